This is an optimization exercise on Yosys and OpenROAD, whose aim is a short achievable clock period and few clock cycles, not a production implementation. RTL that was checked went through simulation tests only; none was proved equivalent to the original. Order is by start time. A run may have started before the one above it ended, and the first run may already hold edits. The series may have gaps, and a smaller design here may also do less where the tests do not look. Function not checked in runs 1 to 3: the RTL went through the layout flow alone.

$ cat flow/config.mk
export PLATFORM = sky130hd
export DESIGN_NAME = microsim_core
export DESIGN_NICKNAME = microsim_core
export VERILOG_FILES = /design/flow/design.v
export SDC_FILE = /design/flow/constraint.sdc
export NUM_CORES = 4
export LEC_CHECK = 0
export CAP_MARGIN = 20
export CORE_MARGIN = 2
export CORE_UTILIZATION = 40
export SLEW_MARGIN = 20
$ cat flow/constraint.sdc
create_clock -name core_clock -period 12.0 [get_ports {clk}]
set_input_delay 2.4000 -clock core_clock [delete_from_list [all_inputs] [get_ports {clk}]]
set_output_delay 2.4000 -clock core_clock [all_outputs]
set_load 0.01 [all_outputs]
$ cat flow/design.v
module microsim_core (
    input  wire        clk,
    input  wire        rst,           
    output reg         mem_valid,
    output reg         mem_we,
    output reg  [19:0] mem_addr,
    output reg  [31:0] mem_wdata,
    input  wire        mem_ready,
    input  wire [31:0] mem_rdata,
    output wire        halted,
    output reg         err_valid,
    output reg  [1:0]  err_code,
    output reg  [19:0] err_addr,
    output reg  [31:0] err_ir,
    input  wire [3:0]  dbg_sel,
    output wire [19:0] dbg_rdata,
    output wire [3:0]  flags          
);
    localparam [4:0] OP_HLT = 5'd0,  OP_MOV = 5'd1,  OP_LDR = 5'd2,  OP_STR = 5'd3,
                     OP_ADD = 5'd4,  OP_ADC = 5'd5,  OP_SUB = 5'd6,  OP_SBC = 5'd7,
                     OP_CMP = 5'd8,  OP_LSL = 5'd9,  OP_LSR = 5'd10, OP_ASR = 5'd11,
                     OP_ROL = 5'd12, OP_ROR = 5'd13, OP_AND = 5'd14, OP_ORR = 5'd15,
                     OP_EOR = 5'd16, OP_NOT = 5'd17, OP_JMP = 5'd18, OP_BCC = 5'd19,
                     OP_BCS = 5'd20, OP_BPL = 5'd21, OP_BMI = 5'd22, OP_BNE = 5'd23,
                     OP_BEQ = 5'd24, OP_BVC = 5'd25, OP_BVS = 5'd26;
    localparam [2:0] S_FETCH  = 3'd0,   
                     S_DECODE = 3'd1,   
                     S_EXEC   = 3'd2,   
                     S_MEM    = 3'd3,   
                     S_LOAD   = 3'd4,   
                     S_HALT   = 3'd5;
    reg [2:0]  state;
    reg [19:0] regs [0:14];
    reg [19:0] pc;
    reg [31:0] ir;
    reg        fc, fz, fn, fv;
    wire [4:0]  op    = ir[31:27];
    wire [1:0]  mode  = ir[26:25];
    wire [3:0]  ra    = ir[23:20];
    wire [3:0]  rb    = ir[19:16];
    wire [19:0] imm20 = ir[19:0];
    wire [19:0] a    = (ra == 4'd15) ? pc : regs[ra];
    wire [19:0] xrb  = (rb == 4'd15) ? pc : regs[rb];
    wire [19:0] b    = mode[0] ? xrb : imm20;
    wire op_valid    = (op <= OP_BVS);
    wire grp_implied = (op == OP_HLT) || (op == OP_NOT);
    wire grp_address = (op == OP_LDR) || (op == OP_STR) || (op >= OP_JMP && op <= OP_BVS);
    wire mode_ok     = grp_implied ? (mode == 2'b00) :
                       grp_address ? mode[1] : !mode[1];
    reg [19:0] res;
    reg        wr_en;       
    reg        nc, nz, nn, nv;
    reg        br_taken;
    reg [20:0] sum;
    reg [20:0] t21;
    reg [39:0] t40;
    reg [4:0]  k;
    always @(*) begin
        res      = 20'd0;
        wr_en    = 1'b0;
        nc = fc; nz = fz; nn = fn; nv = fv;
        br_taken = 1'b0;
        sum      = 21'd0;
        t21      = 21'd0;
        t40      = 40'd0;
        k        = 5'd0;
        case (op)
            OP_MOV: begin
                res = b; wr_en = 1'b1;
            end
            OP_ADD, OP_ADC: begin
                sum = {1'b0, a} + {1'b0, b} + ((op == OP_ADC) ? {20'd0, fc} : 21'd0);
                res = sum[19:0]; wr_en = 1'b1;
                nc = sum[20];
                nz = (res == 20'd0); nn = res[19];
                nv = (a[19] == b[19]) && (res[19] != a[19]);
            end
            OP_SUB, OP_SBC, OP_CMP: begin
                sum = {1'b0, a} - {1'b0, b} - ((op == OP_SBC) ? {20'd0, ~fc} : 21'd0);
                res = sum[19:0]; wr_en = (op != OP_CMP);
                nc = sum[20];
                nz = (res == 20'd0); nn = res[19];
                nv = (a[19] != b[19]) && (res[19] != a[19]);
            end
            OP_LSL: begin
                wr_en = 1'b1;
                if (b == 20'd0) begin
                    res = a;
                end else if (b <= 20'd20) begin
                    t21 = {1'b0, a} << b[4:0];
                    res = t21[19:0]; nc = t21[20];
                end else begin
                    res = 20'd0; nc = 1'b0;
                end
                nz = (res == 20'd0); nn = res[19]; nv = a[19] ^ res[19];
            end
            OP_LSR: begin
                wr_en = 1'b1;
                if (b == 20'd0) begin
                    res = a;
                end else if (b <= 20'd20) begin
                    t21 = {a, 1'b0} >> b[4:0];
                    res = t21[20:1]; nc = t21[0];
                end else begin
                    res = 20'd0; nc = 1'b0;
                end
                nz = (res == 20'd0); nn = res[19]; nv = a[19] ^ res[19];
            end
            OP_ASR: begin
                wr_en = 1'b1;
                if (b == 20'd0) begin
                    res = a;
                end else begin
                    t21 = $signed({a, 1'b0}) >>> ((b >= 20'd20) ? 5'd20 : b[4:0]);
                    res = t21[20:1]; nc = t21[0];
                end
                nz = (res == 20'd0); nn = res[19]; nv = a[19] ^ res[19];
            end
            OP_ROL, OP_ROR: begin
                if (b == 20'd0) begin
                    nz = (a == 20'd0); nn = a[19];
                end else begin
                    k = ((b - 20'd1) % 20'd20) + 20'd1;
                    if (op == OP_ROL) begin
                        t40 = {a, a} << k;
                        res = t40[39:20]; nc = res[0];
                    end else begin
                        t40 = {a, a} >> k;
                        res = t40[19:0];  nc = res[19];
                    end
                    wr_en = 1'b1;
                    nz = (res == 20'd0); nn = res[19]; nv = a[19] ^ res[19];
                end
            end
            OP_AND, OP_ORR, OP_EOR, OP_NOT: begin
                case (op)
                    OP_AND:  res = a & b;
                    OP_ORR:  res = a | b;
                    OP_EOR:  res = a ^ b;
                    default: res = ~a;
                endcase
                wr_en = 1'b1;
                nz = (res == 20'd0); nn = res[19];
            end
            OP_JMP: br_taken = 1'b1;
            OP_BCC: br_taken = !fc;
            OP_BCS: br_taken =  fc;
            OP_BPL: br_taken = !fn;
            OP_BMI: br_taken =  fn;
            OP_BNE: br_taken = !fz;
            OP_BEQ: br_taken =  fz;
            OP_BVC: br_taken = !fv;
            OP_BVS: br_taken =  fv;
            default: ;
        endcase
    end
    integer i;
    always @(posedge clk) begin
        if (rst) begin
            state     <= S_FETCH;
            pc        <= 20'd0;
            ir        <= 32'd0;
            {fc, fz, fn, fv} <= 4'b0000;
            for (i = 0; i < 15; i = i + 1)
                regs[i] <= 20'd0;
            err_valid <= 1'b0;
            err_code  <= 2'd0;
            err_addr  <= 20'd0;
            err_ir    <= 32'd0;
        end else begin
            err_valid <= 1'b0;
            case (state)
                S_FETCH: begin
                    if (mem_ready) begin
                        pc    <= pc + 20'd1;
                        state <= S_DECODE;
                    end
                end
                S_DECODE: begin
                    ir    <= mem_rdata;
                    state <= S_EXEC;
                end
                S_EXEC: begin
                    if (!op_valid || !mode_ok) begin
                        err_valid <= 1'b1;
                        err_code  <= !op_valid ? 2'd3 : 2'd2;
                        err_addr  <= pc - 20'd1;
                        err_ir    <= ir;
                        state     <= S_FETCH;
                    end else if (op == OP_HLT) begin
                        state <= S_HALT;
                    end else if (op == OP_LDR || op == OP_STR) begin
                        state <= S_MEM;
                    end else begin
                        {fc, fz, fn, fv} <= {nc, nz, nn, nv};
                        if (wr_en) begin
                            if (ra == 4'd15) pc <= res;
                            else             regs[ra] <= res;
                        end
                        if (br_taken) pc <= b;
                        state <= S_FETCH;
                    end
                end
                S_MEM: begin
                    if (mem_ready)
                        state <= (op == OP_LDR) ? S_LOAD : S_FETCH;
                end
                S_LOAD: begin
                    if (ra == 4'd15) pc <= mem_rdata[19:0];
                    else             regs[ra] <= mem_rdata[19:0];
                    state <= S_FETCH;
                end
                default: state <= S_HALT;    
            endcase
        end
    end
    always @(*) begin
        mem_valid = 1'b0;
        mem_we    = 1'b0;
        mem_addr  = pc;
        mem_wdata = {12'd0, a};
        case (state)
            S_FETCH: mem_valid = 1'b1;
            S_MEM: begin
                mem_valid = 1'b1;
                mem_we    = (op == OP_STR);
                mem_addr  = b;
            end
            default: ;
        endcase
    end
    assign halted    = (state == S_HALT);
    assign dbg_rdata = (dbg_sel == 4'd15) ? pc : regs[dbg_sel];
    assign flags     = {fv, fn, fz, fc};
endmodule
$ cat flow/run.sh
#!/bin/bash
# synth_recipe.tcl (not shown) runs the flow's synth.tcl, then flattens the netlist and writes it again
# the make line also repeats each setting of config.mk as NAME=value (left out here)
make -C /OpenROAD-flow-scripts/flow DESIGN_CONFIG=/design/flow/config.mk WORK_HOME=/design/flow/orfs CLKGATE_MAP_FILE= SYNTH_SCRIPT=/design/flow/synth_recipe.tcl finish
==> flow_summary_export.csv, run 1 <==
group,metric,value,unit
yosys,ys_seq_area_frac,0.303,
worst_setup_path,cp_common_cell,"buf_4",
clocking,hold_buffers,0,
yosys,yosys_most_used_dff,"edfxtp_1",
route,dr.pass1.iters,8,
cells_and_area,nets,4845,
clocking,cts.sinks,442,
sta,period_needed,11.54,ns
route,wl,194,mm
die,initial_core_util,0.404,
sta,period_share,0.962,
route,viasPerCell,6.75,
worst_setup_path,r2r-end,"regs[4][17]$_SDFFCE_PN0P_",
grt,grt_max_degree,73,
yosys,syn_area,39800,um2
grt,gr-total-overflow,0,
sta,finalHoldViolations,0,
yosys,synth_area_leader_cell,"edfxtp_1",
cells_and_area,drive_gt1_frac,0.186,
die,ios,173,
yosys,postSynthCellCount,4519,
grt,track_usage,0.365,
worst_setup_path,critical-path-slowest-cell,"nor2_2",
grt,antenna_found_initial,3,
yosys,synth-edff-count,320,
yosys,synth-seq-cells,442,
yosys,synthTopCellsByArea,"edfxtp_1 24%, mux4_2 13%, nor2_1 6.4%",
route,routedWlPerCell,32.1,um
clocking,cts_tree,"done",
clocking,cts_made_buffers,49,
clocking,clk_latency,0.62,ns
min_path,hold_path_depth,2,
clocking,htreeDepth,2,
cells_and_area,fill_cells,9486,
yosys,yosysUniqueCellTypes,126,
status,status,"timing/DRC/antenna clean",
sta,setup_tns,0,ns
placed_design,finalWeightedCongestion,1.06,
sta,tightest_slew,1.19,ns
route,ant_nets,0,
worst_setup_path,ff2ff_setup_slack,0.46,ns
min_path,holdPathEnd,"err_ir[24]$_SDFFE_PP0P_",
die,chipHeight,320,um
job,drv_cap,0,
clocking,clock_path_buffers,3,
grt,grt_pass1_wl,274,mm
sta,rsz0062_at_grt,"false",
sta,max_freq,86.6,MHz
worst_setup_path,startpoint_type,"flop",
worst_setup_path,r2r_cells,40,
worst_setup_path,crit_fanout,16,
min_path,worstHoldPathType,"flop to flop",
min_path,min_from,"ir[24]$_SDFFE_PP0P_",
worst_setup_path,cpPeakStageDelay,0.57,ns
cells_and_area,area_growth,16.4,%
route,vias,40800,
worst_setup_path,end_kind,"flop",
cells_and_area,ff_latch_area,12100,um2
die,fp.dieW,320,um
sta,slew_headroom,0.201,
sta,skew,0.0404,ns
die,rows,115,
placed_design,io_buffers,160,
yosys,syn-mean-instance-area,8.82,um2
sta,slew_viol_final,0,
die,core_area,98600,um2
worst_setup_path,worstPathArrival,11.88,ns
route,drc_errors,0,
worst_setup_path,critPathKind,"flop to flop",
route,drt_iter0_drc,6024,
sta,setup_viol,0,
cells_and_area,multi_input_area,25800,um2
yosys,yosysWarnings,1,
yosys,ys_async_sr_fraction,0,
yosys,synth_top_area_share,0.241,
clocking,clock-root-buffer,"clkbuf_16",
grt,grt_pass1_vias,38300,
clocking,clkTransAtPathRegs,0.07,ns
die,dieArea,102000,um2
placed_design,dp_hpwl,140,mm
worst_setup_path,critPathRequiredTime,12.34,ns
stage by stage:
step	cell area [um2]	setup WS [ns]	utilization	instances	hold slack, ns
6_report	46400	0.457	0.470	6046	0.450
3_3_place_gp	44500	0.349	0.451	5947	0.442
3_5_place_dp	44500	0.326	0.451	5947	0.445
2_1_floorplan	40000	1.18	-	4550	0.432
5_1_grt	46400	0.0180	0.470	6045	0.470
4_1_cts	46200	0.298	0.468	6036	0.453
synth_stat cells (31+ instances only):
| library cell | number |
|---|---|
| nor2_1 | 682 |
| nand2_1 | 510 |
| edfxtp_1 | 320 |
| a21oi_1 | 291 |
| clkbuf_1 | 269 |
| mux4_2 | 230 |
| o21ai_0 | 226 |
| mux2i_1 | 150 |
| dfxtp_1 | 122 |
| inv_1 | 99 |
| nand3_1 | 99 |
| a211oi_1 | 84 |
| ha_1 | 82 |
| xnor2_1 | 82 |
| nor3_1 | 79 |
| a22oi_1 | 63 |
| buf_2 | 56 |
| a31oi_1 | 55 |
| nand4_1 | 53 |
| buf_1 | 45 |
| a221oi_1 | 42 |
| mux2_2 | 41 |
| nand2b_1 | 41 |
| o21a_1 | 38 |
| o22ai_1 | 37 |
| o21bai_1 | 33 |
| and2_1 | 31 |
worst max-delay path: cells and delay by family, from the launching register on:
| kind | cells | cell delay [ns] |
|---|---|---|
| flip-flops | 1 | 0.46 |
| buffers and inverters | 10 | 1.97 |
| multiplexers | 2 | 0.59 |
| AND/OR/NAND/NOR | 16 | 4.40 |
| AO/OA/AOI/OAI | 12 | 3.79 |
cell usage in the layout, fill, tap and decap left out, types with 26 or more instances in the layout:
cell	instances
o21a_1	38
mux2i_1	150
nand2b_1	40
nor2_1	678
o211ai_1	29
clkdlybuf4s50_1	156
a22oi_1	63
inv_1	99
a221oi_1	42
xnor2_1	79
nand2_1	505
buf_12	26
edfxtp_1	320
nor3_1	73
buf_4	345
dfxtp_1	114
ha_1	82
mux2_2	41
nand3_1	98
a21oi_1	290
mux4_2	230
o22ai_1	36
o21bai_1	33
and2_1	31
nand4_1	53
nor4_1	26
a211oi_1	83
o21ai_1	26
or3_1	26
o21ai_0	224
a31oi_1	55
o22a_1	29
clkbuf_16	50
and3_1	27
conb_1	32
final cells by class:
| class | instances | share of cell area |
|---|---|---|
| Antenna cell | 1 | 0.0000540 |
| Tap cell | 1287 | 0.0347 |
| Clock buffer | 59 | 0.0286 |
| Inverter | 123 | 0.00996 |
| Timing Repair Buffer | 529 | 0.101 |
| Multi-Input combinational cell | 3575 | 0.557 |
| Clock inverter | 30 | 0.00804 |
| Sequential cell | 442 | 0.260 |
registers in the layout, indices dropped and copies added, names as in the netlist, named ones only:
signal     count
err_addr      20
err_code       2
err_ir        32
err_valid      1
fc             1
fn             1
fv             1
fz             1
ir            32
pc            20
regs         320
state          3
how the worst max path moves through the flow:
stage	startpoint	endpoint	slack, ns
2_1_floorplan	flop	regs[11][18]$_SDFFCE_PN0P_	1.18
5_1_grt	flop	regs[10][5]$_SDFFCE_PN0P_	0.02
6_report	flop	regs[4][17]$_SDFFCE_PN0P_	0.46
3_5_place_dp	flop	regs[5][2]$_SDFFCE_PN0P_	0.33
3_3_place_gp	flop	regs[12][17]$_SDFFCE_PN0P_	0.35
4_1_cts	flop	regs[2][2]$_SDFFCE_PN0P_	0.30
cells by family after synthesis:
| group | count (synthesis) | share of synthesized area |
|---|---|---|
| and+or+nand+nor | 1685 | 0.190 |
| AOI/OAI and AO/OA | 1225 | 0.212 |
| buffers and inverters | 533 | 0.0568 |
| DFF | 442 | 0.303 |
| muxes | 437 | 0.186 |
| xor gates and xnor gates | 108 | 0.0237 |
| adders and majority gates | 88 | 0.0283 |
| other | 1 | 0.0000941 |
layer usage:
| layer | share of wire | GRT usage | wire [um] | up-vias |
|---|---|---|---|---|
| met5 | 0.00040 | 0 | 78 | - |
| met4 | 0.065 | 0.197 | 12500 | 4 |
| met3 | 0.11 | 0.0793 | 22200 | 632 |
| met2 | 0.44 | 0.569 | 86100 | 2980 |
| met1 | 0.38 | 0.474 | 72900 | 19800 |
| li1 | - | - | - | 17400 |
repair_timing:
action	CTS	global route
endpoints found under the hold margin	0	0
gates resized for setup	0	9
endpoints found under the setup margin	0	342
setup buffers	0	9
Power of run 1 is not shown: the default activity estimate is doubtful for this run.
==> run 2: changes to the inputs <==
==> flow/design.v (replaced) <==
module microsim_core (
    input  wire        clk,
    input  wire        rst,           
    output reg         mem_valid,
    output reg         mem_we,
    output reg  [19:0] mem_addr,
    output reg  [31:0] mem_wdata,
    input  wire        mem_ready,
    input  wire [31:0] mem_rdata,
    output reg         halted,
    output reg         err_valid,
    output reg  [1:0]  err_code,
    output reg  [19:0] err_addr,
    output reg  [31:0] err_ir,
    input  wire [3:0]  dbg_sel,
    output wire [19:0] dbg_rdata,
    output wire [3:0]  flags          
);
    localparam [4:0] OP_HLT = 5'd0,  OP_MOV = 5'd1,  OP_LDR = 5'd2,  OP_STR = 5'd3,
                     OP_ADD = 5'd4,  OP_ADC = 5'd5,  OP_SUB = 5'd6,  OP_SBC = 5'd7,
                     OP_CMP = 5'd8,  OP_LSL = 5'd9,  OP_LSR = 5'd10, OP_ASR = 5'd11,
                     OP_ROL = 5'd12, OP_ROR = 5'd13, OP_AND = 5'd14, OP_ORR = 5'd15,
                     OP_EOR = 5'd16, OP_NOT = 5'd17, OP_JMP = 5'd18, OP_BCC = 5'd19,
                     OP_BCS = 5'd20, OP_BPL = 5'd21, OP_BMI = 5'd22, OP_BNE = 5'd23,
                     OP_BEQ = 5'd24, OP_BVC = 5'd25, OP_BVS = 5'd26;
    reg [19:0] regs [0:14];
    reg        fc, fz, fn, fv;
    reg [19:0] fpc;         
    reg [19:0] f_addr;      
    reg        d_arr;       
    reg        d_buf;       
    reg [31:0] dbuf;
    reg        e_v;         
    reg        e_ldw;       
    reg [31:0] e_ir;
    reg [19:0] e_pc1;       
    reg [19:0] e_a, e_b;
    reg [3:0]  e_ra;
    reg        e_err;       
    reg [1:0]  e_ecode;
    reg        e_hlt, e_ldr, e_str, e_br, e_wr, e_wpc;
    reg [3:0]  e_cc;        
    reg        e_cinv, e_jmp;
    reg        e_mov, e_add, e_sub, e_usec, e_flg_arith, e_logic, e_sh, e_rot;
    reg [1:0]  e_lop;       
    reg [1:0]  e_sop;       
    reg        e_rol;
    wire [19:0] a = e_a;
    wire [19:0] b = e_b;
    wire [19:0] bx   = e_sub ? ~b : b;
    wire        cin  = e_usec ? fc : e_sub;
    wire [20:0] sum  = {1'b0, a} + {1'b0, bx} + {20'd0, cin};
    wire        add_c = sum[20] ^ e_sub;
    wire        add_v = (a[19] == bx[19]) && (sum[19] != a[19]);
    wire        b_zero = (b == 20'd0);
    wire        b_big  = (|b[19:5]) || (b[4:0] > 5'd20);
    wire [20:0] lsl_t  = {1'b0, a} << b[4:0];
    wire [20:0] lsr_t  = {a, 1'b0} >> b[4:0];
    wire [20:0] asr_t  = $signed({a, 1'b0}) >>> b[4:0];
    reg  [19:0] sh_res;
    reg         sh_c;
    always @(*) begin
        case (e_sop)
            2'd0: begin sh_res = lsl_t[19:0];  sh_c = lsl_t[20]; end
            2'd1: begin sh_res = lsr_t[20:1];  sh_c = lsr_t[0];  end
            default: begin sh_res = asr_t[20:1]; sh_c = asr_t[0]; end
        endcase
        if (b_big) begin
            if (e_sop == 2'd2) begin sh_res = {20{a[19]}}; sh_c = a[19]; end
            else               begin sh_res = 20'd0;       sh_c = 1'b0;  end
        end
        if (b_zero) sh_c = fc;
    end
    function [2:0] mod5_4;
        input [3:0] x;
        mod5_4 = (x >= 4'd15) ? x - 4'd15 : (x >= 4'd10) ? x - 4'd10 : (x >= 4'd5) ? x - 4'd5 : x;
    endfunction
    function [2:0] mod5_5;
        input [4:0] x;
        mod5_5 = (x >= 5'd20) ? x - 5'd20 : (x >= 5'd15) ? x - 5'd15 :
                 (x >= 5'd10) ? x - 5'd10 : (x >= 5'd5) ? x - 5'd5 : x;
    endfunction
    wire [4:0]  qs = {2'b0, mod5_4(b[3:0])} + {2'b0, mod5_4(b[7:4])} + {2'b0, mod5_4(b[11:8])}
                   + {2'b0, mod5_4(b[15:12])} + {2'b0, mod5_4(b[19:16])};
    wire [2:0]  q  = mod5_5(qs);
    wire [1:0]  p  = b[1:0];
    wire [39:0] aa = {a, a};
    reg  [19:0] r1, rot_res;
    always @(*) begin
        if (e_rol) begin
            case (p)
                2'd0: r1 = a;
                2'd1: r1 = {a[14:0], a[19:15]};
                2'd2: r1 = {a[9:0],  a[19:10]};
                default: r1 = {a[4:0], a[19:5]};
            endcase
            case (q)
                3'd0: rot_res = r1;
                3'd1: rot_res = {r1[3:0],  r1[19:4]};
                3'd2: rot_res = {r1[7:0],  r1[19:8]};
                3'd3: rot_res = {r1[11:0], r1[19:12]};
                default: rot_res = {r1[15:0], r1[19:16]};
            endcase
        end else begin
            case (p)
                2'd0: r1 = a;
                2'd1: r1 = {a[4:0],  a[19:5]};
                2'd2: r1 = {a[9:0],  a[19:10]};
                default: r1 = {a[14:0], a[19:15]};
            endcase
            case (q)
                3'd0: rot_res = r1;
                3'd1: rot_res = {r1[15:0], r1[19:16]};
                3'd2: rot_res = {r1[11:0], r1[19:12]};
                3'd3: rot_res = {r1[7:0],  r1[19:8]};
                default: rot_res = {r1[3:0],  r1[19:4]};
            endcase
        end
    end
    wire rot_c = e_rol ? rot_res[0] : rot_res[19];
    reg [19:0] log_res;
    always @(*) begin
        case (e_lop)
            2'd0: log_res = a & b;
            2'd1: log_res = a | b;
            2'd2: log_res = a ^ b;
            default: log_res = ~a;
        endcase
    end
    wire [19:0] res = ({20{e_mov}}   & b)
                    | ({20{e_add}}   & sum[19:0])
                    | ({20{e_logic}} & log_res)
                    | ({20{e_sh}}    & sh_res)
                    | ({20{e_rot}}   & rot_res);
    wire res_z = (res == 20'd0);
    reg nc, nz, nn, nv;
    always @(*) begin
        nc = fc; nz = fz; nn = fn; nv = fv;
        if (e_flg_arith) begin    
            nc = add_c; nv = add_v; nz = res_z; nn = res[19];
        end
        if (e_logic) begin
            nz = res_z; nn = res[19];
        end
        if (e_sh) begin
            nc = sh_c; nv = a[19] ^ res[19]; nz = res_z; nn = res[19];
        end
        if (e_rot) begin
            nz = res_z; nn = res[19];
            if (!b_zero) begin nc = rot_c; nv = a[19] ^ res[19]; end
        end
    end
    wire cond = (|(e_cc & {fv, fn, fz, fc})) ^ e_cinv;
    wire e_ok     = e_v && !e_err;
    wire e_mem    = e_ok && (e_ldr || e_str);
    wire e_take   = e_ok && e_br && (e_jmp || cond);       
    wire e_redir  = e_ok && e_wpc;                          
    wire e_halt   = e_ok && e_hlt;
    wire ld_pc    = e_ldw && (e_ra == 4'd15);
    always @(*) begin
        mem_valid = 1'b0;
        mem_we    = 1'b0;
        mem_addr  = fpc;
        mem_wdata = {12'd0, e_a};
        if (e_mem) begin
            mem_valid = 1'b1;
            mem_we    = e_str;
            mem_addr  = e_b;
        end else if (e_take) begin
            mem_valid = 1'b1;
            mem_addr  = e_b;
        end else if (!halted && !e_redir && !e_halt && !ld_pc) begin
            mem_valid = 1'b1;
        end
    end
    wire stall  = mem_valid && !mem_ready;
    wire acc    = mem_valid && mem_ready;
    wire f_acc  = acc && !e_mem;         
    wire        d_v  = d_arr || d_buf;
    wire [31:0] w    = d_buf ? dbuf : mem_rdata;
    wire [4:0]  d_op   = w[31:27];
    wire [1:0]  d_mode = w[26:25];
    wire [3:0]  d_ra   = w[23:20];
    wire [3:0]  d_rb   = w[19:16];
    wire [19:0] d_pc1  = f_addr + 20'd1;
    wire smc = e_mem && e_str && d_v && (e_b == f_addr);
    wire d_kill = !stall && (e_take || e_redir || ld_pc || smc);
    wire e_free = !stall && (!e_v || e_err || !(e_ldr || e_hlt));
    wire d_take = d_v && e_free && !d_kill;
    wire        wb_ld  = e_ldw;                              
    wire        wb_alu = e_ok && e_wr && !stall;
    wire        wb_en  = wb_ld || wb_alu;
    wire [3:0]  wb_r   = e_ra;
    wire [19:0] wb_d   = wb_ld ? mem_rdata[19:0] : res;
    function [19:0] rd;
        input [3:0] r;
        begin
            if (r == 4'd15)               rd = d_pc1;
            else if (wb_en && wb_r == r)  rd = wb_d;
            else                          rd = regs[r];
        end
    endfunction
    wire d_opv   = (d_op <= OP_BVS);
    wire d_gimp  = (d_op == OP_HLT) || (d_op == OP_NOT);
    wire d_gadr  = (d_op == OP_LDR) || (d_op == OP_STR) || (d_op >= OP_JMP && d_op <= OP_BVS);
    wire d_mok   = d_gimp ? (d_mode == 2'b00) : d_gadr ? d_mode[1] : !d_mode[1];
    wire d_wr    = (d_op == OP_MOV) || (d_op >= OP_ADD && d_op <= OP_NOT && d_op != OP_CMP);
    wire d_movpc = (d_op == OP_MOV) && (d_ra == 4'd15);
    integer i;
    always @(posedge clk) begin
        if (rst) begin
            fpc    <= 20'd0;
            f_addr <= 20'd0;
            d_arr  <= 1'b0;
            d_buf  <= 1'b0;
            e_v    <= 1'b0;
            e_ldw  <= 1'b0;
            e_pc1  <= 20'd0;
            halted <= 1'b0;
            {fc, fz, fn, fv} <= 4'b0000;
            for (i = 0; i < 15; i = i + 1)
                regs[i] <= 20'd0;
            err_valid <= 1'b0;
            err_code  <= 2'd0;
            err_addr  <= 20'd0;
            err_ir    <= 32'd0;
        end else begin
            err_valid <= 1'b0;
            if (wb_en && wb_r != 4'd15)
                regs[wb_r] <= wb_d;
            if (f_acc) begin
                f_addr <= mem_addr;
                fpc    <= mem_addr + 20'd1;
            end
            d_arr <= f_acc;
            d_buf <= d_v && !d_take && !d_kill;
            if (!d_buf) dbuf <= mem_rdata;
            if (e_redir && !stall) fpc <= res;
            if (ld_pc)             fpc <= mem_rdata[19:0];
            if (smc && !stall)     fpc <= f_addr;
            if (e_ldw) e_ldw <= 1'b0;
            if (!stall && e_ok) begin
                {fc, fz, fn, fv} <= {nc, nz, nn, nv};
                if (e_hlt) halted <= 1'b1;
                if (e_ldr) begin e_ldw <= 1'b1; e_v <= 1'b0; end
            end
            if (!stall && e_v && e_err) begin
                err_valid <= 1'b1;
                err_code  <= e_ecode;
                err_addr  <= e_pc1 - 20'd1;
                err_ir    <= e_ir;
            end
            if (e_free) begin
                e_v   <= d_take;
                e_ir  <= w;
                e_pc1 <= d_pc1;
                e_ra  <= d_ra;
                e_a   <= rd(d_ra);
                e_b   <= d_mode[0] ? rd(d_rb) : w[19:0];
                e_err   <= !d_opv || !d_mok;
                e_ecode <= !d_opv ? 2'd3 : 2'd2;
                e_hlt   <= (d_op == OP_HLT);
                e_ldr   <= (d_op == OP_LDR);
                e_str   <= (d_op == OP_STR);
                e_br    <= (d_op >= OP_JMP) || d_movpc;
                e_jmp   <= (d_op == OP_JMP) || d_movpc;
                e_wr    <= d_wr && !d_movpc;
                e_wpc   <= d_wr && !d_movpc && (d_ra == 4'd15);
                e_cc    <= {d_op >= OP_BVC, d_op == OP_BPL || d_op == OP_BMI,
                            d_op == OP_BNE || d_op == OP_BEQ, d_op == OP_BCC || d_op == OP_BCS};
                e_cinv  <= d_op[0];     
                e_mov   <= (d_op == OP_MOV);
                e_add   <= (d_op >= OP_ADD && d_op <= OP_CMP);
                e_sub   <= (d_op >= OP_SUB && d_op <= OP_CMP);
                e_usec  <= (d_op == OP_ADC) || (d_op == OP_SBC);
                e_flg_arith <= (d_op >= OP_ADD && d_op <= OP_CMP);
                e_logic <= (d_op >= OP_AND && d_op <= OP_NOT);
                e_lop   <= (d_op == OP_AND) ? 2'd0 : (d_op == OP_ORR) ? 2'd1 :
                           (d_op == OP_EOR) ? 2'd2 : 2'd3;
                e_sh    <= (d_op >= OP_LSL && d_op <= OP_ASR);
                e_sop   <= (d_op == OP_LSL) ? 2'd0 : (d_op == OP_LSR) ? 2'd1 : 2'd2;
                e_rot   <= (d_op == OP_ROL) || (d_op == OP_ROR);
                e_rol   <= (d_op == OP_ROL);
            end
        end
    end
    assign dbg_rdata = (dbg_sel == 4'd15) ? e_pc1 : regs[dbg_sel];
    assign flags     = {fv, fn, fz, fc};
endmodule
==> run 2 against run 1 <==
Still clean on timing, DRC and antenna. Clock skew shrank 0.0039 ns. Core utilization shrank 2.2 points. Die area grew 4.4%. Wire length shrank 5.9%. Critical endpoint is now e_b[14]$_DFFE_PP_. Largest cell class unchanged. Highest routed layer unchanged.
==> flow_summary_export.csv, run 2 <==
group,metric,value,unit
sta,period_share,0.776,
clocking,hold_buffers,0,
min_path,hold_path_depth,2,
grt,track_usage,0.330,
status,status,"timing/DRC/antenna clean",
clocking,clock_path_buffers,3,
route,drt_iter0_drc,6300,
yosys,syn_area,41600,um2
clocking,cts_tree,"done",
grt,grt_pass1_wl,261,mm
cells_and_area,drive_gt1_frac,0.107,
yosys,ys_seq_area_frac,0.384,
cells_and_area,largest_reg_flops,320,
cells_and_area,nets,4843,
yosys,synth-edff-count,449,
worst_setup_path,crit_path_start,"e_b[1]$_DFFE_PP_",
cells_and_area,final_cell_mix,"901 x nand2_1, 541 x nor2_1, 449 x edfxtp_1",
die,fp.dieW,326,um
cells_and_area,regMostFlops,"regs",
worst_setup_path,r2r_cells,28,
yosys,yosysWarnings,1,
die,dieArea,107000,um2
worst_setup_path,critPathKind,"flop to flop",
clocking,clkTransAtPathRegs,0.07,ns
worst_setup_path,critical-path-slowest-cell,"mux2i_2",
die,ios,173,
sta,slew_headroom,0.119,
sta,finalHoldViolations,0,
die,rows,118,
min_path,min_from,"err_ir[27]$_SDFFE_PP0P_",
worst_setup_path,r2r-end,"e_b[14]$_DFFE_PP_",
cells_and_area,layout_commonest_cell,"nand2_1",
placed_design,dpl_cell_area,44400,um2
route,dr.pass1.iters,10,
grt,grt_max_degree,77,
worst_setup_path,crit_fanout,23,
route,viasPerCell,6.59,
cells_and_area,n_antenna_cell,0,
yosys,ys_async_sr_fraction,0,
yosys,postSynthCellCount,4738,
cells_and_area,fill_cells,10100,
grt,gr-total-overflow,0,
sta,tightest_slew,1.32,ns
worst_setup_path,end_kind,"flop",
grt,grt_pass1_vias,37100,
route,wl,182,mm
clocking,cts_resized,0,
sta,slew_viol_final,0,
yosys,synthTopCellsByArea,"edfxtp_1 32%, nand2_1 8.2%, mux4_2 7.4%",
yosys,synth-seq-cells,573,
worst_setup_path,critPathRequiredTime,12.42,ns
route,drc_errors,0,
sta,rsz0062_at_grt,"false",
cells_and_area,stdcell_area,46300,um2
worst_setup_path,ff2ff_setup_slack,2.69,ns
sta,period_needed,9.31,ns
sta,setup_viol,0,
clocking,htreeDepth,2,
route,vias,40300,
clocking,clk_latency,0.68,ns
route,ant_nets,0,
clocking,cts_made_buffers,60,
placed_design,io_buffers,160,
yosys,yosys_most_used_dff,"edfxtp_1",
worst_setup_path,r2r-start,"e_b[1]$_DFFE_PP_",
grt,antenna_found_initial,9,
yosys,syn-mean-instance-area,8.78,um2
sta,max_freq,107,MHz
clocking,cts_setup_buffers,0,
sta,setup_tns,0,ns
yosys,synth_top_area_share,0.324,
worst_setup_path,cp-endpoint,"e_b[14]$_DFFE_PP_",
placed_design,finalWeightedCongestion,1.05,
yosys,yosysUniqueCellTypes,111,
die,initial_core_util,0.403,
cells_and_area,area_growth,11.4,%
sta,skew,0.0366,ns
job,drv_cap,0,
clocking,clock-root-buffer,"clkbuf_16",
worst_setup_path,startpoint_type,"flop",
die,chipHeight,326,um
route,routedWlPerCell,29.8,um
placed_design,dp_hpwl,119,mm
yosys,yosysMostFrequentCell,"nand2_1",
clocking,cts.sinks,573,
yosys,ys_top_cells_by_count,"913 x nand2_1, 542 x nor2_1, 449 x edfxtp_1",
worst_setup_path,worstPathArrival,9.73,ns
worst_setup_path,cpPeakStageDelay,0.94,ns
yosys,synth_area_leader_cell,"edfxtp_1",
min_path,worstHoldPathType,"flop to flop",
die,core_area,103000,um2
[run 2: cell count changes in the layout (fill, tap and decap cells not counted), moves of 86 or more]
| cell | before | now |
|---|---|---|
| mux4_2 | 230 | 136 |
| nor2_1 | 678 | 541 |
| buf_4 | 345 | 140 |
| mux2i_1 | 150 | 54 |
| nand3_1 | 98 | 277 |
| edfxtp_1 | 320 | 449 |
| nand2_1 | 505 | 901 |
| o21ai_0 | 224 | 138 |
[run 2: routing by layer]
layer / up-vias / global-route usage / share of wire
met5: - / 0 / 0.00037
li1: 17200 / - / -
met1: 19500 / 0.429 / 0.37
met2: 3019 / 0.495 / 0.43
met3: 657 / 0.0848 / 0.13
met4: 10 / 0.201 / 0.071
[run 2: worst min-delay path by stage]
stage                                   end  slack (ns)
global route        err_ir[27]$_SDFFE_PP0P_        0.47
finish              err_ir[27]$_SDFFE_PP0P_        0.45
floorplan                  e_v$_SDFFE_PP0P_        0.47
detailed placement  err_ir[16]$_SDFFE_PP0P_        0.45
global placement    err_ir[28]$_SDFFE_PP0P_        0.44
CTS                  err_ir[0]$_SDFFE_PP0P_        0.46
[run 2: worst max-delay path: cells and delay by family (launching register included)]
| kind | cells | cell delay (ns) |
|---|---|---|
| fa+ha+maj | 7 | 3.30 |
| xor+xnor | 1 | 0.18 |
| flops | 1 | 0.44 |
| buf+inv | 5 | 0.76 |
| mux | 1 | 0.94 |
| compound gates | 9 | 1.88 |
| simple gates | 5 | 1.57 |
[run 2: metrics by stage]
step | hold slack, ns | worst slack (ns) | std cells | utilization
detailed placement | 0.449 | 2.86 | 6005 | 0.430
finish | 0.452 | 2.69 | 6118 | 0.448
global route | 0.475 | 2.25 | 6118 | 0.448
global placement | 0.444 | 2.87 | 6004 | 0.430
CTS | 0.458 | 2.87 | 6118 | 0.448
floorplan | 0.467 | 1.94 | 4769 | -
[run 2: kinds of logic (layout without fill, tap and decap cells)]
logic type,Yosys count,count (layout),synth area share
compound gates,1011,1011,0.173
fa+ha+maj,117,117,0.0370
flops,573,573,0.384
buf+inv,590,559,0.0575
other cells,1,32,0.0000901
xor+xnor,123,123,0.0261
simple gates,2060,2060,0.215
mux,263,263,0.108
[run 2: area by class of cell]
cell class | instances | area (um2) | area share
Timing Repair Buffer | 298 | 2620 | 0.0566
Clock buffer | 85 | 1700 | 0.0367
Tap cell | 1380 | 1730 | 0.0373
Sequential cell | 573 | 16000 | 0.345
Clock inverter | 28 | 199 | 0.00429
Inverter | 148 | 562 | 0.0121
Multi-Input combinational cell | 3606 | 23600 | 0.509
Power of run 2 is not shown: the default activity estimate is doubtful for this run.
==> run 3: changes to the inputs <==
--- a/flow/design.v
+++ b/flow/design.v
@@ -71,20 +71,33 @@
         end
         if (b_zero) sh_c = fc;
     end
-    function [2:0] mod5_4;
+    function [4:0] nib5;          
         input [3:0] x;
-        mod5_4 = (x >= 4'd15) ? x - 4'd15 : (x >= 4'd10) ? x - 4'd10 : (x >= 4'd5) ? x - 4'd5 : x;
+        begin
+            nib5[0] = (x == 4'd0) || (x == 4'd5) || (x == 4'd10) || (x == 4'd15);
+            nib5[1] = (x == 4'd1) || (x == 4'd6) || (x == 4'd11);
+            nib5[2] = (x == 4'd2) || (x == 4'd7) || (x == 4'd12);
+            nib5[3] = (x == 4'd3) || (x == 4'd8) || (x == 4'd13);
+            nib5[4] = (x == 4'd4) || (x == 4'd9) || (x == 4'd14);
+        end
     endfunction
-    function [2:0] mod5_5;
-        input [4:0] x;
-        mod5_5 = (x >= 5'd20) ? x - 5'd20 : (x >= 5'd15) ? x - 5'd15 :
-                 (x >= 5'd10) ? x - 5'd10 : (x >= 5'd5) ? x - 5'd5 : x;
+    function [4:0] add5;          
+        input [4:0] x, y;
+        integer i, j;
+        begin
+            add5 = 5'd0;
+            for (i = 0; i < 5; i = i + 1)
+                for (j = 0; j < 5; j = j + 1)
+                    if ((i + j) % 5 == 0) add5[0] = add5[0] | (x[i] & y[j]);
+                    else if ((i + j) % 5 == 1) add5[1] = add5[1] | (x[i] & y[j]);
+                    else if ((i + j) % 5 == 2) add5[2] = add5[2] | (x[i] & y[j]);
+                    else if ((i + j) % 5 == 3) add5[3] = add5[3] | (x[i] & y[j]);
+                    else add5[4] = add5[4] | (x[i] & y[j]);
+        end
     endfunction
-    wire [4:0]  qs = {2'b0, mod5_4(b[3:0])} + {2'b0, mod5_4(b[7:4])} + {2'b0, mod5_4(b[11:8])}
-                   + {2'b0, mod5_4(b[15:12])} + {2'b0, mod5_4(b[19:16])};
-    wire [2:0]  q  = mod5_5(qs);
-    wire [1:0]  p  = b[1:0];
-    wire [39:0] aa = {a, a};
+    wire [4:0]  q = add5(add5(nib5(b[3:0]), nib5(b[7:4])),
+                         add5(add5(nib5(b[11:8]), nib5(b[15:12])), nib5(b[19:16])));
+    wire [1:0]  p = b[1:0];
     reg  [19:0] r1, rot_res;
     always @(*) begin
         if (e_rol) begin
@@ -94,13 +107,11 @@
                 2'd2: r1 = {a[9:0],  a[19:10]};
                 default: r1 = {a[4:0], a[19:5]};
             endcase
-            case (q)
-                3'd0: rot_res = r1;
-                3'd1: rot_res = {r1[3:0],  r1[19:4]};
-                3'd2: rot_res = {r1[7:0],  r1[19:8]};
-                3'd3: rot_res = {r1[11:0], r1[19:12]};
-                default: rot_res = {r1[15:0], r1[19:16]};
-            endcase
+            rot_res = ({20{q[0]}} & r1)
+                    | ({20{q[1]}} & {r1[3:0],  r1[19:4]})
+                    | ({20{q[2]}} & {r1[7:0],  r1[19:8]})
+                    | ({20{q[3]}} & {r1[11:0], r1[19:12]})
+                    | ({20{q[4]}} & {r1[15:0], r1[19:16]});
         end else begin
             case (p)
                 2'd0: r1 = a;
@@ -108,13 +119,11 @@
                 2'd2: r1 = {a[9:0],  a[19:10]};
                 default: r1 = {a[14:0], a[19:15]};
             endcase
-            case (q)
-                3'd0: rot_res = r1;
-                3'd1: rot_res = {r1[15:0], r1[19:16]};
-                3'd2: rot_res = {r1[11:0], r1[19:12]};
-                3'd3: rot_res = {r1[7:0],  r1[19:8]};
-                default: rot_res = {r1[3:0],  r1[19:4]};
-            endcase
+            rot_res = ({20{q[0]}} & r1)
+                    | ({20{q[1]}} & {r1[15:0], r1[19:16]})
+                    | ({20{q[2]}} & {r1[11:0], r1[19:12]})
+                    | ({20{q[3]}} & {r1[7:0],  r1[19:8]})
+                    | ({20{q[4]}} & {r1[3:0],  r1[19:4]});
         end
     end
     wire rot_c = e_rol ? rot_res[0] : rot_res[19];
@@ -188,7 +197,7 @@
     wire e_free = !stall && (!e_v || e_err || !(e_ldr || e_hlt));
     wire d_take = d_v && e_free && !d_kill;
     wire        wb_ld  = e_ldw;                              
-    wire        wb_alu = e_ok && e_wr && !stall;
+    wire        wb_alu = e_ok && e_wr;    
     wire        wb_en  = wb_ld || wb_alu;
     wire [3:0]  wb_r   = e_ra;
     wire [19:0] wb_d   = wb_ld ? mem_rdata[19:0] : res;
@@ -226,7 +235,7 @@
             err_ir    <= 32'd0;
         end else begin
             err_valid <= 1'b0;
-            if (wb_en && wb_r != 4'd15)
+            if ((wb_ld || (wb_alu && !stall)) && wb_r != 4'd15)
                 regs[wb_r] <= wb_d;
             if (f_acc) begin
                 f_addr <= mem_addr;
--- a/flow/config.mk
+++ b/flow/config.mk
@@ -8,4 +8,5 @@
 export CAP_MARGIN = 20
 export CORE_MARGIN = 2
 export CORE_UTILIZATION = 40
+export SETUP_SLACK_MARGIN = 5
 export SLEW_MARGIN = 20
==> run 3 against run 2 <==
Global-route usage is 0.96 points lower. Sequential share of layout area is 0.89 points higher. Hold slack better by 0.0042 ns. Count of clock-buffer cells in the layout is 3 higher. Cell count is 0.82% lower. Fmax is 33% higher. Non-clock buffer count is 24 lower. Flip-flop and latch count stayed put. Die area is 3.1% lower.
==> flow_summary_export.csv, run 3 <==
group,metric,value,unit
status,status,"timing/DRC/antenna clean",
clocking,cts_tree,"done",
worst_setup_path,crit_buf_inv,4,
cells_and_area,layout_commonest_cell,"nand2_1",
cells_and_area,final_cell_mix,"979 x nand2_1, 558 x nor2_1, 449 x edfxtp_1",
grt,antenna_found_initial,4,
route,routedWlPerCell,28.2,um
route,vias,39500,
route,ant_nets,0,
die,ios,173,
die,initial_core_util,0.403,
yosys,synth_top_area_share,0.335,
cells_and_area,top_regs,"regs x320, dbuf x32, err_ir x32",
yosys,synth-seq-cells,573,
worst_setup_path,ff2ff_setup_slack,5.21,ns
worst_setup_path,path_cells,"buf_16, clkbuf_16, nand2b_4, buf_4, o22a_1, mux4_2, o21a_1, clkdlybuf4s50_1",
sta,finalHoldViolations,0,
die,rows,116,
sta,slew_headroom,0.207,
route,dr.pass1.iters,7,
sta,rsz0062_at_grt,"false",
worst_setup_path,cpPeakStageDelay,0.51,ns
clocking,hold_buffers,0,
sta,max_freq,143,MHz
worst_setup_path,critical-path-slowest-cell,"mux4_2",
die,chipHeight,321,um
clocking,clock-root-buffer,"clkbuf_16",
cells_and_area,fill_cells,9725,
worst_setup_path,cp_top_family,"buffers and inverters",
yosys,ys_seq_area_frac,0.396,
sta,setup_viol,0,
worst_setup_path,crit_fanout,33,
route,viasPerCell,6.51,
yosys,yosysWarnings,1,
yosys,postSynthCellCount,4798,
placed_design,dpl_cell_area,42600,um2
grt,track_usage,0.321,
placed_design,dp_slack,3.95,ns
yosys,synth-edff-count,449,
cells_and_area,largest_reg_flops,320,
yosys,syn_area,40300,um2
yosys,ys_top_cells_by_count,"985 x nand2_1, 560 x nor2_1, 449 x edfxtp_1",
route,drt_iter0_drc,6060,
worst_setup_path,startpoint_type,"input pin",
sta,setup_tns,0,ns
placed_design,finalWeightedCongestion,0.971,
yosys,yosysUniqueCellTypes,85,
min_path,worstHoldPathType,"flop to flop",
yosys,yosys_most_used_dff,"edfxtp_1",
cells_and_area,drive_gt1_frac,0.0900,
worst_setup_path,critPathRequiredTime,9.60,ns
worst_setup_path,critPathKind,"input pin to primary output",
route,drc_errors,0,
cells_and_area,nets,4818,
sta,period_share,0.584,
placed_design,dp_hpwl,112,mm
sta,slew_viol_final,0,
clocking,clkTransAtPathRegs,0.06,ns
yosys,syn-mean-instance-area,8.40,um2
worst_setup_path,worstPathArrival,4.61,ns
worst_setup_path,end_kind,"primary output",
job,drv_cap,0,
clocking,cts_made_buffers,66,
yosys,yosysMostFrequentCell,"nand2_1",
sta,period_needed,7.01,ns
yosys,ys_async_sr_fraction,0,
cells_and_area,area_growth,12.1,%
clocking,cts.sinks,573,
cells_and_area,regMostFlops,"regs",
grt,grt_max_degree,165,
yosys,synth_area_leader_cell,"edfxtp_1",
clocking,htreeDepth,3,
clocking,clock_path_buffers,3,
grt,grt_pass1_wl,247,mm
cells_and_area,stdcell_area,45200,um2
die,dieArea,103000,um2
grt,gr-total-overflow,0,
die,fp.dieW,321,um
sta,worst_slack,4.99,ns
die,core_area,100000,um2
sta,skew,0.0425,ns
grt,grt_pass1_vias,35900,
yosys,synthTopCellsByArea,"edfxtp_1 33%, nand2_1 9.2%, dfxtp_1 6.2%",
sta,tightest_slew,1.19,ns
cells_and_area,final_core_util,0.452,
route,wl,171,mm
clocking,clk_latency,0.65,ns
placed_design,io_buffers,160,
## run 3: cell count changes after synthesis, moves of 25 or more
| cell | before | now |
|---|---|---|
| inv_1 | 140 | 115 |
| o22ai_1 | 14 | 99 |
| nand3_1 | 277 | 408 |
| buf_4 | 23 | 49 |
| and3_1 | 109 | 82 |
| a31oi_1 | 28 | 104 |
| a21oi_1 | 234 | 162 |
| mux4_2 | 136 | 102 |
| ha_1 | 107 | 63 |
| nand2_1 | 913 | 985 |
| o311ai_0 | 35 | 3 |
## run 3: timing repair
action / in CTS / in global routing
pin swaps: 2 / 0
gates cloned: 6 / 3
endpoints found under the setup margin: 20 / 37
setup buffers: 5 / 1
gates resized for setup: 26 / 13
hold endpoints to repair: 0 / 0
## run 3: kinds of logic after synthesis
| logic type | after synthesis | synth area share |
|---|---|---|
| other | 1 | 0.0000931 |
| AO/OA/AOI/OAI | 1005 | 0.171 |
| AND/OR/NAND/NOR | 2245 | 0.241 |
| XOR/XNOR | 128 | 0.0278 |
| adder cells (fa/ha/maj) | 65 | 0.0206 |
| multiplexers | 194 | 0.0818 |
| buffers and inverters | 587 | 0.0612 |
| flip-flops | 573 | 0.396 |
## run 3: tightest hold or removal path, delay by kind of cell (launching register included)
kind | cells | cell delay, ns
compound gates | 1 | 0.05
flops | 1 | 0.31
simple gates | 1 | 0.05
## run 3: metal layers
layer  share of wire  wire length [um]  track usage  up-vias
met5        0.000076                13            0        -
met3            0.12             21100       0.0839      564
met4           0.065             11200        0.174        2
met1            0.37             63800        0.412    18900
met2            0.44             74900        0.493     2793
li1                -                 -            -    17200
## run 3: through the flow
step                      hold slack (ns)  cells
after floorplan                     0.437   4829
after global placement              0.445   5928
after detailed placement            0.448   5928
after CTS                           0.456   6060
after global routing                0.474   6065
final                               0.456   6068
## run 3: final cells by class
class | count | area (um2) | share of cell area
antenna | 3 | 7.51 | 0.000166
clock buffer | 88 | 1810 | 0.0401
clock inverter | 33 | 347 | 0.00767
inverter | 129 | 490 | 0.0109
multi-input combinational | 3670 | 22200 | 0.491
sequential | 573 | 16000 | 0.354
tap | 1298 | 1620 | 0.0360
timing repair buffer | 274 | 2760 | 0.0612
## run 3: path summary, 6_finish.rpt
kind / start / endpoint / cells past startpoint
setup reg to reg: e_b[2]$_DFFE_PP_ / e_a[16]$_DFFE_PP_ / 16
hold / removal: err_ir[22]$_SDFFE_PP0P_ / err_ir[22]$_SDFFE_PP0P_ / 2
setup / recovery: dbg_sel[1] / dbg_rdata[0] / 8
hold reg to reg: err_ir[22]$_SDFFE_PP0P_ / err_ir[22]$_SDFFE_PP0P_ / 2
Power of run 3 is not shown: the default activity estimate is doubtful for this run.
==> run 4: changes to the inputs <==
--- a/flow/design.v
+++ b/flow/design.v
@@ -45,6 +45,19 @@
     reg [1:0]  e_lop;       
     reg [1:0]  e_sop;       
     reg        e_rol;
+    reg        e_addpc;     
+    reg        e_pk;        
+    reg        e_pred;      
+    reg [19:0] e_alt;       
+    reg [19:0] e_addr;      
+    localparam NB = 8;
+    reg [NB-1:0] bv;
+    reg [19:0]   btag [0:NB-1];
+    reg [31:0]   bword [0:NB-1];
+    reg [19:0]   btgt [0:NB-1];
+    reg [2:0]    brr;
+    reg          d_pred;    
+    reg [NB-1:0] d_phit;    
     wire [19:0] a = e_a;
     wire [19:0] b = e_b;
     wire [19:0] bx   = e_sub ? ~b : b;
@@ -162,7 +175,10 @@
     wire cond = (|(e_cc & {fv, fn, fz, fc})) ^ e_cinv;
     wire e_ok     = e_v && !e_err;
     wire e_mem    = e_ok && (e_ldr || e_str);
-    wire e_take   = e_ok && e_br && (e_jmp || cond);       
+    wire e_taken  = e_ok && ((e_br && (e_jmp || cond)) || e_addpc);    
+    wire e_take   = e_ok && !e_pred && e_br && (e_jmp || cond);         
+    wire e_altf   = e_ok && (e_pred ? (e_br && !e_jmp && !cond)        
+                                    : e_addpc);                        
     wire e_redir  = e_ok && e_wpc;                          
     wire e_halt   = e_ok && e_hlt;
     wire ld_pc    = e_ldw && (e_ra == 4'd15);
@@ -178,6 +194,9 @@
         end else if (e_take) begin
             mem_valid = 1'b1;
             mem_addr  = e_b;
+        end else if (e_altf) begin
+            mem_valid = 1'b1;
+            mem_addr  = e_alt;
         end else if (!halted && !e_redir && !e_halt && !ld_pc) begin
             mem_valid = 1'b1;
         end
@@ -193,7 +212,33 @@
     wire [3:0]  d_rb   = w[19:16];
     wire [19:0] d_pc1  = f_addr + 20'd1;
     wire smc = e_mem && e_str && d_v && (e_b == f_addr);
-    wire d_kill = !stall && (e_take || e_redir || ld_pc || smc);
+    wire d_kill = !stall && (e_take || e_altf || e_redir || ld_pc || smc);
+    reg [NB-1:0] f_hit;
+    reg [19:0]   f_tgt;
+    integer k;
+    always @(*) begin
+        f_tgt = 20'd0;
+        for (k = 0; k < NB; k = k + 1) begin
+            f_hit[k] = bv[k] && (btag[k] == mem_addr);
+            f_tgt = f_tgt | ({20{f_hit[k]}} & btgt[k]);
+        end
+    end
+    reg [31:0] d_pword;
+    always @(*) begin
+        d_pword = 32'd0;
+        for (k = 0; k < NB; k = k + 1)
+            d_pword = d_pword | ({32{d_phit[k]}} & bword[k]);
+    end
+    wire d_wm  = (w == d_pword);
+    wire d_fix = d_v && d_pred && !d_wm && !stall && !d_kill;
+    reg [NB-1:0] e_hit;
+    always @(*)
+        for (k = 0; k < NB; k = k + 1)
+            e_hit[k] = bv[k] && (btag[k] == e_addr);
+    wire e_done  = e_v && !stall && !(e_ok && e_hlt);
+    wire b_write = e_done && e_pk && e_taken;
+    wire b_clear = e_done && !(e_pk && e_taken) && (|e_hit);
+    wire [19:0] e_tgt = e_addpc ? e_alt : e_b;
     wire e_free = !stall && (!e_v || e_err || !(e_ldr || e_hlt));
     wire d_take = d_v && e_free && !d_kill;
     wire        wb_ld  = e_ldw;                              
@@ -215,6 +260,9 @@
     wire d_mok   = d_gimp ? (d_mode == 2'b00) : d_gadr ? d_mode[1] : !d_mode[1];
     wire d_wr    = (d_op == OP_MOV) || (d_op >= OP_ADD && d_op <= OP_NOT && d_op != OP_CMP);
     wire d_movpc = (d_op == OP_MOV) && (d_ra == 4'd15);
+    wire d_addpc = (d_op == OP_ADD) && (d_mode == 2'b00) && (d_ra == 4'd15);
+    wire d_pk    = ((d_op >= OP_JMP) && (d_op <= OP_BVS) && (d_mode == 2'b10))
+                || (d_movpc && d_mode == 2'b00) || d_addpc;
     integer i;
     always @(posedge clk) begin
         if (rst) begin
@@ -226,6 +274,9 @@
             e_ldw  <= 1'b0;
             e_pc1  <= 20'd0;
             halted <= 1'b0;
+            bv     <= {NB{1'b0}};
+            brr    <= 3'd0;
+            d_pred <= 1'b0;
             {fc, fz, fn, fv} <= 4'b0000;
             for (i = 0; i < 15; i = i + 1)
                 regs[i] <= 20'd0;
@@ -239,9 +290,16 @@
                 regs[wb_r] <= wb_d;
             if (f_acc) begin
                 f_addr <= mem_addr;
-                fpc    <= mem_addr + 20'd1;
+                fpc    <= (|f_hit) ? f_tgt : mem_addr + 20'd1;
+                d_pred <= |f_hit;
+                d_phit <= f_hit;
             end
             d_arr <= f_acc;
+            if (d_fix) begin
+                fpc    <= d_pc1;
+                d_pred <= 1'b0;
+                d_arr  <= 1'b0;
+            end
             d_buf <= d_v && !d_take && !d_kill;
             if (!d_buf) dbuf <= mem_rdata;
             if (e_redir && !stall) fpc <= res;
@@ -259,8 +317,29 @@
                 err_addr  <= e_pc1 - 20'd1;
                 err_ir    <= e_ir;
             end
+            if (b_write) begin
+                if (|e_hit) begin
+                    for (k = 0; k < NB; k = k + 1)
+                        if (e_hit[k]) begin
+                            bword[k] <= e_ir;
+                            btgt[k]  <= e_tgt;
+                        end
+                end else begin
+                    bv[brr]    <= 1'b1;
+                    btag[brr]  <= e_addr;
+                    bword[brr] <= e_ir;
+                    btgt[brr]  <= e_tgt;
+                    brr        <= brr + 3'd1;
+                end
+            end
+            if (b_clear) bv <= bv & ~e_hit;
             if (e_free) begin
                 e_v   <= d_take;
+                e_addr  <= f_addr;
+                e_pred  <= d_pred && d_wm;
+                e_alt   <= d_addpc ? d_pc1 + w[19:0] : d_pc1;
+                e_addpc <= d_addpc;
+                e_pk    <= d_pk;
                 e_ir  <= w;
                 e_pc1 <= d_pc1;
                 e_ra  <= d_ra;
@@ -274,7 +353,7 @@
                 e_br    <= (d_op >= OP_JMP) || d_movpc;
                 e_jmp   <= (d_op == OP_JMP) || d_movpc;
                 e_wr    <= d_wr && !d_movpc;
-                e_wpc   <= d_wr && !d_movpc && (d_ra == 4'd15);
+                e_wpc   <= d_wr && !d_movpc && !d_addpc && (d_ra == 4'd15);
                 e_cc    <= {d_op >= OP_BVC, d_op == OP_BPL || d_op == OP_BMI,
                             d_op == OP_BNE || d_op == OP_BEQ, d_op == OP_BCC || d_op == OP_BCS};
                 e_cinv  <= d_op[0];     
==> run 4 against run 3 <==
Worst setup slack worse by 0.0049 ns. Wire length is 78% higher. Global-route usage is 0.92 points higher. Count of clock-buffer cells in the layout is 68 higher. Critical path depth is 3 lower. Core utilization is 0.49 points higher. First-iteration DRC count is 68% higher. Cell area is 76% higher. Sequential share of layout area is 8.8 points higher. Die area is 73% higher. Flip-flop and latch count is 639 higher. Largest cell class is now sequential cells. Highest routed layer unchanged.
==> flow_summary_export.csv, run 4 <==
group,metric,value,unit
sta,setup_viol,0,
die,fp.dieW,422,um
placed_design,placedCellCount,9119,
worst_setup_path,path_cells,"clkdlybuf4s50_1, buf_6, mux4_2, o21a_1, clkdlybuf4s50_1",
job,drv_cap,0,
clocking,htreeDepth,4,
route,dr.pass1.iters,9,
yosys,synth-edff-count,1076,
clocking,clock-root-buffer,"clkbuf_16",
yosys,yosysWarnings,1,
yosys,synthTopCellsByArea,"edfxtp_1 46%, nand2_1 5.7%, dfxtp_1 3.9%",
sta,rsz0062_at_grt,"false",
sta,worst_slack,4.98,ns
clocking,hold_buffers,0,
route,drc_errors,0,
die,initial_core_util,0.402,
placed_design,dpl_cell_area,74200,um2
placed_design,dp_hpwl,197,mm
die,rows,153,
grt,grt_pass1_wl,428,mm
worst_setup_path,startpoint_type,"input pin",
grt,track_usage,0.330,
cells_and_area,top_regs,"regs x320, bword x256",
cells_and_area,stdcell_area,79400,um2
sta,period_share,0.585,
die,core_area,174000,um2
worst_setup_path,cpPeakStageDelay,0.71,ns
clocking,cts.sinks,1212,
cells_and_area,layout_commonest_cell,"edfxtp_1",
sta,tightest_slew,1.23,ns
worst_setup_path,end_kind,"primary output",
sta,max_freq,143,MHz
yosys,yosys_most_used_dff,"edfxtp_1",
route,routedWlPerCell,32.4,um
clocking,clock_path_buffers,3,
worst_setup_path,cp_top_family,"buffers and inverters",
cells_and_area,fill_cells,16200,
route,drt_iter0_drc,10200,
grt,grt_max_degree,144,
worst_setup_path,critPathRequiredTime,9.60,ns
yosys,yosysMostFrequentCell,"edfxtp_1",
yosys,ys_async_sr_fraction,0,
grt,grt_pass1_vias,57000,
sta,skew,0.0522,ns
cells_and_area,instances_no_fill,9402,
route,viasPerCell,6.55,
die,chipHeight,422,um
clocking,cts_tree,"done",
grt,antenna_found_initial,19,
yosys,synth_area_leader_cell,"edfxtp_1",
placed_design,dp_slack,3.83,ns
route,vias,61600,
yosys,syn_area,70000,um2
clocking,cts_made_buffers,132,
cells_and_area,final_cell_mix,"1,076 x edfxtp_1, 1,046 x nand2_1, 627 x nor2_1",
die,dieArea,178000,um2
yosys,synth-seq-cells,1212,
clocking,clk_latency,0.82,ns
sta,period_needed,7.02,ns
worst_setup_path,crit_buf_inv,3,
cells_and_area,largest_reg_flops,320,
cells_and_area,drive_gt1_frac,0.105,
yosys,postSynthCellCount,6951,
min_path,worstHoldPathType,"flop to flop",
cells_and_area,nets,7086,
clocking,clkTransAtPathRegs,0.06,ns
die,ios,173,
cells_and_area,area_growth,13.4,%
worst_setup_path,crit_fanout,22,
yosys,ys_top_cells_by_count,"1,076 x edfxtp_1, 1,056 x nand2_1, 634 x nor2_1",
yosys,ys_seq_area_frac,0.501,
yosys,synth_top_area_share,0.462,
sta,setup_tns,0,ns
sta,slew_headroom,0.183,
placed_design,finalWeightedCongestion,1.03,
placed_design,io_buffers,160,
worst_setup_path,critical-path-slowest-cell,"mux4_2",
worst_setup_path,cp_common_cell,"clkdlybuf4s50_1",
worst_setup_path,critPathKind,"input pin to primary output",
yosys,syn-mean-instance-area,10.1,um2
sta,finalHoldViolations,0,
sta,slew_viol_final,0,
grt,gr-total-overflow,0,
cells_and_area,regMostFlops,"regs",
status,status,"timing/DRC/antenna clean",
route,ant_nets,0,
route,wl,304,mm
yosys,yosysUniqueCellTypes,107,
worst_setup_path,worstPathArrival,4.62,ns
run 4: changes by cell type after synthesis, sizes merged, moves of 60 or more:
cell,delta
inv,+60
nand4,+112
nand2,+71
nor2,+75
xor2,+132
edfxtp,+627
nor3,+77
a22oi,+164
a21oi,+107
o21ai,+81
xnor2,+221
run 4: per-layer routing:
layer  share of wire  track usage  up-vias
met5         0.00042            0        -
met4           0.079        0.217       16
met3            0.12       0.0792     1040
met2            0.43        0.490     4513
met1            0.37        0.429    30200
li1                -            -    25900
run 4: final timing paths:
check | slack (ns) | cells after the start | end | startpoint
max reg2reg | 5.05 | 17 | e_b[15]$_DFFE_PP_ | e_b[8]$_DFFE_PP_
max | 4.98 | 5 | dbg_rdata[19] | dbg_sel[3]
min | 0.44 | 2 | fpc[8]$_SDFFE_PP0P_ | fpc[8]$_SDFFE_PP0P_
min reg2reg | 0.44 | 2 | fpc[8]$_SDFFE_PP0P_ | fpc[8]$_SDFFE_PP0P_
run 4: cell families after synthesis:
logic type,share of synthesized area
DFF,0.501
xor gates and xnor gates,0.0603
and+or+nand+nor,0.174
muxes,0.0560
buffers and inverters,0.0439
other,0.0000536
AOI/OAI and AO/OA,0.149
adders and majority gates,0.0162
run 4: worst reg2reg max path: cells and delay by family (launching register included):
| family | cells | cell delay [ns] |
|---|---|---|
| buffers and inverters | 3 | 1.41 |
| AO/OA/AOI/OAI | 10 | 2.96 |
| AND/OR/NAND/NOR | 3 | 1.69 |
| multiplexers | 1 | 0.31 |
| flip-flops | 1 | 0.34 |
run 4: metrics by stage:
step / utilization / hold slack, ns
floorplan: - / 0.406
global route: 0.457 / 0.467
global placement: 0.427 / 0.443
finish: 0.457 / 0.445
CTS: 0.455 / 0.448
detailed placement: 0.427 / 0.439
run 4: what timing repair did:
item / in CTS / in global routing
gates resized for setup: 30 / 22
pin swaps: 4 / 3
cloned: 6 / 2
setup buffers: 10 / 11
endpoints found under the setup margin: 39 / 114
run 4: layout make-up:
cell class                      count  area [um2]  share of cell area
Antenna cell                       10        25.0            0.000315
Clock buffer                      156        3520              0.0443
Clock inverter                     87         995              0.0125
Inverter                          187         723             0.00911
Multi-Input combinational cell   5026       32400               0.409
Sequential cell                  1212       35000               0.441
Tap cell                         2325        2910              0.0367
Timing Repair Buffer              399        3710              0.0468
Testbench counts for the RTL of run 4, summed over its fixed seeds: cycles 56,134.
Power of run 4 is not shown: the default activity estimate is doubtful for this run.
==> run 5: changes to the inputs <==
--- a/flow/design.v
+++ b/flow/design.v
@@ -53,11 +53,9 @@
     localparam NB = 8;
     reg [NB-1:0] bv;
     reg [19:0]   btag [0:NB-1];
-    reg [31:0]   bword [0:NB-1];
     reg [19:0]   btgt [0:NB-1];
     reg [2:0]    brr;
     reg          d_pred;    
-    reg [NB-1:0] d_phit;    
     wire [19:0] a = e_a;
     wire [19:0] b = e_b;
     wire [19:0] bx   = e_sub ? ~b : b;
@@ -223,21 +221,16 @@
             f_tgt = f_tgt | ({20{f_hit[k]}} & btgt[k]);
         end
     end
-    reg [31:0] d_pword;
-    always @(*) begin
-        d_pword = 32'd0;
-        for (k = 0; k < NB; k = k + 1)
-            d_pword = d_pword | ({32{d_phit[k]}} & bword[k]);
-    end
-    wire d_wm  = (w == d_pword);
-    wire d_fix = d_v && d_pred && !d_wm && !stall && !d_kill;
-    reg [NB-1:0] e_hit;
+    reg [NB-1:0] e_hit, s_hit;
     always @(*)
-        for (k = 0; k < NB; k = k + 1)
+        for (k = 0; k < NB; k = k + 1) begin
             e_hit[k] = bv[k] && (btag[k] == e_addr);
+            s_hit[k] = bv[k] && (btag[k] == e_b);      
+        end
     wire e_done  = e_v && !stall && !(e_ok && e_hlt);
     wire b_write = e_done && e_pk && e_taken;
     wire b_clear = e_done && !(e_pk && e_taken) && (|e_hit);
+    wire s_clear = e_ok && e_str && !stall;
     wire [19:0] e_tgt = e_addpc ? e_alt : e_b;
     wire e_free = !stall && (!e_v || e_err || !(e_ldr || e_hlt));
     wire d_take = d_v && e_free && !d_kill;
@@ -260,7 +253,11 @@
     wire d_mok   = d_gimp ? (d_mode == 2'b00) : d_gadr ? d_mode[1] : !d_mode[1];
     wire d_wr    = (d_op == OP_MOV) || (d_op >= OP_ADD && d_op <= OP_NOT && d_op != OP_CMP);
     wire d_movpc = (d_op == OP_MOV) && (d_ra == 4'd15);
-    wire d_addpc = (d_op == OP_ADD) && (d_mode == 2'b00) && (d_ra == 4'd15);
+    wire d_add15 = (d_op == OP_ADD) && (d_mode == 2'b00) && (d_ra == 4'd15);
+    wire d_add0  = d_add15 && (w[19:0] == 20'd0);
+    wire d_addpc = d_add15 && !d_add0;
+    wire d_jnext = (((d_op >= OP_JMP) && (d_op <= OP_BVS) && (d_mode == 2'b10))
+                    || (d_movpc && d_mode == 2'b00)) && (w[19:0] == d_pc1);
     wire d_pk    = ((d_op >= OP_JMP) && (d_op <= OP_BVS) && (d_mode == 2'b10))
                 || (d_movpc && d_mode == 2'b00) || d_addpc;
     integer i;
@@ -292,14 +289,8 @@
                 f_addr <= mem_addr;
                 fpc    <= (|f_hit) ? f_tgt : mem_addr + 20'd1;
                 d_pred <= |f_hit;
-                d_phit <= f_hit;
             end
             d_arr <= f_acc;
-            if (d_fix) begin
-                fpc    <= d_pc1;
-                d_pred <= 1'b0;
-                d_arr  <= 1'b0;
-            end
             d_buf <= d_v && !d_take && !d_kill;
             if (!d_buf) dbuf <= mem_rdata;
             if (e_redir && !stall) fpc <= res;
@@ -320,26 +311,24 @@
             if (b_write) begin
                 if (|e_hit) begin
                     for (k = 0; k < NB; k = k + 1)
-                        if (e_hit[k]) begin
-                            bword[k] <= e_ir;
+                        if (e_hit[k])
                             btgt[k]  <= e_tgt;
-                        end
                 end else begin
                     bv[brr]    <= 1'b1;
                     btag[brr]  <= e_addr;
-                    bword[brr] <= e_ir;
                     btgt[brr]  <= e_tgt;
                     brr        <= brr + 3'd1;
                 end
             end
             if (b_clear) bv <= bv & ~e_hit;
+            if (s_clear) bv <= bv & ~s_hit;
             if (e_free) begin
                 e_v   <= d_take;
                 e_addr  <= f_addr;
-                e_pred  <= d_pred && d_wm;
+                e_pred  <= d_pred;
                 e_alt   <= d_addpc ? d_pc1 + w[19:0] : d_pc1;
                 e_addpc <= d_addpc;
-                e_pk    <= d_pk;
+                e_pk    <= d_pk && !d_jnext;
                 e_ir  <= w;
                 e_pc1 <= d_pc1;
                 e_ra  <= d_ra;
@@ -350,10 +339,10 @@
                 e_hlt   <= (d_op == OP_HLT);
                 e_ldr   <= (d_op == OP_LDR);
                 e_str   <= (d_op == OP_STR);
-                e_br    <= (d_op >= OP_JMP) || d_movpc;
+                e_br    <= ((d_op >= OP_JMP) || d_movpc) && !d_jnext;
                 e_jmp   <= (d_op == OP_JMP) || d_movpc;
-                e_wr    <= d_wr && !d_movpc;
-                e_wpc   <= d_wr && !d_movpc && !d_addpc && (d_ra == 4'd15);
+                e_wr    <= d_wr && !d_movpc && !d_add0;
+                e_wpc   <= d_wr && !d_movpc && !d_add15 && (d_ra == 4'd15);
                 e_cc    <= {d_op >= OP_BVC, d_op == OP_BPL || d_op == OP_BMI,
                             d_op == OP_BNE || d_op == OP_BEQ, d_op == OP_BCC || d_op == OP_BCS};
                 e_cinv  <= d_op[0];     
@@ -372,6 +361,15 @@
             end
         end
     end
-    assign dbg_rdata = (dbg_sel == 4'd15) ? e_pc1 : regs[dbg_sel];
+    reg [15:0] dsel;
+    reg [19:0] dbg_r;
+    always @(*) begin
+        for (k = 0; k < 16; k = k + 1)
+            dsel[k] = (dbg_sel == k);
+        dbg_r = {20{dsel[15]}} & e_pc1;
+        for (k = 0; k < 15; k = k + 1)
+            dbg_r = dbg_r | ({20{dsel[k]}} & regs[k]);
+    end
+    assign dbg_rdata = dbg_r;
     assign flags     = {fv, fn, fz, fc};
 endmodule
==> flow/flow/run.sh (new file) <==
#!/bin/bash
set -euo pipefail
bash standard.sh SETUP_SLACK_MARGIN=6.5 finish > standard_flow.log 2>&1
==> flow/standard.sh (new file) <==
#!/bin/bash
# synth_recipe.tcl (not shown) runs the flow's synth.tcl, then flattens the netlist and writes it again
# the make line also repeats each setting of config.mk as NAME=value (left out here)
make -C /OpenROAD-flow-scripts/flow DESIGN_CONFIG=/design/flow/config.mk WORK_HOME=/design/flow/orfs CLKGATE_MAP_FILE= SYNTH_SCRIPT=/design/flow/synth_recipe.tcl "${@:-finish}"
--- a/flow/config.mk
+++ b/flow/config.mk
@@ -7,6 +7,6 @@
 export LEC_CHECK = 0
 export CAP_MARGIN = 20
 export CORE_MARGIN = 2
-export CORE_UTILIZATION = 40
+export CORE_UTILIZATION = 45
 export SETUP_SLACK_MARGIN = 5
 export SLEW_MARGIN = 20
removed: flow/run.sh
==> run 5 against run 4 <==
Still clean on timing, DRC and antenna. Wire length grew 0.37%. Fmax increased by 12%. Non-clock buffer count is 265 higher. Worst setup slack improved by 0.73 ns. Largest cell class is now multi-input gates. Highest routed layer unchanged.
==> flow_summary_export.csv, run 5 <==
group,metric,value,unit
yosys,yosys_most_used_dff,"edfxtp_1",
min_path,holdPathEnd,"e_pred$_DFFE_PP_",
route,drc_errors,0,
grt,gr-total-overflow,0,
worst_setup_path,r2r-start,"e_cc[2]$_DFFE_PP_",
die,ios,173,
cells_and_area,stdcell_area,72500,um2
grt,grt_pass1_wl,420,mm
cells_and_area,nets,7013,
min_path,min_from,"d_pred$_SDFFE_PP0P_",
yosys,synth_area_leader_cell,"edfxtp_1",
status,status,"timing/DRC/antenna clean",
placed_design,dpl_cell_area,64400,um2
placed_design,io_buffers,160,
route,vias,60600,
worst_setup_path,r2r_cells,27,
sta,slew_viol_final,0,
clocking,clkTransAtPathRegs,0.07,ns
clocking,htreeDepth,3,
worst_setup_path,r2r-end,"fpc[12]$_SDFFE_PP0P_",
clocking,cts.sinks,948,
die,initial_core_util,0.454,
yosys,synth_top_area_share,0.407,
sta,period_needed,6.28,ns
worst_setup_path,startpoint_type,"input pin",
sta,max_freq,159,MHz
clocking,clock-root-buffer,"clkbuf_16",
sta,skew,0.0609,ns
yosys,ys_seq_area_frac,0.453,
grt,track_usage,0.429,
yosys,yosysMostFrequentCell,"nand2_1",
cells_and_area,regMostFlops,"regs",
worst_setup_path,critPathKind,"input pin to primary output",
clocking,clk_latency,0.77,ns
placed_design,finalWeightedCongestion,1.07,
clocking,clock_path_buffers,3,
die,core_area,132000,um2
die,dieArea,136000,um2
route,viasPerCell,6.93,
route,routedWlPerCell,35.0,um
clocking,cts_made_buffers,105,
die,chipHeight,369,um
worst_setup_path,crit_fanout,7,
die,fp.dieW,369,um
sta,rsz0062_at_grt,"true",
worst_setup_path,critPathRequiredTime,9.60,ns
yosys,ys_async_sr_fraction,0,
sta,period_share,0.524,
yosys,synth-seq-cells,948,
yosys,yosysWarnings,1,
sta,setup_tns,0,ns
yosys,postSynthCellCount,6630,
yosys,ys_top_cells_by_count,"1,087 x nand2_1, 812 x edfxtp_1, 629 x nor2_1",
yosys,syn-mean-instance-area,9.03,um2
grt,grt_pass1_vias,55000,
min_path,hold_path_depth,0,
sta,slew_headroom,0.165,
cells_and_area,top_regs,"regs x320, btag x160, btgt x160",
yosys,synth-edff-count,812,
clocking,cts_tree,"done",
min_path,worstHoldPathType,"flop to flop",
yosys,yosysUniqueCellTypes,106,
cells_and_area,fill_cells,11900,
cells_and_area,largest_reg_flops,320,
worst_setup_path,worstPathArrival,3.88,ns
route,ant_nets,0,
job,drv_cap,0,
cells_and_area,drive_gt1_frac,0.170,
grt,grt_max_degree,111,
sta,setup_viol,0,
worst_setup_path,ff2ff_setup_slack,6.15,ns
grt,antenna_found_initial,16,
route,drt_iter0_drc,10700,
route,wl,305,mm
sta,finalHoldViolations,0,
yosys,syn_area,59900,um2
worst_setup_path,end_kind,"primary output",
die,rows,133,
cells_and_area,final_cell_mix,"1,073 x nand2_1, 812 x edfxtp_1, 599 x nor2_1",
yosys,synthTopCellsByArea,"edfxtp_1 41%, nand2_1 6.8%, dfxtp_1 4.5%",
placed_design,dp_hpwl,197,mm
cells_and_area,layout_commonest_cell,"nand2_1",
route,dr.pass1.iters,15,
cells_and_area,area_growth,21.1,%
sta,tightest_slew,1.24,ns
## run 5: cell count changes after synthesis, sizes merged, moves of 57 or more
| cell | previous run | this run |
|---|---|---|
| xor2 | 185 | 242 |
| a22o | 29 | 125 |
| mux4 | 116 | 25 |
| a22oi | 175 | 117 |
| edfxtp | 1076 | 812 |
| a221oi | 38 | 133 |
| nand3 | 409 | 480 |
## run 5: worst max-delay path, stage by stage
cell and delay, ns:
buf_12 0.11, nand2b_4 0.19, nor2_4 0.07, buf_12 0.15
buf_16 0.15, a22o_1 0.22, a221oi_2 0.16, nand4_1 0.20
buf_2 0.20
## run 5: metrics by stage
step	cells	hold WS, ns	util	setup WS (ns)
2_1_floorplan	6661	0.406	-	6.29
3_3_place_gp	8266	0.414	0.488	4.17
3_5_place_dp	8267	0.420	0.489	4.18
4_1_cts	8598	0.428	0.534	5.71
5_1_grt	8731	0.442	0.550	5.68
6_report	8740	0.437	0.550	5.72
## run 5: area by class of cell
class | instances | area (um2) | area share
multi-input cells | 4983 | 32200 | 0.445
flip-flops and latches | 948 | 27100 | 0.374
repair buffers | 664 | 6630 | 0.0913
clock buffers | 129 | 2840 | 0.0392
well taps | 1755 | 2200 | 0.0303
inverters | 182 | 825 | 0.0114
clock inverters | 69 | 666 | 0.00918
diodes | 10 | 25.0 | 0.000345
## run 5: logic make-up (layout without fill, tap and decap cells)
logic type               count (synthesis)  after routing  share of synthesized area
flip-flops                             948            948                      0.453
XOR/XNOR                               511            511                     0.0747
other                                    1             42                  0.0000626
AND/OR/NAND/NOR                       2781           2781                      0.208
adder cells (fa/ha/maj)                 90             90                     0.0192
AO/OA/AOI/OAI                         1470           1470                      0.174
multiplexers                            99             99                     0.0225
buffers and inverters                  730           1044                     0.0488
## run 5: repair_timing
action                                  in CTS  in global routing
resized for setup                          515                287
cloned                                      15                  8
endpoints found under the setup margin     578                354
pin swaps                                   65                130
setup buffers                              118                123
hold endpoints to repair                     0                  0
hold buffers                                 0                  0
## run 5: routing by layer
layer  up-vias  wire length [um]  track usage
li1      24900                 -            -
met1     28900            106000        0.531
met2      5243            128000        0.633
met3      1474             41500        0.128
met4        18             30300        0.319
met5         -               125            0
## run 5: how the worst max path moves through the flow
| stage | startpoint | end | slack, ns | cells after the start |
|---|---|---|---|---|
| 6_report | dbg_sel[0] | dbg_rdata[2] | 5.72 | 9 |
| 5_1_grt | dbg_sel[0] | dbg_rdata[12] | 5.68 | 8 |
| 4_1_cts | dbg_sel[3] | dbg_rdata[4] | 5.71 | 8 |
| 3_5_place_dp | e_cc[2]$_DFFE_PP_ | fpc[14]$_SDFFE_PP0P_ | 4.18 | 20 |
| 3_3_place_gp | e_cc[2]$_DFFE_PP_ | fpc[14]$_SDFFE_PP0P_ | 4.17 | 20 |
| 2_1_floorplan | dbg_sel[2] | dbg_rdata[8] | 6.29 | 6 |
Testbench counts for the RTL of run 5, summed over its fixed seeds: cycles 55,448.
Power of run 5 is not shown: the default activity estimate is doubtful for this run.
==> run 6: changes to the inputs <==
==> flow/run.sh (new file) <==
#!/bin/bash
# synth_recipe.tcl (not shown) runs the flow's synth.tcl, then flattens the netlist and writes it again
# the make line also repeats each setting of config.mk as NAME=value (left out here)
make -C /OpenROAD-flow-scripts/flow DESIGN_CONFIG=/design/flow/config.mk WORK_HOME=/design/flow/orfs CLKGATE_MAP_FILE= SYNTH_SCRIPT=/design/flow/synth_recipe.tcl finish
removed: flow/flow/run.sh
removed: flow/standard.sh
==> run 6 against run 5 <==
Sequential share of layout area rose by 2.7 points. Non-clock buffer count fell by 255. Cell area fell by 6.8%. Hold slack got worse by 0.019 ns. Clock skew fell by 0.018 ns. Die area did not move. First-iteration DRC count fell by 6.3%. Via count fell by 2.9%. Flip-flop and latch count did not move. Count of clock-buffer cells in the layout rose by 1. Core utilization fell by 3.7 points. Critical path type is now flop to flop.
==> flow_summary_export.csv, run 6 <==
group,metric,value,unit
status,status,"timing/DRC/antenna clean",
cells_and_area,top_regs,"regs x320, btag x160, btgt x160",
yosys,yosysWarnings,1,
yosys,syn_area,59900,um2
clocking,clock-root-buffer,"clkbuf_16",
grt,grt_max_degree,85,
cells_and_area,nets,6758,
yosys,synth-seq-cells,948,
grt,top_usage_layer,"met2",
clocking,clk_latency,0.77,ns
die,ios,173,
clocking,clkTransAtPathRegs,0.07,ns
clocking,hold_buffers,0,
cells_and_area,final_cell_mix,"1,076 x nand2_1, 812 x edfxtp_1, 615 x nor2_1",
grt,grt_use_met1,0.517,
yosys,yosysUniqueCellTypes,106,
grt,grt.met2_usage,0.609,
sta,setup_viol,0,
worst_setup_path,end_kind,"flop",
worst_setup_path,critPathRequiredTime,12.60,ns
clocking,htreeDepth,3,
worst_setup_path,cp_top_family,"simple AND/OR/NAND/NOR gates",
grt,gr-total-overflow,0,
clocking,cts_tree,"done",
yosys,yosysMostFrequentCell,"nand2_1",
die,dieArea,136000,um2
sta,tightest_slew,1.30,ns
cells_and_area,drive_gt1_frac,0.0925,
route,dr.pass1.iters,10,
clocking,clock_path_buffers,3,
sta,finalHoldViolations,0,
route,viasPerCell,6.94,
worst_setup_path,cpPeakStageDelay,0.53,ns
worst_setup_path,startpoint_type,"flop",
placed_design,finalWeightedCongestion,1.06,
sta,skew,0.0426,ns
sta,rsz0062_at_grt,"true",
route,ant_nets,0,
die,core_area,132000,um2
route,drc_errors,0,
yosys,synthTopCellsByArea,"edfxtp_1 41%, nand2_1 6.8%, dfxtp_1 4.5%",
yosys,yosys_most_used_dff,"edfxtp_1",
cells_and_area,area_growth,12.9,%
cells_and_area,layout_commonest_cell,"nand2_1",
cells_and_area,stdcell_area,67600,um2
grt,grt_pass1_vias,53800,
clocking,cts.sinks,948,
yosys,synth_area_leader_cell,"edfxtp_1",
yosys,postSynthCellCount,6630,
route,routedWlPerCell,34.3,um
worst_setup_path,critical-path-slowest-cell,"and3_2",
yosys,ys_seq_area_frac,0.453,
worst_setup_path,critPathKind,"flop to flop",
clocking,cts_made_buffers,105,
sta,period_needed,7.07,ns
grt,use_met3,0.119,
sta,slew_viol_final,0,
grt,antenna_found_initial,25,
min_path,min_from,"d_pred$_SDFFE_PP0P_",
die,chipHeight,369,um
cells_and_area,regMostFlops,"regs",
min_path,worstHoldPathType,"flop to flop",
job,drv_cap,0,
worst_setup_path,path_cells,"a22o_1, or3_1, a21oi_2, o31a_2, buf_6, and3_2, or2_2, clkinv_1, a2bb2oi_1, nand4_1, nor4_2, buf_4, nor4_1, nand2_1, buf_6, nand4_1, o211ai_1, o21ai_1, o21ai_0, a211oi_1",
yosys,ys_async_sr_fraction,0,
die,rows,133,
route,vias,58800,
die,initial_core_util,0.454,
sta,hold_slack,0.418,ns
yosys,synth-edff-count,812,
worst_setup_path,crit_fanout,50,
route,wl,291,mm
yosys,ys_top_cells_by_count,"1,087 x nand2_1, 812 x edfxtp_1, 629 x nor2_1",
cells_and_area,largest_reg_flops,320,
yosys,syn-mean-instance-area,9.03,um2
placed_design,io_buffers,160,
die,fp.dieW,369,um
worst_setup_path,crit_path_start,"fc$_SDFFE_PP0P_",
sta,setup_tns,0,ns
yosys,synth_top_area_share,0.407,
worst_setup_path,r2r-start,"fc$_SDFFE_PP0P_",
worst_setup_path,crit_buf_inv,4,
sta,slew_headroom,0.127,
sta,period_share,0.589,
placed_design,dp_hpwl,195,mm
placed_design,dpl_cell_area,63800,um2
route,drt_iter0_drc,10000,
worst_setup_path,worstPathArrival,7.67,ns
sta,max_freq,141,MHz
grt,track_usage,0.414,
grt,grt_pass1_wl,406,mm
[run 6: cell types whose count changed in the layout (fill, tap and decap cells not counted), moves of 14 or more]
cell             previous run  this run
clkdlybuf4s50_1           106       145
buf_2                      23         1
buf_12                     51         0
nor2_4                     22         2
o21ai_2                    20         2
nor2_1                    599       615
a221oi_1                   48       133
and3_4                     18         2
o21ai_1                    37        23
buf_4                     363       239
buf_6                      81         6
o21ai_0                   229       264
a221oi_2                   85         0
[run 6: cells by family (layout without fill, tap and decap cells)]
group | after synthesis | in the layout | synth area share
AOI/OAI and AO/OA | 1470 | 1470 | 0.174
xor gates and xnor gates | 511 | 511 | 0.0747
adders and majority gates | 90 | 90 | 0.0192
buffers and inverters | 730 | 786 | 0.0488
DFF | 948 | 948 | 0.453
muxes | 99 | 99 | 0.0225
other | 1 | 39 | 0.0000626
and+or+nand+nor | 2781 | 2781 | 0.208
[run 6: repair_timing]
item,CTS,global route
pin swaps,2,11
endpoints found under the setup margin,41,60
gates cloned,0,0
setup buffers,0,3
resized for setup,35,22
[run 6: layer usage]
layer / routed length [um] / vias up
met3: 38500 / 1315
met4: 27100 / 30
met5: 190 / -
li1: - / 24400
met2: 123000 / 4821
met1: 103000 / 28200
[run 6: cell type report]
cell class              instances  area, um2
clock inverters                65        791
repair buffers                409       3540
flip-flops and latches        948      27100
well taps                    1755       2200
clock buffers                 130       2840
fillers                     12200      64200
diodes                          7       17.5
inverters                     182        698
multi-input cells            4983      30400
[run 6: final timing paths]
path,slack (ns),end,cells after the start
min reg2reg,0.42,e_pred$_DFFE_PP_,0
max,4.93,fpc[3]$_SDFFE_PP0P_,20
min,0.42,e_pred$_DFFE_PP_,0
max reg2reg,4.93,fpc[3]$_SDFFE_PP0P_,20
[run 6: worst register-to-register path: stages, from the launching register on]
cell,delay (ns)
dfxtp_1,0.38
a22o_1,0.33
or3_1,0.40
a21oi_2,0.27
o31a_2,0.19
buf_6,0.35
and3_2,0.57
or2_2,0.29
clkinv_1,0.48
a2bb2oi_1,0.33
nand4_1,0.15
nor4_2,0.46
buf_4,0.41
nor4_1,0.18
nand2_1,0.27
buf_6,0.32
nand4_1,0.39
o211ai_1,0.49
o21ai_1,0.35
o21ai_0,0.25
a211oi_1,0.09
[run 6: metrics by stage]
| step | utilization | instances | setup WS [ns] |
|---|---|---|---|
| after floorplan | - | 6661 | 5.92 |
| after global placement | 0.483 | 8261 | 3.99 |
| after detailed placement | 0.484 | 8272 | 4.47 |
| after CTS | 0.512 | 8467 | 4.99 |
| after global routing | 0.513 | 8474 | 4.99 |
| final | 0.513 | 8479 | 4.93 |
Power of run 6 is not shown: the default activity estimate is doubtful for this run.

==> static timing again, ports no longer ideal <==
Ports are ideal in the flow. The routed layouts listed here were re-timed in OpenROAD.
Step 1, drivers: a clkbuf_16 drives clk and a buf_2 each remaining input, both assumed.
Step 2 also shifts input and output timing later by t, the mid clock arrival at the registers, as if the neighbouring blocks saw the same clock.
Three values: ideal, step 1, step 2; two values: the first two.
run	shift t [ns]	setup WS [ns]	worst hold slack (ns)
run 1	0.670	0.457 / 0.457 / 0.457	0.450 / 0.450 / 0.450
run 2	0.735	2.692 / 2.692 / 2.692	0.452 / 0.452 / 0.452
run 3	0.695	4.989 / 4.786 / 4.786	0.456 / 0.456 / 0.456
run 4	0.892	4.984 / 4.867 / 4.156	0.445 / 0.445 / 0.445
run 5	0.820	5.716 / 5.652 / 5.652	0.437 / 0.437 / 0.437
run 6	0.835	4.931 / 4.874 / 4.428	0.418 / 0.418 / 0.418
After both steps every run listed still meets setup and hold. For run 4, which loses most, drivers alone change the setup slack by -0.117 ns; drivers and shift together by -0.828 ns.
